This design comes from an exercise in tuning for small area, a short achievable clock period and few clock cycles on the open sky130 flow, not from production work. Function was checked by simulation only, so behaviour that the tests miss may differ from the original. The runs stand in the order in which they began. Some may have run side by side, so a run need not build on the results above it, and the first need not be the original design. The series may have gaps, and a smaller design here may also do less where the tests do not look. Power is estimated from default activity; no workload was simulated.

==> design/flow/design.v <==
module bcd_calc (
    input  wire        clk,
    input  wire        rst,
    input  wire        cmd_valid,
    input  wire [15:0] cmd,
    output wire        cmd_ready,
    input  wire        ibuf_we,
    input  wire [3:0]  ibuf_addr,
    input  wire [7:0]  ibuf_wdata,
    output wire [7:0]  ibuf_rdata,
    input  wire [3:0]  rd_addr,
    output wire [64:0] rd_data,
    output wire [7:0]  status
);
    localparam [64:0] TRUE_ZERO = {1'b0, 56'd0, 8'd128};
    localparam [3:0] S_IDLE     = 4'd0,
                     S_START    = 4'd1,
                     S_PARSE    = 4'd2,
                     S_PARSE_END= 4'd3,
                     S_ALIGN    = 4'd4,
                     S_ADDSUB   = 4'd5,
                     S_NORM     = 4'd6,
                     S_MUL      = 4'd7,
                     S_MUL_NORM = 4'd8,
                     S_DIV      = 4'd9,
                     S_DIV_NORM = 4'd10,
                     S_WB       = 4'd11;
    localparam [3:0] OP_PARSE = 4'h1, OP_ADD = 4'h2, OP_SUB = 4'h3,
                     OP_MUL = 4'h4, OP_DIV = 4'h5;
    function [64:0] bcd_add;             
        input [63:0] a;
        input [63:0] b;
        integer k;
        reg [4:0] t;
        reg c;
        begin
            c = 1'b0;
            for (k = 0; k < 16; k = k + 1) begin
                t = {1'b0, a[4*k +: 4]} + {1'b0, b[4*k +: 4]} + {4'd0, c};
                if (t > 5'd9) begin
                    bcd_add[4*k +: 4] = t[3:0] + 4'd6;
                    c = 1'b1;
                end else begin
                    bcd_add[4*k +: 4] = t[3:0];
                    c = 1'b0;
                end
            end
            bcd_add[64] = c;
        end
    endfunction
    function [64:0] bcd_sub;             
        input [63:0] a;
        input [63:0] b;
        integer k;
        reg [4:0] t;
        reg br;
        begin
            br = 1'b0;
            for (k = 0; k < 16; k = k + 1) begin
                t = {1'b0, a[4*k +: 4]} - {1'b0, b[4*k +: 4]} - {4'd0, br};
                if (t[4]) begin
                    bcd_sub[4*k +: 4] = t[3:0] + 4'd10;
                    br = 1'b1;
                end else begin
                    bcd_sub[4*k +: 4] = t[3:0];
                    br = 1'b0;
                end
            end
            bcd_sub[64] = br;
        end
    endfunction
    function is_digit;
        input [7:0] ch;
        is_digit = (ch >= 8'h30) && (ch <= 8'h39);
    endfunction
    reg [64:0] dr [0:15];
    reg [7:0]  ibuf [0:15];
    reg [7:0]  status_r;
    assign rd_data    = dr[rd_addr];
    assign ibuf_rdata = ibuf[ibuf_addr];
    assign status     = status_r;
    reg [3:0]  state;
    reg [3:0]  op;
    reg [3:0]  rd;
    reg        bad_word;           
    reg [64:0] xr, yr;             
    reg [63:0] a_buf, b_buf;       
    reg [63:0] acc;                
    reg signed [10:0] e_acc;       
    reg        res_s;              
    reg [4:0]  cnt;                
    reg        shift_a;            
    reg [3:0]  mi, mj;             
    reg [3:0]  qd;                 
    reg [3:0]  ppos;
    reg        p_err, p_trail, p_dot, p_dig, p_sig;
    reg [3:0]  p_icnt, p_z, p_n;
    reg [55:0] p_mant;
    reg        wb_we;
    reg [64:0] wb_val;
    reg [7:0]  wb_stat;
    assign cmd_ready = (state == S_IDLE);
    wire        sx = xr[64];
    wire [55:0] mx = xr[63:8];
    wire [7:0]  ex = xr[7:0];
    wire        sy = yr[64];
    wire [55:0] my = yr[63:8];
    wire [7:0]  ey = yr[7:0];
    wire        x_zero = (mx == 56'd0);
    wire        y_zero = (my == 56'd0);
    wire [7:0]  ediff  = (ex < ey) ? (ey - ex) : (ex - ey);
    wire        eff_add = (op == OP_ADD) ? (sx == sy) : (sx != sy);
    wire        op_sub  = (op == OP_SUB);
    wire [64:0] add_r   = bcd_add(a_buf, b_buf);
    wire        a_ge_b  = (a_buf >= b_buf);
    wire [64:0] sub_r   = a_ge_b ? bcd_sub(a_buf, b_buf) : bcd_sub(b_buf, a_buf);
    wire [3:0]  mul_xd  = mx[55 - 4*mi -: 4];
    wire [3:0]  mul_yd  = my[55 - 4*mj -: 4];
    wire [6:0]  mul_p   = mul_xd * mul_yd;
    wire [6:0]  mul_q   = mul_p / 7'd10;
    wire [6:0]  mul_r   = mul_p % 7'd10;
    wire [3:0]  mul_t   = mul_q[3:0];
    wire [3:0]  mul_u   = mul_r[3:0];
    wire [63:0] mul_tb  = {56'd0, mul_t, mul_u} << (4 * (14 - mi));
    wire [63:0] mul_acc = (mi == 4'd13) ? {4'd0, acc[63:4]} : acc;
    wire [64:0] mul_sum = bcd_add(mul_acc, mul_tb);
    wire [64:0] div_sub = bcd_sub(a_buf, b_buf);
    wire        e_ov    = (e_acc < 11'sd1) || (e_acc > 11'sd255);
    wire        has_e   = (ibuf[12] == 8'h45);
    wire [3:0]  flen    = has_e ? 4'd11 : 4'd15;
    wire        pre_ok  = ((ibuf[0] == 8'h20) || (ibuf[0] == 8'h2D)) &&
                          (!has_e || (((ibuf[13] == 8'h2B) || (ibuf[13] == 8'h2D)) &&
                                      is_digit(ibuf[14]) && is_digit(ibuf[15])));
    wire [6:0]  e_mag   = (ibuf[14][3:0] * 7'd10) + {3'd0, ibuf[15][3:0]};
    wire signed [10:0] e0 = !has_e ? 11'sd128 :
                            (ibuf[13] == 8'h2B) ? (11'sd128 + $signed({4'd0, e_mag}))
                                                : (11'sd128 - $signed({4'd0, e_mag}));
    wire [7:0]  pch     = ibuf[ppos];
    wire [3:0]  pdig    = pch[3:0];
    wire signed [10:0] p_adj = (p_icnt != 4'd0) ? ($signed({7'd0, p_icnt}) - 11'sd1)
                                                : (-$signed({7'd0, p_z}) - 11'sd1);
    wire signed [10:0] p_exp = e0 + p_adj;
    integer k;
    always @(posedge clk) begin
        if (rst) begin
            for (k = 0; k < 16; k = k + 1) begin
                dr[k]   <= TRUE_ZERO;
                ibuf[k] <= 8'h00;
            end
            status_r <= 8'h00;
            state    <= S_IDLE;
        end else begin
            if (ibuf_we && cmd_ready)
                ibuf[ibuf_addr] <= ibuf_wdata;
            case (state)
            S_IDLE: begin
                if (cmd_valid) begin
                    op       <= cmd[15:12];
                    rd       <= cmd[11:8];
                    xr       <= dr[cmd[7:4]];
                    yr       <= dr[cmd[3:0]];
                    bad_word <= !((cmd[15:12] == OP_PARSE && cmd[7:0] == 8'h00) ||
                                  cmd[15:12] == OP_ADD || cmd[15:12] == OP_SUB ||
                                  cmd[15:12] == OP_MUL || cmd[15:12] == OP_DIV);
                    state    <= S_START;
                end
            end
            S_START: begin
                wb_we   <= 1'b0;
                wb_stat <= 8'h00;
                if (bad_word) begin
                    wb_stat <= 8'h10;
                    state   <= S_WB;
                end else begin
                    case (op)
                    OP_PARSE: begin
                        ppos    <= 4'd1;
                        p_err   <= 1'b0;
                        p_trail <= 1'b0;
                        p_dot   <= 1'b0;
                        p_dig   <= 1'b0;
                        p_sig   <= 1'b0;
                        p_icnt  <= 4'd0;
                        p_z     <= 4'd0;
                        p_n     <= 4'd0;
                        p_mant  <= 56'd0;
                        state   <= S_PARSE;
                    end
                    OP_ADD, OP_SUB: begin
                        wb_we <= 1'b1;
                        if (y_zero) begin
                            wb_val <= x_zero ? TRUE_ZERO : xr;
                            state  <= S_WB;
                        end else if (x_zero) begin
                            wb_val <= {sy ^ op_sub, my, ey};
                            state  <= S_WB;
                        end else if (ediff > 8'd14) begin
                            wb_val <= (ex < ey) ? {sy ^ op_sub, my, ey} : xr;
                            state  <= S_WB;
                        end else begin
                            a_buf   <= {mx, 8'h00};
                            b_buf   <= {my, 8'h00};
                            shift_a <= (ex < ey);
                            e_acc   <= (ex < ey) ? $signed({3'd0, ey}) : $signed({3'd0, ex});
                            cnt     <= ediff[4:0];
                            state   <= S_ALIGN;
                        end
                    end
                    OP_MUL: begin
                        wb_we <= 1'b1;
                        if (x_zero || y_zero) begin
                            wb_val <= TRUE_ZERO;
                            state  <= S_WB;
                        end else begin
                            res_s <= sx ^ sy;
                            e_acc <= $signed({3'd0, ex}) + $signed({3'd0, ey}) - 11'sd128;
                            acc   <= 64'd0;
                            mi    <= 4'd13;
                            mj    <= 4'd13;
                            state <= S_MUL;
                        end
                    end
                    OP_DIV: begin
                        wb_we <= 1'b1;
                        if (y_zero) begin
                            wb_val  <= {sx ^ sy, 56'd0, 8'd0};
                            wb_stat <= 8'h01;
                            state   <= S_WB;
                        end else if (x_zero) begin
                            wb_val <= TRUE_ZERO;
                            state  <= S_WB;
                        end else begin
                            res_s <= sx ^ sy;
                            e_acc <= $signed({3'd0, ex}) - $signed({3'd0, ey}) + 11'sd128;
                            a_buf <= {4'd0, mx, 4'd0};
                            b_buf <= {4'd0, my, 4'd0};
                            acc   <= 64'd0;
                            qd    <= 4'd0;
                            cnt   <= 5'd0;
                            state <= S_DIV;
                        end
                    end
                    default: state <= S_WB;
                    endcase
                end
            end
            S_PARSE: begin
                if (p_trail) begin
                    if (pch != 8'h20) p_err <= 1'b1;
                end else if (pch == 8'h20) begin
                    if (ppos == 4'd1) p_err <= 1'b1;
                    p_trail <= 1'b1;
                end else if (pch == 8'h2E) begin
                    if (p_dot) p_err <= 1'b1;
                    p_dot <= 1'b1;
                end else if (is_digit(pch)) begin
                    p_dig <= 1'b1;
                    if (!p_sig && pdig == 4'd0) begin
                        if (p_dot) p_z <= p_z + 4'd1;
                    end else begin
                        p_sig <= 1'b1;
                        if (p_n < 4'd14) begin
                            p_mant[55 - 4*p_n -: 4] <= pdig;
                            p_n <= p_n + 4'd1;
                        end
                        if (!p_dot) p_icnt <= p_icnt + 4'd1;
                    end
                end else begin
                    p_err <= 1'b1;
                end
                ppos <= ppos + 4'd1;
                if (ppos == flen) state <= S_PARSE_END;
            end
            S_PARSE_END: begin
                if (p_err || !pre_ok || !p_dig) begin
                    wb_stat <= 8'h04;
                end else begin
                    wb_we  <= 1'b1;
                    wb_val <= p_sig ? {ibuf[0] == 8'h2D, p_mant, p_exp[7:0]} : TRUE_ZERO;
                end
                state <= S_WB;
            end
            S_ALIGN: begin
                if (cnt != 5'd0) begin
                    if (shift_a) a_buf <= {4'd0, a_buf[63:4]};
                    else         b_buf <= {4'd0, b_buf[63:4]};
                    cnt <= cnt - 5'd1;
                end else begin
                    state <= S_ADDSUB;
                end
            end
            S_ADDSUB: begin
                if (eff_add) begin
                    res_s <= sx;
                    if (add_r[64]) begin
                        a_buf <= {4'd1, add_r[63:4]};
                        e_acc <= e_acc + 11'sd1;
                    end else begin
                        a_buf <= add_r[63:0];
                    end
                    state <= S_NORM;
                end else begin
                    res_s <= sx ^ !a_ge_b;
                    if (sub_r[63:0] == 64'd0) begin
                        wb_val <= TRUE_ZERO;
                        state  <= S_WB;
                    end else begin
                        a_buf <= sub_r[63:0];
                        state <= S_NORM;
                    end
                end
            end
            S_NORM: begin
                if (a_buf[63:60] == 4'd0) begin
                    a_buf <= {a_buf[59:0], 4'd0};
                    e_acc <= e_acc - 11'sd1;
                end else begin
                    wb_val  <= {res_s, a_buf[63:8], e_acc[7:0]};
                    wb_stat <= e_ov ? 8'h02 : 8'h00;
                    state   <= S_WB;
                end
            end
            S_MUL: begin
                acc <= mul_sum[63:0];
                if (mi == 4'd0) begin
                    mi <= 4'd13;
                    mj <= mj - 4'd1;
                    if (mj == 4'd0) state <= S_MUL_NORM;
                end else begin
                    mi <= mi - 4'd1;
                end
            end
            S_MUL_NORM: begin
                if (acc[63:60] == 4'd0) begin
                    wb_val  <= {res_s, acc[59:4], e_acc[7:0]};
                    wb_stat <= e_ov ? 8'h02 : 8'h00;
                end else begin
                    wb_val  <= {res_s, acc[63:8], e_acc[7:0] + 8'd1};
                    wb_stat <= ((e_acc + 11'sd1) < 11'sd1 || (e_acc + 11'sd1) > 11'sd255) ? 8'h02 : 8'h00;
                end
                state <= S_WB;
            end
            S_DIV: begin
                if (a_buf >= b_buf) begin
                    a_buf <= div_sub[63:0];
                    qd    <= qd + 4'd1;
                end else begin
                    acc   <= {acc[59:0], qd};
                    qd    <= 4'd0;
                    a_buf <= {a_buf[59:0], 4'd0};
                    cnt   <= cnt + 5'd1;
                    if (cnt == 5'd15) state <= S_DIV_NORM;
                end
            end
            S_DIV_NORM: begin
                if (acc[63:60] == 4'd0) begin
                    wb_val  <= {res_s, acc[59:4], e_acc[7:0] - 8'd1};
                    wb_stat <= ((e_acc - 11'sd1) < 11'sd1 || (e_acc - 11'sd1) > 11'sd255) ? 8'h02 : 8'h00;
                end else begin
                    wb_val  <= {res_s, acc[63:8], e_acc[7:0]};
                    wb_stat <= e_ov ? 8'h02 : 8'h00;
                end
                state <= S_WB;
            end
            S_WB: begin
                if (wb_we) dr[rd] <= wb_val;
                status_r <= wb_stat;
                state    <= S_IDLE;
            end
            default: state <= S_IDLE;
            endcase
        end
    end
endmodule
==> design/flow/run.sh <==
#!/bin/bash
# synth_recipe.tcl (not shown) runs the flow's synth.tcl, then flattens the netlist and writes it again
# the make line also repeats each setting of config.mk as NAME=value (left out here)
make -C /OpenROAD-flow-scripts/flow DESIGN_CONFIG=/design/flow/config.mk WORK_HOME=/design/flow/orfs CLKGATE_MAP_FILE= SYNTH_SCRIPT=/design/flow/synth_recipe.tcl finish
==> design/flow/config.mk <==
export PLATFORM = sky130hd
export DESIGN_NAME = bcd_calc
export DESIGN_NICKNAME = bcd_calc
export VERILOG_FILES = /design/flow/design.v
export SDC_FILE = /design/flow/constraint.sdc
export NUM_CORES = 4
export LEC_CHECK = 0
export CAP_MARGIN = 20
export CORE_MARGIN = 2
export CORE_UTILIZATION = 40
export SLEW_MARGIN = 20
==> design/flow/constraint.sdc <==
create_clock -name core_clock -period 40.0 [get_ports {clk}]
set_input_delay 8.0000 -clock core_clock [delete_from_list [all_inputs] [get_ports {clk}]]
set_output_delay 8.0000 -clock core_clock [all_outputs]
set_load 0.01 [all_outputs]
==> impl_metrics.tcl, run 1 <==
set metrics [dict create \
    peakVddDrop_v 0.00004884 \
    clock_sinks 1688 \
    dp.final_hpwl_um 325100 \
    grt_pass1_wl_um 670100 \
    routed_via_density 6.557 \
    ant_nets 0 \
    cp_num_cells 128 \
    fin_crit_sh_pct 94.09 \
    synth_area_per_cell_sq_um 12.24 \
    worstHoldEndpoint "status_r[1]" \
    core_area_sq_um 296800 \
    drt-initial-drc-count 13410 \
    arrival_ps 38230 \
    synthCells 9739 \
    critical-path-top-delay-family "adder cells" \
    worst-path-buf-inv 11 \
    outcome "timing/DRC/antenna clean" \
    rsz0062_at_grt "no" \
    path_clk_slew_ps 60 \
    max-slew-margin-rel_pct 9.631 \
    antenna_found_initial 57 \
    leakage_nw 48.38 \
    rows 200 \
    ys.flop_type "edfxtp_1" \
    rrSetupSlack_ps 2360 \
    synth-seq-area-share_pct 42.42 \
    min_path_type "register to register" \
    critical-path-slowest-cell "edfxtp_1" \
    cts_buffers 200 \
    syn_area_sq_um 119200 \
    syn2layout_area_growth_pct 9.915 \
    portBuffers 113 \
    cts_buffer_depth 4 \
    place.gp.congestion 1.001 \
    cpPeakStageDelay_ps 600 \
    crit_start "mi[2]" \
    fin_nets 10220 \
    drive_gt1_share_pct 17.66 \
    cp-start-kind "register" \
    final_hold_viol_count 0 \
    crit_top_cell "fa_1" \
    fillers 27170 \
    drc_errors 0 \
    post-cts-setup-buffers 0 \
    r2r_end "acc[63]" \
    hp-start "wb_stat[1]" \
    track_usage_pct 31.15 \
    period_minus_slack_ps 37640 \
    powerDensity_nw_per_um2 62.11 \
    die_w_um 549.9 \
    crit_fanout 17 \
    grt_pass1_vias 86770 \
    setup_viol 0 \
    regToRegStartpoint "mi[2]" \
    path_class "register to register" \
    setup_tns_ps 0 \
    drv_slew 0 \
    end_kind "register" \
    grt_max_degree 132 \
    r2r_cells 128 \
    drtPass1Iterations 9 \
    tightest_slew_ps 1356 \
    io_pins 118 \
    cts_tree "built" \
    root_buffer "clkbuf_16" \
    synth-edff-count 1676 \
    synth-seq-cells 1688 \
    cap_violations 0 \
    skew_ps 93.00 \
    ys_top_cells_by_area "edfxtp_1 (42%), mux4_2 (18%), and2_1 (6.2%), ha_1 (5.4%), fa_1 (2.3%)" \
    drt-wirelength-per-cell_um 35.08 \
    insertion_delay_ps 910 \
    initial_core_util_pct 40.16 \
    totalWireLength_um 478700 \
    ys_types 101 \
    whs_path_depth 2 \
    max_clock_freq_mhz 26.57 \
    die-height_um 549.9 \
    h-tree-depth 4 \
    yosys_warnings 1 \
    worstPathRequired_ps 40590 \
    dr_total_vias 89480 \
    power_mw 8.138 \
    die_area_sq_um 302400 \
    async_reset_ff_share_pct 0 \
    synth_top_area_share_pct 42.22 \
    synth_top_area_cell "edfxtp_1" \
    gr-total-overflow 0 \
]
==> per-stage QoR <==
step / std cells / hold slack [ps] / cell area [sq um] / utilization (%) / setup slack (ps)
after floorplan: 9742 / 452.5 / 119200 / - / 6241
after global placement: 13260 / 458.2 / 124500 / 41.94 / 2328
after detailed placement: 13270 / 473.0 / 124500 / 41.95 / 1503
after CTS: 13620 / 482.0 / 130800 / 44.08 / 1412
after global routing: 13630 / 504.5 / 131000 / 44.13 / 41.88
final: 13650 / 480.9 / 131000 / 44.15 / 2363
==> power breakdown <==
part | internal (mW) | switching [mW] | leakage (nW)
clock | 1.05 | 0.793 | 3.04
sequential | 2.17 | 0.290 | 16.8
combinational | 1.32 | 2.51 | 28.5
total | 4.54 | 3.60 | 48.4
==> state kept, by name, indices dropped and copies added, names as in the netlist, 4 cells and up, named ones only <==
| name | cells |
|---|---|
| p_icnt | 4 |
| b_buf | 64 |
| acc | 64 |
| status_r | 4 |
| p_z | 4 |
| cnt | 5 |
| ibuf | 128 |
| qd | 4 |
| mj | 4 |
| p_n | 4 |
| xr | 65 |
| rd | 4 |
| mi | 4 |
| p_mant | 56 |
| yr | 65 |
| dr | 1040 |
| ppos | 4 |
| wb_stat | 4 |
| a_buf | 64 |
| wb_val | 65 |
| state | 4 |
| op | 4 |
| e_acc | 11 |
==> synthesized netlist by cell type, types with 28 or more instances <==
| cell | instances |
|---|---|
| a211oi_1 | 30 |
| a21o_1 | 78 |
| a21oi_1 | 423 |
| a221o_1 | 49 |
| a221oi_1 | 76 |
| a222oi_1 | 46 |
| a22oi_1 | 79 |
| a31oi_1 | 85 |
| and2_1 | 1183 |
| and3_1 | 28 |
| buf_1 | 121 |
| clkbuf_1 | 581 |
| edfxtp_1 | 1676 |
| fa_1 | 135 |
| ha_1 | 516 |
| inv_1 | 431 |
| mux2_2 | 114 |
| mux2i_1 | 251 |
| mux4_2 | 968 |
| nand2_1 | 644 |
| nand2b_1 | 72 |
| nand3_1 | 87 |
| nand3b_1 | 38 |
| nand4_1 | 56 |
| nor2_1 | 454 |
| nor2b_1 | 37 |
| nor3_1 | 91 |
| nor3b_1 | 35 |
| nor4_1 | 57 |
| o211ai_1 | 28 |
| o21ai_0 | 367 |
| o21bai_1 | 28 |
| o221ai_1 | 31 |
| o22ai_1 | 113 |
| or3_1 | 58 |
| xnor2_1 | 221 |
| xor2_1 | 138 |
==> placed cells by master, fill, tap and decap left out, types with 38 or more instances in the layout <==
master	Yosys	routed
nand3_1	87	85
xnor2_1	221	217
clkbuf_16	0	203
a21oi_1	423	421
nand3b_1	38	38
clkinv_1	1	39
o21ai_1	19	38
inv_1	431	429
mux4_2	968	968
a221o_1	49	49
a221oi_1	76	71
nor2_1	454	433
nand4_1	56	56
nor3_1	91	85
mux2_2	114	114
or3_1	58	56
ha_1	516	516
nor4_1	57	52
mux2i_1	251	251
buf_4	4	189
clkdlybuf4s50_1	0	99
edfxtp_1	1676	1676
nand2_1	644	641
a21o_1	78	78
xor2_1	138	137
nand2b_1	72	72
and2_1	1183	1181
o21ai_0	367	336
a222oi_1	46	46
clkbuf_1	581	47
a31oi_1	85	85
o22ai_1	113	113
fa_1	135	135
a22oi_1	79	79
==> logic make-up (layout without fill, tap and decap cells) <==
kind of cell | after synthesis | in the layout | synth area share (%)
buf+inv | 1153 | 1095 | 3.667
flops | 1688 | 1688 | 42.42
other cells | 1 | 26 | 0.003146
xor+xnor | 367 | 367 | 2.778
compound gates | 1626 | 1626 | 8.926
simple gates | 2916 | 2916 | 13.00
fa+ha+maj | 651 | 651 | 7.683
mux | 1337 | 1337 | 21.52
==> worst reg2reg max path, delay by kind of cell (launching register included) <==
family	cells	cell delay [ps]
adders and majority gates	42	16990
AOI/OAI and AO/OA	35	8880
xor gates and xnor gates	20	5100
and+or+nand+nor	18	3640
buffers and inverters	11	1350
muxes	2	800
DFF	1	600
==> how the worst max path moves through the flow <==
stage	end	slack [ps]
detailed placement	acc[63]	1500
floorplan	wb_val[0]	6240
global placement	acc[63]	2330
global route	acc[63]	40
finish	acc[63]	2360
CTS	acc[63]	1410
==> metal layers <==
metal | up-vias | track usage (%) | routed length [um]
li1 | 36680 | - | -
met3 | 1119 | 8.283 | 59800
met5 | - | 0 | 200
met2 | 6002 | 47.15 | 211400
met1 | 45650 | 41.49 | 179800
met4 | 28 | 15.10 | 27460
==> cell type report <==
| type | count | area [sq um] | share of cell area, % |
|---|---|---|---|
| clock inverters | 104 | 1062 | 0.8108 |
| repair buffers | 307 | 2706 | 2.066 |
| flip-flops and latches | 1688 | 50570 | 38.60 |
| multi-input cells | 6901 | 64810 | 49.47 |
| diodes | 22 | 55.05 | 0.04202 |
| inverters | 434 | 1629 | 1.243 |
| clock buffers | 250 | 5256 | 4.012 |
| well taps | 3939 | 4928 | 3.762 |
==> timing repair <==
item / in CTS / in global routing
endpoints found under the setup margin: 0 / 3
hold buffers: 0 / 0
gates resized for setup: 0 / 8
Testbench counts, summed over its fixed seeds: cycles 83,970.
==> run 2, diff against run 1 <==
==> design/flow/design.v (replaced) <==
module bcd_calc (
    input  wire        clk,
    input  wire        rst,
    input  wire        cmd_valid,
    input  wire [15:0] cmd,
    output wire        cmd_ready,
    input  wire        ibuf_we,
    input  wire [3:0]  ibuf_addr,
    input  wire [7:0]  ibuf_wdata,
    output wire [7:0]  ibuf_rdata,
    input  wire [3:0]  rd_addr,
    output wire [64:0] rd_data,
    output wire [7:0]  status
);
    localparam [64:0] TRUE_ZERO = {1'b0, 56'd0, 8'd128};
    localparam [2:0] S_IDLE  = 3'd0,
                     S_CLR   = 3'd1,
                     S_PARSE = 3'd2,
                     S_Y     = 3'd3,
                     S_X     = 3'd4,
                     S_E     = 3'd5;
    function [3:0] dig_dbl;
        input [3:0] d;
        input [3:0] lo;
        begin
            dig_dbl[3] = (d[2] & ~d[1] & ~d[0]) | (d[3] & d[0]);
            dig_dbl[2] = (~d[2] & d[1]) | (d[1] & d[0]) | (d[3] & ~d[0]);
            dig_dbl[1] = (~d[3] & ~d[2] & d[0]) | (d[2] & d[1] & ~d[0]) | (d[3] & ~d[0]);
            dig_dbl[0] = lo[3] | (lo[2] & (lo[1] | lo[0]));
        end
    endfunction
    function [3:0] dig_x5;
        input [3:0] d;
        input [3:0] lo;
        reg [2:0] h;
        begin
            h = lo[3:1];
            dig_x5[3] = d[0] & (h[2] | (h[1] & h[0]));
            dig_x5[2] = d[0] ? ~(h[2] | (h[1] & h[0])) : h[2];
            dig_x5[1] = d[0] ? (h[1] ^ h[0]) : h[1];
            dig_x5[0] = d[0] ^ h[0];
        end
    endfunction
    function [59:0] dbl15;
        input [59:0] a;
        integer k;
        begin
            for (k = 0; k < 15; k = k + 1)
                dbl15[4*k +: 4] = dig_dbl(a[4*k +: 4], (k == 0) ? 4'd0 : a[4*k-4 +: 4]);
        end
    endfunction
    function [59:0] x5_15;
        input [59:0] a;
        integer k;
        begin
            for (k = 0; k < 15; k = k + 1)
                x5_15[4*k +: 4] = dig_x5(a[4*k +: 4], (k == 0) ? 4'd0 : a[4*k-4 +: 4]);
        end
    endfunction
    function [64:0] badd;
        input [63:0] a;
        input [63:0] b;
        input        sub;
        input        cin;
        integer k, d;
        reg [3:0]  x, y, pp, gg, r;
        reg [15:0] G, P;
        reg [63:0] pb, gb;
        reg [16:0] c;
        reg        c1, c2, c3;
        begin
            for (k = 0; k < 16; k = k + 1) begin
                x = a[4*k +: 4];
                if (!sub) x = {x[3] ^ (x[2] | x[1]), ~(x[2] ^ x[1]), ~x[1], x[0]};
                y = sub ? ~b[4*k +: 4] : b[4*k +: 4];
                pp = x ^ y;
                gg = x & y;
                pb[4*k +: 4] = pp;
                gb[4*k +: 4] = gg;
                G[k] = gg[3] | (pp[3] & gg[2]) | (pp[3] & pp[2] & gg[1]) | (pp[3] & pp[2] & pp[1] & gg[0]);
                P[k] = &pp;
            end
            G[0] = G[0] | (P[0] & cin);
            for (d = 1; d < 16; d = d * 2)
                for (k = 15; k >= d; k = k - 1) begin
                    G[k] = G[k] | (P[k] & G[k-d]);
                    P[k] = P[k] & P[k-d];
                end
            c[0] = cin;
            for (k = 1; k <= 16; k = k + 1) c[k] = G[k-1];
            for (k = 0; k < 16; k = k + 1) begin
                pp = pb[4*k +: 4];
                gg = gb[4*k +: 4];
                c1 = gg[0] | (pp[0] & c[k]);
                c2 = gg[1] | (pp[1] & gg[0]) | (pp[1] & pp[0] & c[k]);
                c3 = gg[2] | (pp[2] & gg[1]) | (pp[2] & pp[1] & gg[0]) | (pp[2] & pp[1] & pp[0] & c[k]);
                r = pp ^ {c3, c2, c1, c[k]};
                if (!c[k+1]) r = {~(r[3] ^ (r[2] & r[1])), r[2] ^ r[1], ~r[1], r[0]};
                badd[4*k +: 4] = r;
            end
            badd[64] = c[16];
        end
    endfunction
    function ge56;
        input [55:0] a;
        input [55:0] b;
        integer k, w;
        reg [63:0] gt, eq;
        begin
            gt = 64'd0;
            eq = {64{1'b1}};
            for (k = 0; k < 56; k = k + 1) begin
                gt[k] = a[k] & ~b[k];
                eq[k] = ~(a[k] ^ b[k]);
            end
            for (w = 1; w < 64; w = w * 2)
                for (k = 0; k + w < 64; k = k + 2 * w) begin
                    gt[k] = gt[k + w] | (eq[k + w] & gt[k]);
                    eq[k] = eq[k + w] & eq[k];
                end
            ge56 = gt[0] | eq[0];
        end
    endfunction
    function is_digit;
        input [7:0] ch;
        is_digit = (ch[7:4] == 4'h3) && (!ch[3] || (ch[2:1] == 2'b00));
    endfunction
    reg [64:0] dr [0:15];
    reg [7:0]  ibuf [0:15];
    reg [7:0]  status_r;
    reg [2:0]  state;
    reg        idle;
    reg        o_par, o_add, o_sub, o_mul, o_div;
    reg [3:0]  rd_r;               
    reg [3:0]  rs1_r;
    reg [3:0]  ia;                 
    reg        ys_r, yz_r;         
    reg [55:0] my_r;
    reg [7:0]  ey_r;
    reg [63:0] ra;                 
    reg [55:0] rb;                 
    reg        xs_r;
    reg [7:0]  xe_r;               
    reg [3:0]  sh;                 
    reg        eff_r;              
    reg [2:0]  cnt;
    reg [3:0]  dcnt;
    reg        lz;                 
    reg        first;              
    assign cmd_ready  = idle;
    assign ibuf_rdata = ibuf[ibuf_addr];
    assign status     = status_r;
    wire [3:0]  pa = idle ? rd_addr : ia;
    wire [64:0] pv = dr[pa];
    assign rd_data = pv;
    wire        px_s = pv[64];
    wire [55:0] px_m = pv[63:8];
    wire [7:0]  px_e = pv[7:0];
    wire        px_z = (px_m == 56'd0);
    wire [3:0] c_op  = cmd[15:12];
    wire       c_par = (c_op == 4'h1) && (cmd[7:0] == 8'h00);
    wire       c_ari = (c_op == 4'h2) || (c_op == 4'h3) || (c_op == 4'h4) || (c_op == 4'h5);
    wire [59:0] m1 = {4'd0, my_r};
    wire [59:0] m2 = dbl15(m1);
    wire [59:0] m4 = dbl15(m2);
    wire [59:0] m8 = dbl15(m4);
    wire [59:0] m5 = x5_15(m1);
    wire [64:0] m3c = badd({4'd0, m2}, {4'd0, m1}, 1'b0, 1'b0);
    wire [64:0] m7c = badd({4'd0, m5}, {4'd0, m2}, 1'b0, 1'b0);
    wire [64:0] m9c = badd({4'd0, m5}, {4'd0, m4}, 1'b0, 1'b0);
    wire [59:0] m3 = m3c[59:0];
    wire [59:0] m6 = dbl15(m3);
    wire [59:0] m7 = m7c[59:0];
    wire [59:0] m9 = m9c[59:0];
    wire [59:0] rr = ra[59:0];
    wire [7:0]  rt = rr[59:52];
    wire [9:1]  ck;
    reg  [7:0]  t3, t6, t7, t9;
    always @(posedge clk) begin
        t3 <= m3[59:52];
        t6 <= m6[59:52];
        t7 <= m7[59:52];
        t9 <= m9[59:52];
    end
    assign ck[1] = rt >= m1[59:52];
    assign ck[2] = rt >= m2[59:52];
    assign ck[3] = rt >= t3;
    assign ck[4] = rt >= m4[59:52];
    assign ck[5] = rt >= m5[59:52];
    assign ck[6] = rt >= t6;
    assign ck[7] = rt >= t7;
    assign ck[8] = rt >= m8[59:52];
    assign ck[9] = rt >= t9;
    wire [3:0] qc = ck[9] ? 4'd9 : ck[8] ? 4'd8 : ck[7] ? 4'd7 : ck[6] ? 4'd6 :
                    ck[5] ? 4'd5 : ck[4] ? 4'd4 : ck[3] ? 4'd3 : ck[2] ? 4'd2 :
                    ck[1] ? 4'd1 : 4'd0;
    wire [3:0] qc1 = qc - 4'd1;
    wire [3:0] sda = o_div ? qc  : rb[3:0];
    wire [3:0] sdb = o_div ? qc1 : rb[7:4];
    function [59:0] msel;
        input [3:0]  s;
        input [59:0] q1, q2, q3, q4, q5, q6, q7, q8, q9;
        begin
            case (s)
            4'd1: msel = q1;
            4'd2: msel = q2;
            4'd3: msel = q3;
            4'd4: msel = q4;
            4'd5: msel = q5;
            4'd6: msel = q6;
            4'd7: msel = q7;
            4'd8: msel = q8;
            4'd9: msel = q9;
            default: msel = 60'd0;
            endcase
        end
    endfunction
    wire [59:0] ma = msel(sda, m1, m2, m3, m4, m5, m6, m7, m8, m9);
    wire [59:0] mb = msel(sdb, m1, m2, m3, m4, m5, m6, m7, m8, m9);
    wire        x_gt_e = px_e > ey_r;
    wire        x_eq_e = px_e == ey_r;
    wire [7:0]  ed     = x_gt_e ? (px_e - ey_r) : (ey_r - px_e);
    wire        far    = ed > 8'd14;
    wire        xbig   = x_gt_e || (x_eq_e && ge56(px_m, my_r));
    wire        effadd = o_sub ? (px_s != ys_r) : (px_s == ys_r);
    wire [64:0] y_neg  = {ys_r ^ o_sub, my_r, ey_r};
    wire [63:0] s16 = {rb, 8'd0} >> {sh, 2'b00};
    wire [63:0] aa_a = o_div ? {4'd0, rr} : o_mul ? {8'd0, ra[59:4]} : ra;
    wire [63:0] aa_b = o_add ? s16 : {4'd0, ma};
    wire        aa_s = o_div || (o_add && !eff_r);
    wire [64:0] aa   = badd(aa_a, aa_b, aa_s, aa_s);
    wire [63:0] ab_a = o_div ? {4'd0, rr} : {8'd0, aa[59:4]};
    wire [64:0] ab   = badd(ab_a, {4'd0, mb}, o_div, o_div);
    wire        d_brw = !aa[64];
    wire [3:0]  qd    = d_brw ? qc1 : qc;
    wire [55:0] d_rem = d_brw ? ab[55:0] : aa[55:0];
    wire signed [9:0] div_e = $signed({2'd0, xe_r}) - $signed({2'd0, ey_r}) + 10'sd128
                              - (lz ? 10'sd1 : 10'sd0);
    wire [63:0] acc      = {ab[59:0], aa[3:0]};
    wire        acc_lead = (acc[63:60] != 4'd0);
    wire signed [9:0] mul_e = $signed({2'd0, xe_r}) + $signed({2'd0, ey_r}) - 10'sd128
                              + (acc_lead ? 10'sd1 : 10'sd0);
    wire [55:0] mul_m = acc_lead ? acc[63:8] : acc[59:4];
    wire        as_cy = eff_r && aa[64];
    wire [63:0] as_v  = as_cy ? {4'd1, aa[63:4]} : aa[63:0];
    wire        has_e = (ibuf[12] == 8'h45);
    reg  [14:0] f_sp, f_dig, f_dot;
    reg  [3:0]  f_val [0:15];
    reg  [15:0] dot_le;            
    reg  [59:0] pg;                
    reg         p_bad;
    reg  [3:0]  p_ni;              
    reg         p_ni_done;
    integer f;
    always @(*) begin
        for (f = 0; f < 15; f = f + 1) begin
            if (has_e && f >= 11) begin
                f_sp[f]  = 1'b1;
                f_dig[f] = 1'b0;
                f_dot[f] = 1'b0;
            end else begin
                f_sp[f]  = (ibuf[f+1] == 8'h20);
                f_dig[f] = is_digit(ibuf[f+1]);
                f_dot[f] = (ibuf[f+1] == 8'h2E);
            end
            f_val[f] = f_dig[f] ? ibuf[f+1][3:0] : 4'd0;
        end
        f_val[15] = 4'd0;
        p_bad = f_sp[0] || !(|f_dig);
        dot_le[0] = f_dot[0];
        for (f = 1; f < 15; f = f + 1) begin
            dot_le[f] = dot_le[f-1] | f_dot[f];
            if (f_dot[f] && dot_le[f-1]) p_bad = 1'b1;
        end
        dot_le[15] = 1'b1;
        for (f = 0; f < 15; f = f + 1) begin
            if (!(f_sp[f] || f_dig[f] || f_dot[f])) p_bad = 1'b1;
            if (f < 14 && f_sp[f] && !f_sp[f+1]) p_bad = 1'b1;
            pg[59 - 4*f -: 4] = dot_le[f] ? f_val[f+1] : f_val[f];
        end
        p_ni = 4'd15;
        p_ni_done = 1'b0;
        for (f = 0; f < 15; f = f + 1) begin
            if (!p_ni_done && (f_sp[f] || f_dot[f])) begin
                p_ni = f[3:0];
                p_ni_done = 1'b1;
            end
        end
    end
    wire p_pre = ((ibuf[0] == 8'h20) || (ibuf[0] == 8'h2D)) &&
                 (!has_e || (((ibuf[13] == 8'h2B) || (ibuf[13] == 8'h2D)) &&
                             is_digit(ibuf[14]) && is_digit(ibuf[15])));
    wire p_ok = p_pre && !p_bad;
    wire [6:0] p_mag = {ibuf[14][3:0], 3'd0} + {2'd0, ibuf[14][3:0], 1'b0} + {3'd0, ibuf[15][3:0]};
    wire [7:0] p_e0  = !has_e ? 8'd128 :
                       (ibuf[13] == 8'h2B) ? (8'd128 + {1'b0, p_mag}) : (8'd128 - {1'b0, p_mag});
    wire [63:0] nv = o_par ? {pg, 4'd0} : as_v;
    reg  [3:0]  nz;
    reg         nz_done;
    integer z;
    always @(*) begin
        nz = 4'd15;
        nz_done = 1'b0;
        for (z = 0; z < 15; z = z + 1) begin
            if (!nz_done && nv[63 - 4*z -: 4] != 4'd0) begin
                nz = z[3:0];
                nz_done = 1'b1;
            end
        end
    end
    wire        n_zero = (nv == 64'd0);
    wire [63:0] n_sh   = nv << {nz, 2'b00};
    wire signed [9:0] as_e = $signed({2'd0, xe_r}) + (as_cy ? 10'sd1 : 10'sd0)
                             - $signed({6'd0, nz});
    wire [7:0] p_e = p_e0 + {4'd0, p_ni} - 8'd1 - {4'd0, nz};
    reg        w_en;
    reg [64:0] w_val;
    reg [7:0]  w_st;
    reg        done;
    always @(*) begin
        w_en  = 1'b0;
        w_val = TRUE_ZERO;
        w_st  = 8'h00;
        done  = 1'b0;
        case (state)
        S_CLR: begin
            w_en = 1'b1;
        end
        S_PARSE: begin
            done = 1'b1;
            if (!p_ok) w_st = 8'h04;
            else begin
                w_en = 1'b1;
                if (!n_zero) w_val = {ibuf[0] == 8'h2D, n_sh[63:8], p_e};
            end
        end
        S_X: begin
            if (o_add) begin
                if (yz_r) begin
                    w_en = 1'b1;
                    done = 1'b1;
                    if (!px_z) w_val = pv;
                end else if (px_z) begin
                    w_en = 1'b1;
                    done = 1'b1;
                    w_val = y_neg;
                end else if (far) begin
                    w_en = 1'b1;
                    done = 1'b1;
                    w_val = xbig ? pv : y_neg;
                end
            end else if (o_mul) begin
                if (yz_r || px_z) begin
                    w_en = 1'b1;
                    done = 1'b1;
                end
            end else begin
                if (yz_r) begin
                    w_en  = 1'b1;
                    done  = 1'b1;
                    w_val = {px_s ^ ys_r, 56'd0, 8'd0};
                    w_st  = 8'h01;
                end else if (px_z) begin
                    w_en = 1'b1;
                    done = 1'b1;
                end
            end
        end
        S_E: begin
            if (o_add) begin
                done = 1'b1;
                w_en = 1'b1;
                if (!n_zero) begin
                    w_val = {xs_r, n_sh[63:8], as_e[7:0]};
                    w_st  = (as_e < 10'sd1 || as_e > 10'sd255) ? 8'h02 : 8'h00;
                end
            end else if (o_mul) begin
                if (cnt == 3'd6) begin
                    w_en  = 1'b1;
                    done  = 1'b1;
                    w_val = {xs_r ^ ys_r, mul_m, mul_e[7:0]};
                    w_st  = (mul_e < 10'sd1 || mul_e > 10'sd255) ? 8'h02 : 8'h00;
                end
            end else begin
                if (dcnt == 4'd13) begin
                    w_en  = 1'b1;
                    done  = 1'b1;
                    w_val = {xs_r ^ ys_r, rb[51:0], qd, div_e[7:0]};
                    w_st  = (div_e < 10'sd1 || div_e > 10'sd255) ? 8'h02 : 8'h00;
                end
            end
        end
        default: ;
        endcase
    end
    always @(posedge clk) begin
        if (w_en) dr[rd_r] <= w_val;
        if (state == S_CLR)
            ibuf[rd_r] <= 8'h00;
        else if (ibuf_we && idle)
            ibuf[ibuf_addr] <= ibuf_wdata;
    end
    always @(posedge clk) begin
        if (rst) begin
            state    <= S_CLR;
            idle     <= 1'b0;
            rd_r     <= 4'd0;
            status_r <= 8'h00;
        end else begin
            case (state)
            S_CLR: begin
                rd_r <= rd_r + 4'd1;
                if (rd_r == 4'd15) begin
                    state <= S_IDLE;
                    idle  <= 1'b1;
                end
            end
            S_IDLE: begin
                if (cmd_valid) begin
                    rd_r  <= cmd[11:8];
                    rs1_r <= cmd[7:4];
                    ia    <= cmd[3:0];
                    o_par <= c_par;
                    o_add <= (c_op == 4'h2) || (c_op == 4'h3);
                    o_sub <= (c_op == 4'h3);
                    o_mul <= (c_op == 4'h4);
                    o_div <= (c_op == 4'h5);
                    if (c_par || c_ari) begin
                        idle  <= 1'b0;
                        state <= c_par ? S_PARSE : S_Y;
                    end else begin
                        status_r <= 8'h10;
                    end
                end
            end
            S_Y: begin
                ia    <= rs1_r;
                ys_r  <= px_s;
                my_r  <= px_m;
                ey_r  <= px_e;
                yz_r  <= px_z;
                ra    <= 64'd0;
                state <= S_X;
            end
            S_X: begin
                xs_r <= px_s;
                xe_r <= px_e;
                cnt  <= 3'd0;
                lz   <= 1'b0;
                dcnt <= 4'd0;
                if (o_add) begin
                    ra    <= {xbig ? px_m : my_r, 8'd0};
                    rb    <= xbig ? my_r : px_m;
                    xe_r  <= xbig ? px_e : ey_r;
                    xs_r  <= effadd ? px_s : (px_s ^ !xbig);
                    sh    <= ed[3:0];
                    eff_r <= effadd;
                end else begin
                    if (o_div) ra[59:0] <= {4'd0, px_m};
                    rb <= px_m;
                end
                first <= 1'b1;
                state <= S_E;
            end
            S_E: begin
                if (o_mul) begin
                    ra[59:0] <= ab[59:0];
                    rb  <= {8'd0, rb[55:8]};
                    cnt <= cnt + 3'd1;
                end else if (o_div) begin
                    ra[59:0] <= {d_rem, 4'd0};
                    if (first && qd == 4'd0) lz <= 1'b1;
                    else begin
                        rb   <= {rb[51:0], qd};
                        dcnt <= dcnt + 4'd1;
                    end
                end
                first <= 1'b0;
            end
            default: ;
            endcase
            if (done) begin
                status_r <= w_st;
                state    <= S_IDLE;
                idle     <= 1'b1;
            end
        end
    end
endmodule
==> impl_metrics.tcl, run 2 <==
set metrics [dict create \
    outcome "timing/DRC/antenna clean" \
    portBuffers 113 \
    cts_buffers 163 \
    ant_nets 0 \
    core_area_sq_um 267700 \
    grt_pass1_vias 92280 \
    insertion_delay_ps 890 \
    cts_resized 0 \
    fin_nets 11480 \
    crit_fanout 43 \
    synth-seq-cells 1429 \
    drtPass1Iterations 7 \
    drt-wirelength-per-cell_um 38.61 \
    top_register "dr" \
    fin_crit_sh_pct 56.48 \
    gr-total-overflow 0 \
    rsz0062_at_grt "no" \
    initial_core_util_pct 40.17 \
    synthCells 10560 \
    period_minus_slack_ps 22590 \
    die_area_sq_um 273000 \
    ys_top_cells_by_area "edfxtp_1 (39%), ha_1 (8.1%), mux4_2 (6.3%), a21oi_1 (3.8%), xnor2_1 (3.4%)" \
    drc_errors 0 \
    ys_top_cells_by_count "edfxtp_1 (1390), nor2_1 (907), a21oi_1 (817), nand2_1 (817), ha_1 (694)" \
    fin_cells 14360 \
    setup_tns_ps 0 \
    post-cts-setup-buffers 0 \
    yosys_warnings 3 \
    drt-initial-drc-count 13500 \
    synth_top_area_share_pct 38.82 \
    drv_slew 0 \
    clock_sinks 1429 \
    largest_reg_flops 1040 \
    io_pins 118 \
    arrival_ps 14590 \
    layout_commonest_cell "edfxtp_1" \
    syn_area_sq_um 107500 \
    ys.flop_type "edfxtp_1" \
    end_kind "output pin" \
    grt_pass1_wl_um 756800 \
    max_clock_freq_mhz 44.26 \
    drive_gt1_share_pct 12.58 \
    place.gp.congestion 1.054 \
    synth_area_per_cell_sq_um 10.18 \
    hold_ws_ps 538.9 \
    cp-start-kind "input pin" \
    cap_violations 0 \
    die-height_um 522.5 \
    h-tree-depth 4 \
    mostFrequentLayoutCells "edfxtp_1 (1390), nor2_1 (877), a21oi_1 (812)" \
    synth-edff-count 1390 \
    reg_top3 "dr: 1040 flops, ibuf: 128 flops, ra: 64 flops" \
    synth-seq-area-share_pct 39.54 \
    root_buffer "clkbuf_16" \
    ys_types 122 \
    worstPathRequired_ps 32000 \
    grt_max_degree 116 \
    min_path_type "register to register" \
    dr_total_vias 97290 \
    syn2layout_area_growth_pct 11.86 \
    cts_hold_buffers 0 \
    synth_top_area_cell "edfxtp_1" \
    skew_ps 96.18 \
    path_clk_slew_ps 60 \
    dp.final_hpwl_um 414200 \
    async_reset_ff_share_pct 0 \
    routed_via_density 6.777 \
    path_class "input pin to output pin" \
    antenna_found_initial 35 \
    tightest_slew_ps 1327 \
    track_usage_pct 39.52 \
    synth_most_common_cell "edfxtp_1" \
    rows 190 \
    totalWireLength_um 554300 \
    final_hold_viol_count 0 \
    cts_buffer_depth 4 \
    die_w_um 522.5 \
    worst_slack_ps 17410 \
    setup_viol 0 \
    cts_tree "built" \
    dpl.cell_count 14050 \
    max-slew-margin-rel_pct 10.95 \
    dp_slack_ps 17270 \
]
run 2: path summary, 6_finish.rpt:
kind / from / endpoint / slack, ps / cells past startpoint
hold reg to reg: rs1_r[1] / ia[1] / 540 / 1
setup reg to reg: my_r[46] / dr[0][5] / 17740 / 72
hold / removal: rs1_r[1] / ia[1] / 540 / 1
setup / recovery: rd_addr[0] / rd_data[22] / 17410 / 12
run 2: metrics by stage:
| step | area (sq um) | utilization, % |
|---|---|---|
| 2_1_floorplan | 107500 | - |
| 3_3_place_gp | 114700 | 42.86 |
| 3_5_place_dp | 114800 | 42.89 |
| 4_1_cts | 120200 | 44.90 |
| 5_1_grt | 120300 | 44.92 |
| 6_report | 120300 | 44.94 |
run 2: cells by family after synthesis:
family,after synthesis,share of synthesized area (%)
compound gates,3213,19.68
xor+xnor,586,4.787
fa+ha+maj,781,9.695
buf+inv,1086,3.962
flops,1429,39.54
mux,735,10.51
other cells,1,0.003487
simple gates,2732,11.82
run 2: layout make-up:
class | instances | area, sq um
antenna | 13 | 32.53
clock buffer | 197 | 4302
clock inverter | 97 | 1074
fill | 25290 | 147400
inverter | 457 | 1724
multi-input combinational | 8051 | 61660
sequential | 1429 | 42520
tap | 3552 | 4444
timing repair buffer | 559 | 4527
run 2: metal layers:
metal  wire length, um  up-vias  GRT usage, %
met5                86        -             0
met4             43600       10         25.37
met3             58740     1372         9.398
met2            231300     6377         57.45
met1            220500    48940         52.62
li1                  -    40590             -
run 2: worst max-delay path: stages:
cell and delay [ps]:
clkdlybuf4s50_1 460, mux2i_4 150, buf_4 600, buf_4 750, buf_4 690, buf_4 700
buf_4 800, mux4_2 350, and2_1 130, a211oi_1 70, a31oi_2 960, clkdlybuf4s50_1 720
Testbench counts for the RTL of run 2, summed over its fixed seeds: cycles 12,004.
Power of run 2 is left out: the tool's default activity adds up to more than one toggle a clock period on the data nets, which glitch-free logic cannot reach.
==> run 3, diff against run 2 <==
--- a/design/flow/design.v
+++ b/design/flow/design.v
@@ -133,7 +133,7 @@
     reg        o_par, o_add, o_sub, o_mul, o_div;
     reg [3:0]  rd_r;               
     reg [3:0]  rs1_r;
-    reg [3:0]  ia;                 
+    reg [15:0] ia;                 
     reg        ys_r, yz_r;         
     reg [55:0] my_r;
     reg [7:0]  ey_r;
@@ -146,13 +146,19 @@
     reg [2:0]  cnt;
     reg [3:0]  dcnt;
     reg        lz;                 
-    reg        first;              
     assign cmd_ready  = idle;
     assign ibuf_rdata = ibuf[ibuf_addr];
     assign status     = status_r;
-    wire [3:0]  pa = idle ? rd_addr : ia;
-    wire [64:0] pv = dr[pa];
-    assign rd_data = pv;
+    reg  [64:0] rsel;
+    wire [15:0] sel = idle ? (16'd1 << rd_addr) : ia;
+    integer r;
+    always @(*) begin
+        rsel = 65'd0;
+        for (r = 0; r < 16; r = r + 1)
+            rsel = rsel | ({65{sel[r]}} & dr[r]);
+    end
+    assign rd_data = rsel;
+    wire [64:0] pv = rsel & {65{!idle}};
     wire        px_s = pv[64];
     wire [55:0] px_m = pv[63:8];
     wire [7:0]  px_e = pv[7:0];
@@ -168,29 +174,25 @@
     wire [64:0] m3c = badd({4'd0, m2}, {4'd0, m1}, 1'b0, 1'b0);
     wire [64:0] m7c = badd({4'd0, m5}, {4'd0, m2}, 1'b0, 1'b0);
     wire [64:0] m9c = badd({4'd0, m5}, {4'd0, m4}, 1'b0, 1'b0);
-    wire [59:0] m3 = m3c[59:0];
+    reg  [59:0] m3, m7, m9;
+    always @(posedge clk) begin
+        m3 <= m3c[59:0];
+        m7 <= m7c[59:0];
+        m9 <= m9c[59:0];
+    end
     wire [59:0] m6 = dbl15(m3);
-    wire [59:0] m7 = m7c[59:0];
-    wire [59:0] m9 = m9c[59:0];
     wire [59:0] rr = ra[59:0];
     wire [7:0]  rt = rr[59:52];
     wire [9:1]  ck;
-    reg  [7:0]  t3, t6, t7, t9;
-    always @(posedge clk) begin
-        t3 <= m3[59:52];
-        t6 <= m6[59:52];
-        t7 <= m7[59:52];
-        t9 <= m9[59:52];
-    end
     assign ck[1] = rt >= m1[59:52];
     assign ck[2] = rt >= m2[59:52];
-    assign ck[3] = rt >= t3;
+    assign ck[3] = rt >= m3[59:52];
     assign ck[4] = rt >= m4[59:52];
     assign ck[5] = rt >= m5[59:52];
-    assign ck[6] = rt >= t6;
-    assign ck[7] = rt >= t7;
+    assign ck[6] = rt >= m6[59:52];
+    assign ck[7] = rt >= m7[59:52];
     assign ck[8] = rt >= m8[59:52];
-    assign ck[9] = rt >= t9;
+    assign ck[9] = rt >= m9[59:52];
     wire [3:0] qc = ck[9] ? 4'd9 : ck[8] ? 4'd8 : ck[7] ? 4'd7 : ck[6] ? 4'd6 :
                     ck[5] ? 4'd5 : ck[4] ? 4'd4 : ck[3] ? 4'd3 : ck[2] ? 4'd2 :
                     ck[1] ? 4'd1 : 4'd0;
@@ -221,7 +223,9 @@
     wire        x_eq_e = px_e == ey_r;
     wire [7:0]  ed     = x_gt_e ? (px_e - ey_r) : (ey_r - px_e);
     wire        far    = ed > 8'd14;
-    wire        xbig   = x_gt_e || (x_eq_e && ge56(px_m, my_r));
+    wire        mx_ge  = ge56(px_m, my_r);
+    wire        x_lt_y = !mx_ge;
+    wire        xbig   = x_gt_e || (x_eq_e && mx_ge);
     wire        effadd = o_sub ? (px_s != ys_r) : (px_s == ys_r);
     wire [64:0] y_neg  = {ys_r ^ o_sub, my_r, ey_r};
     wire [63:0] s16 = {rb, 8'd0} >> {sh, 2'b00};
@@ -294,7 +298,8 @@
     wire [6:0] p_mag = {ibuf[14][3:0], 3'd0} + {2'd0, ibuf[14][3:0], 1'b0} + {3'd0, ibuf[15][3:0]};
     wire [7:0] p_e0  = !has_e ? 8'd128 :
                        (ibuf[13] == 8'h2B) ? (8'd128 + {1'b0, p_mag}) : (8'd128 - {1'b0, p_mag});
-    wire [63:0] nv = o_par ? {pg, 4'd0} : as_v;
+    wire [63:0] nv = (idle || o_par) ? {pg, 4'd0} :
+                     o_div ? {rb, 8'd0} : as_v;
     reg  [3:0]  nz;
     reg         nz_done;
     integer z;
@@ -326,6 +331,16 @@
         S_CLR: begin
             w_en = 1'b1;
         end
+        S_IDLE: begin
+            if (cmd_valid && c_par && !ibuf_we) begin
+                done = 1'b1;
+                if (!p_ok) w_st = 8'h04;
+                else begin
+                    w_en = 1'b1;
+                    if (!n_zero) w_val = {ibuf[0] == 8'h2D, n_sh[63:8], p_e};
+                end
+            end
+        end
         S_PARSE: begin
             done = 1'b1;
             if (!p_ok) w_st = 8'h04;
@@ -387,14 +402,20 @@
                     done  = 1'b1;
                     w_val = {xs_r ^ ys_r, rb[51:0], qd, div_e[7:0]};
                     w_st  = (div_e < 10'sd1 || div_e > 10'sd255) ? 8'h02 : 8'h00;
+                end else if (rr == 60'd0) begin
+                    w_en  = 1'b1;
+                    done  = 1'b1;
+                    w_val = {xs_r ^ ys_r, n_sh[63:8], div_e[7:0]};
+                    w_st  = (div_e < 10'sd1 || div_e > 10'sd255) ? 8'h02 : 8'h00;
                 end
             end
         end
         default: ;
         endcase
     end
+    wire [3:0] wa = idle ? cmd[11:8] : rd_r;
     always @(posedge clk) begin
-        if (w_en) dr[rd_r] <= w_val;
+        if (w_en) dr[wa] <= w_val;
         if (state == S_CLR)
             ibuf[rd_r] <= 8'h00;
         else if (ibuf_we && idle)
@@ -419,22 +440,22 @@
                 if (cmd_valid) begin
                     rd_r  <= cmd[11:8];
                     rs1_r <= cmd[7:4];
-                    ia    <= cmd[3:0];
+                    ia    <= 16'd1 << cmd[3:0];
                     o_par <= c_par;
                     o_add <= (c_op == 4'h2) || (c_op == 4'h3);
                     o_sub <= (c_op == 4'h3);
                     o_mul <= (c_op == 4'h4);
                     o_div <= (c_op == 4'h5);
-                    if (c_par || c_ari) begin
+                    if (c_ari || (c_par && ibuf_we)) begin
                         idle  <= 1'b0;
                         state <= c_par ? S_PARSE : S_Y;
-                    end else begin
+                    end else if (!c_par) begin
                         status_r <= 8'h10;
                     end
                 end
             end
             S_Y: begin
-                ia    <= rs1_r;
+                ia    <= 16'd1 << rs1_r;
                 ys_r  <= px_s;
                 my_r  <= px_m;
                 ey_r  <= px_e;
@@ -455,11 +476,13 @@
                     xs_r  <= effadd ? px_s : (px_s ^ !xbig);
                     sh    <= ed[3:0];
                     eff_r <= effadd;
-                end else begin
-                    if (o_div) ra[59:0] <= {4'd0, px_m};
+                end else if (o_mul) begin
                     rb <= px_m;
+                end else begin
+                    ra[59:0] <= x_lt_y ? {px_m, 4'd0} : {4'd0, px_m};
+                    lz       <= x_lt_y;
+                    rb       <= 56'd0;
                 end
-                first <= 1'b1;
                 state <= S_E;
             end
             S_E: begin
@@ -469,13 +492,9 @@
                     cnt <= cnt + 3'd1;
                 end else if (o_div) begin
                     ra[59:0] <= {d_rem, 4'd0};
-                    if (first && qd == 4'd0) lz <= 1'b1;
-                    else begin
-                        rb   <= {rb[51:0], qd};
-                        dcnt <= dcnt + 4'd1;
-                    end
+                    rb   <= {rb[51:0], qd};
+                    dcnt <= dcnt + 4'd1;
                 end
-                first <= 1'b0;
             end
             default: ;
             endcase
==> design/flow/flow/run.sh (new file) <==
#!/bin/bash
# The standard layout (standard.sh, unchanged synthesis), with the
# timing repair asked to leave a larger setup margin than the default, so
# that the resizer works on the paths that set the achieved period.
set -euo pipefail
bash standard.sh SETUP_SLACK_MARGIN=21 TNS_END_PERCENT=100 finish > standard_flow.log 2>&1
==> design/flow/standard.sh (new file) <==
#!/bin/bash
# synth_recipe.tcl (not shown) runs the flow's synth.tcl, then flattens the netlist and writes it again
# the make line also repeats each setting of config.mk as NAME=value (left out here)
make -C /OpenROAD-flow-scripts/flow DESIGN_CONFIG=/design/flow/config.mk WORK_HOME=/design/flow/orfs CLKGATE_MAP_FILE= SYNTH_SCRIPT=/design/flow/synth_recipe.tcl "${@:-finish}"
removed: design/flow/run.sh
==> impl_metrics.tcl, run 3 <==
set metrics [dict create \
    r2r_cells 67 \
    syn_area_sq_um 109300 \
    mostFrequentLayoutCells "edfxtp_1 (1401), nor2_1 (952), a21oi_1 (821)" \
    rrSetupSlack_ps 21630 \
    worstHoldEndpoint "status_r[2]" \
    utilization_pct 45.26 \
    ant_nets 0 \
    r2r_end "status_r[1]" \
    rsz0062_at_grt "no" \
    largest_reg_flops 1040 \
    grt_max_degree 111 \
    layout_commonest_cell "edfxtp_1" \
    drtPass1Iterations 7 \
    track_usage_pct 39.07 \
    dr_total_vias 102300 \
    ys_top_cells_by_count "edfxtp_1 (1401), nor2_1 (987), a21oi_1 (836), nand2_1 (729), ha_1 (696)" \
    synthCells 11130 \
    gr-total-overflow 0 \
    synth-seq-area-share_pct 41.93 \
    powerDensity_nw_per_um2 65.04 \
    regToRegStartpoint "my_r[51]" \
    tightest_slew_ps 1370 \
    initial_core_util_pct 40.30 \
    hp-start "status_r[2]" \
    h-tree-depth 4 \
    drv_slew 0 \
    die-height_um 526.8 \
    skew_ps 100.4 \
    cp-start-kind "input pin" \
    synth_top_area_cell "edfxtp_1" \
    synth-seq-cells 1589 \
    root_buffer "clkbuf_16" \
    drive_gt1_share_pct 10.64 \
    io_pins 118 \
    cts_buffers 182 \
    max_clock_freq_mhz 52.53 \
    cts_buffer_depth 4 \
    ys_types 107 \
    reg_top3 "dr: 1040 flops, ibuf: 128 flops, ra: 64 flops" \
    design_area_sq_um 122800 \
    core_area_sq_um 271200 \
    cap_violations 0 \
    place_area_sq_um 115700 \
    final_hold_viol_count 0 \
    ys.flop_type "edfxtp_1" \
    syn2layout_area_growth_pct 12.30 \
    die_w_um 526.8 \
    setup_viol 0 \
    arrival_ps 11040 \
    synth-edff-count 1401 \
    portBuffers 113 \
    setup_tns_ps 0 \
    min_path_type "register to register" \
    synth_area_per_cell_sq_um 9.824 \
    yosys_warnings 3 \
    whs_path_depth 2 \
    path_clk_slew_ps 60 \
    dp.final_hpwl_um 406000 \
    async_reset_ff_share_pct 0 \
    max-slew-margin-rel_pct 8.649 \
    drc_errors 0 \
    clock_sinks 1589 \
    insertion_delay_ps 910 \
    period_minus_slack_ps 19040 \
    crit_fanout 43 \
    die_area_sq_um 277500 \
    leakage_nw 46.81 \
    dp_slack_ps 19710 \
    peakVddDrop_v 0.00005106 \
    drt-wirelength-per-cell_um 37.76 \
    fin_crit_sh_pct 47.59 \
    synth_top_area_share_pct 38.48 \
    end_kind "output pin" \
    rows 191 \
    grt_pass1_vias 95350 \
    top_register "dr" \
    path_class "input pin to output pin" \
    antenna_found_initial 43 \
    outcome "timing/DRC/antenna clean" \
    fin_nets 11990 \
    crit_start "rd_addr[3]" \
    ys_top_cells_by_area "edfxtp_1 (38%), ha_1 (8.0%), a21oi_1 (3.8%), dfxtp_1 (3.4%), nor2_1 (3.4%)" \
    cts_tree "built" \
    grt_pass1_wl_um 768900 \
    worstPathRequired_ps 32000 \
    routed_via_density 6.866 \
    totalWireLength_um 562800 \
    place.gp.congestion 1.077 \
    power_mw 7.985 \
    synth_most_common_cell "edfxtp_1" \
    worst_slack_ps 20960 \
    drt-initial-drc-count 16610 \
]
[run 3: cell types whose count changed in the layout (fill, tap and decap cells not counted), moves of 70 or more]
cell	delta
a211oi_1	-163
a221oi_1	+153
a22o_1	+88
a22oi_1	+332
and2_1	-73
dfxtp_1	+148
inv_1	+95
mux4_2	-262
nand2_1	-91
nand3_1	+110
nand4_1	+70
nor2_1	+75
[run 3: what timing repair did]
action,4_1_cts,5_1_grt
pin swaps,7,5
endpoints found under the setup margin,770,775
resized for setup,106,52
setup buffers,13,42
gates cloned,13,0
hold buffers,0,0
[run 3: through the flow]
stage	hold slack (ps)	cells
floorplan	480.5	11130
global placement	557.1	14480
detailed placement	582.7	14490
CTS	596.1	14840
global route	616.5	14880
finish	587.5	14900
[run 3: worst max-delay path by stage]
stage,end,depth (start not counted)
2_1_floorplan,rd_data[1],12
4_1_cts,rd_data[50],10
5_1_grt,status_r[1],80
6_report,rd_data[5],10
3_3_place_gp,status_r[1],70
3_5_place_dp,dr[15][7],76
[run 3: cell type report]
cell class	count	area [sq um]
Multi-Input combinational cell	8330	60110
Tap cell	3570	4467
Antenna cell	21	52.55
Sequential cell	1589	45840
Clock buffer	220	4790
Inverter	539	2028
Timing Repair Buffer	531	4511
Fill cell	25520	148500
Clock inverter	102	980.9
[run 3: logic make-up after synthesis]
| logic type | count (synthesis) | share of synthesized area [%] |
|---|---|---|
| DFF | 1589 | 41.93 |
| other | 1 | 0.003430 |
| buffers and inverters | 1225 | 4.274 |
| AOI/OAI and AO/OA | 3597 | 22.13 |
| and+or+nand+nor | 2835 | 12.04 |
| xor gates and xnor gates | 551 | 4.440 |
| adders and majority gates | 785 | 9.577 |
| muxes | 545 | 5.604 |
[run 3: critical path, stage by stage]
cell	delay, ps
buf_2	320
nor2_4	160
a41o_4	490
buf_12	260
a22o_1	330
a221oi_1	230
nand3_1	140
nor2_2	330
inv_1	100
clkdlybuf4s50_1	500
[run 3: where the power goes]
part	switching, mW	leakage (nW)	internal (mW)	total (mW)
registers	0.113	15.3	2.07	2.19
logic	2.94	28.7	1.18	4.12
clock network	0.748	2.81	0.929	1.68
[run 3: layer usage]
| metal | global-route usage (%) | wire (um) |
|---|---|---|
| met5 | 0.05195 | 108 |
| met1 | 51.18 | 217100 |
| met4 | 24.67 | 44780 |
| met2 | 57.09 | 233500 |
| met3 | 10.24 | 67280 |
Testbench counts for the RTL of run 3, summed over its fixed seeds: cycles 10,945.
==> run 4, diff against run 3 <==
--- a/design/flow/design.v
+++ b/design/flow/design.v
@@ -174,25 +174,29 @@
     wire [64:0] m3c = badd({4'd0, m2}, {4'd0, m1}, 1'b0, 1'b0);
     wire [64:0] m7c = badd({4'd0, m5}, {4'd0, m2}, 1'b0, 1'b0);
     wire [64:0] m9c = badd({4'd0, m5}, {4'd0, m4}, 1'b0, 1'b0);
-    reg  [59:0] m3, m7, m9;
-    always @(posedge clk) begin
-        m3 <= m3c[59:0];
-        m7 <= m7c[59:0];
-        m9 <= m9c[59:0];
-    end
+    wire [59:0] m3 = m3c[59:0];
     wire [59:0] m6 = dbl15(m3);
+    wire [59:0] m7 = m7c[59:0];
+    wire [59:0] m9 = m9c[59:0];
     wire [59:0] rr = ra[59:0];
     wire [7:0]  rt = rr[59:52];
     wire [9:1]  ck;
+    reg  [7:0]  t3, t6, t7, t9;
+    always @(posedge clk) begin
+        t3 <= m3[59:52];
+        t6 <= m6[59:52];
+        t7 <= m7[59:52];
+        t9 <= m9[59:52];
+    end
     assign ck[1] = rt >= m1[59:52];
     assign ck[2] = rt >= m2[59:52];
-    assign ck[3] = rt >= m3[59:52];
+    assign ck[3] = rt >= t3;
     assign ck[4] = rt >= m4[59:52];
     assign ck[5] = rt >= m5[59:52];
-    assign ck[6] = rt >= m6[59:52];
-    assign ck[7] = rt >= m7[59:52];
+    assign ck[6] = rt >= t6;
+    assign ck[7] = rt >= t7;
     assign ck[8] = rt >= m8[59:52];
-    assign ck[9] = rt >= m9[59:52];
+    assign ck[9] = rt >= t9;
     wire [3:0] qc = ck[9] ? 4'd9 : ck[8] ? 4'd8 : ck[7] ? 4'd7 : ck[6] ? 4'd6 :
                     ck[5] ? 4'd5 : ck[4] ? 4'd4 : ck[3] ? 4'd3 : ck[2] ? 4'd2 :
                     ck[1] ? 4'd1 : 4'd0;
==> design/flow/flow/run.sh (replaced) <==
#!/bin/bash
# The standard layout (standard.sh, unchanged synthesis), with the
# timing repair asked to leave a larger setup margin than the default and
# allowed to resize cells across footprints, so that the resizer works on
# the paths that set the achieved period.
set -euo pipefail
bash standard.sh ABC_AREA=1 SETUP_SLACK_MARGIN=22 TNS_END_PERCENT=100 MATCH_CELL_FOOTPRINT=0 finish > standard_flow.log 2>&1
==> impl_metrics.tcl, run 4 <==
set metrics [dict create \
    end_kind "output pin" \
    setup_tns_ps 0 \
    synth-seq-area-share_pct 39.10 \
    initial_core_util_pct 40.13 \
    yosys_warnings 3 \
    synth_area_per_cell_sq_um 8.050 \
    max-slew-margin-rel_pct 8.057 \
    critical-path-slowest-cell "a221oi_2" \
    die_w_um 527.5 \
    clock_sinks 1440 \
    gr-total-overflow 0 \
    tightest_slew_ps 1365 \
    h-tree-depth 4 \
    r2r_cells 68 \
    drtPass1Iterations 9 \
    drt-wirelength-per-cell_um 34.50 \
    outcome "timing/DRC/antenna clean" \
    path_class "input pin to output pin" \
    synth_top_area_cell "edfxtp_1" \
    largest_reg_flops 1040 \
    fillers 26690 \
    rsz0062_at_grt "yes" \
    skew_ps 121.0 \
    fin_crit_sh_pct 46.03 \
    io_pins 118 \
    hp-start "status_r[4]" \
    worstPathCellList "buf_8 -> nor2_4 -> clkinvlp_4 -> buf_6 -> buf_8 -> o21ai_4 -> buf_12 -> buf_12 -> buf_6 -> buf_16 -> buf_4 -> nand2_4 -> nand2_2 -> a21oi_2 -> nand3_1 -> a221oi_2 -> nand4_1 -> buf_6 -> buf_6" \
    synth_top_area_share_pct 38.38 \
    synth-seq-cells 1440 \
    totalWireLength_um 612900 \
    insertion_delay_ps 960 \
    regToRegStartpoint "my_r[49]" \
    reg_top3 "dr: 1040 flops, ibuf: 128 flops, ra: 64 flops" \
    rrSetupSlack_ps 22100 \
    layout_commonest_cell "nand2_1" \
    r2r_end "ra[55]" \
    critical-path-top-delay-family "buffers and inverters" \
    track_usage_pct 42.24 \
    die_area_sq_um 278200 \
    setup_viol 0 \
    ys_types 86 \
    portBuffers 113 \
    core_area_sq_um 273100 \
    fin_nets 14840 \
    grt_pass1_wl_um 828400 \
    top_register "dr" \
    ys_top_cells_by_count "nand2_1 (2977), inv_1 (1543), edfxtp_1 (1401), o21ai_0 (1124), nor2_1 (930)" \
    rows 192 \
    drive_gt1_share_pct 11.25 \
    drt-initial-drc-count 19850 \
    die-height_um 527.5 \
    cap_violations 0 \
    peakVddDrop_v 0.00007286 \
    drv_slew 0 \
    ys_top_cells_by_area "edfxtp_1 (38%), nand2_1 (10%), ha_1 (7.9%), inv_1 (5.3%), o21ai_0 (5.1%)" \
    mostFrequentLayoutCells "nand2_1 (2893), inv_1 (1516), edfxtp_1 (1401)" \
    cts_tree "built" \
    dp_slack_ps 19300 \
    ant_nets 0 \
    antenna_found_initial 51 \
    cts_buffer_depth 4 \
    syn2layout_area_growth_pct 16.64 \
    synth-edff-count 1401 \
    leakage_nw 53.33 \
    period_minus_slack_ps 18410 \
    synthCells 13620 \
    drc_errors 0 \
    worst_slack_ps 21590 \
    dr_total_vias 115000 \
    arrival_ps 10410 \
    crit_fanout 7 \
    cpPeakStageDelay_ps 340 \
    path_clk_slew_ps 60 \
    root_buffer "clkbuf_16" \
    worstPathRequired_ps 32000 \
    grt_pass1_vias 102800 \
    place.gp.congestion 1.129 \
    final_hold_viol_count 0 \
    whs_path_depth 2 \
    grt_max_degree 118 \
    crit_top_cell "buf_6" \
    syn_area_sq_um 109600 \
    powerDensity_nw_per_um2 70.37 \
    async_reset_ff_share_pct 0 \
    cts_hold_buffers 0 \
    routed_via_density 6.475 \
    ys.flop_type "edfxtp_1" \
    dp.final_hpwl_um 434200 \
    cts_buffers 164 \
    cp-start-kind "input pin" \
    worstHoldEndpoint "status_r[4]" \
    synth_most_common_cell "nand2_1" \
    worst-path-buf-inv 11 \
    min_path_type "register to register" \
    max_clock_freq_mhz 54.32 \
]
run 4: cell types whose count changed after synthesis, sizes merged, moves of 181 or more:
cell / before / now
nand3: 248 / 858
inv: 535 / 1571
xnor2: 366 / 185
nand2: 729 / 3005
a22oi: 471 / 29
o21ai: 635 / 1194
mux2i: 369 / 33
run 4: how the worst max path moves through the flow:
stage               start           to  slack (ps)  cells after the start
2_1_floorplan  rd_addr[3]   rd_data[1]       22010                     14
3_3_place_gp   rd_addr[3]   rd_data[4]       19240                     14
3_5_place_dp   rd_addr[3]   rd_data[4]       19300                     14
4_1_cts        rd_addr[3]   rd_data[4]       21730                     18
5_1_grt        rd_addr[3]   rd_data[4]       21610                     18
6_report       rd_addr[3]  rd_data[30]       21590                     19
run 4: power breakdown:
part	internal, mW	total [mW]	switching [mW]
Clock	0.868	1.54	0.677
Combinational	1.36	5.32	3.97
Sequential	2.03	2.13	0.0950
Total	4.26	9.00	4.74
run 4: cell families after synthesis:
kind of cell               synth area share, %
DFF                                      39.10
AOI/OAI and AO/OA                        18.54
muxes                                   0.3014
adders and majority gates                9.500
buffers and inverters                    7.900
and+or+nand+nor                          20.49
xor gates and xnor gates                 4.163
other                                 0.003421
run 4: layout make-up:
type                    count  area [sq um]  area share (%)
diodes                     30         75.07         0.05872
clock buffers             192          4240           3.317
clock inverters            97          1065          0.8329
inverters                1603          6344           4.962
multi-input cells        9943         60270           47.14
flip-flops and latches   1440         42850           33.52
well taps                3589          4491           3.513
repair buffers            863          8404           6.574
repair inverters           10         100.1         0.07830
run 4: stage by stage:
stage	total power, mW	cell area [sq um]	util (%)	hold WS, ps	cells
6_report	8.996	127800	46.80	458.3	17770
3_5_place_dp	6.546	115100	42.15	454.4	16960
3_3_place_gp	6.567	115100	42.13	452.2	16960
4_1_cts	8.481	125700	46.01	465.1	17620
5_1_grt	9.118	127800	46.78	494.3	17740
2_1_floorplan	4.491	109600	-	453.1	13620
run 4: worst min-delay path: stages, from the launching register on:
cell and delay [ps]:
dfxtp_1 310, inv_1 50, a21oi_1 50
run 4: per-layer routing:
| layer | up-vias | global-route usage [%] | share of wire [%] |
|---|---|---|---|
| li1 | 48540 | - | - |
| met1 | 54700 | 53.25 | 36 |
| met2 | 9441 | 59.89 | 40 |
| met3 | 2345 | 13.41 | 14 |
| met4 | 18 | 32.18 | 9.5 |
| met5 | - | 0 | 0.021 |
run 4: timing repair:
item | 4_1_cts | 5_1_grt
pin swaps | 123 | 112
setup buffers | 327 | 111
gates cloned | 39 | 4
gates resized for setup | 625 | 293
endpoints found under the setup margin | 692 | 1154
hold endpoints to repair | 0 | 0
Testbench counts for the RTL of run 4, summed over its fixed seeds: cycles 10,945.
==> run 5, diff against run 4 <==
--- a/design/flow/design.v
+++ b/design/flow/design.v
@@ -174,29 +174,25 @@
     wire [64:0] m3c = badd({4'd0, m2}, {4'd0, m1}, 1'b0, 1'b0);
     wire [64:0] m7c = badd({4'd0, m5}, {4'd0, m2}, 1'b0, 1'b0);
     wire [64:0] m9c = badd({4'd0, m5}, {4'd0, m4}, 1'b0, 1'b0);
-    wire [59:0] m3 = m3c[59:0];
+    reg  [59:0] m3, m7, m9;
+    always @(posedge clk) begin
+        m3 <= m3c[59:0];
+        m7 <= m7c[59:0];
+        m9 <= m9c[59:0];
+    end
     wire [59:0] m6 = dbl15(m3);
-    wire [59:0] m7 = m7c[59:0];
-    wire [59:0] m9 = m9c[59:0];
     wire [59:0] rr = ra[59:0];
     wire [7:0]  rt = rr[59:52];
     wire [9:1]  ck;
-    reg  [7:0]  t3, t6, t7, t9;
-    always @(posedge clk) begin
-        t3 <= m3[59:52];
-        t6 <= m6[59:52];
-        t7 <= m7[59:52];
-        t9 <= m9[59:52];
-    end
     assign ck[1] = rt >= m1[59:52];
     assign ck[2] = rt >= m2[59:52];
-    assign ck[3] = rt >= t3;
+    assign ck[3] = rt >= m3[59:52];
     assign ck[4] = rt >= m4[59:52];
     assign ck[5] = rt >= m5[59:52];
-    assign ck[6] = rt >= t6;
-    assign ck[7] = rt >= t7;
+    assign ck[6] = rt >= m6[59:52];
+    assign ck[7] = rt >= m7[59:52];
     assign ck[8] = rt >= m8[59:52];
-    assign ck[9] = rt >= t9;
+    assign ck[9] = rt >= m9[59:52];
     wire [3:0] qc = ck[9] ? 4'd9 : ck[8] ? 4'd8 : ck[7] ? 4'd7 : ck[6] ? 4'd6 :
                     ck[5] ? 4'd5 : ck[4] ? 4'd4 : ck[3] ? 4'd3 : ck[2] ? 4'd2 :
                     ck[1] ? 4'd1 : 4'd0;
==> design/flow/flow/run.sh (replaced) <==
#!/bin/bash
# The standard layout (standard.sh, unchanged synthesis), with the
# timing repair asked to leave a larger setup margin than the default and
# allowed to resize cells across footprints, so that the resizer works on
# the paths that set the achieved period.
set -euo pipefail
bash standard.sh SETUP_SLACK_MARGIN=22 TNS_END_PERCENT=100 MATCH_CELL_FOOTPRINT=0 finish > standard_flow.log 2>&1
--- a/design/flow/config.mk
+++ b/design/flow/config.mk
@@ -5,7 +5,8 @@
 export SDC_FILE = /design/flow/constraint.sdc
 export NUM_CORES = 4
 export LEC_CHECK = 0
+export ABC_AREA = 1
 export CAP_MARGIN = 20
 export CORE_MARGIN = 2
-export CORE_UTILIZATION = 40
+export CORE_UTILIZATION = 55
 export SLEW_MARGIN = 20
==> impl_metrics.tcl, run 5 <==
set metrics [dict create \
    lastStage "global routing (5_1_grt)" \
    track_usage_pct 73.45 \
    firstError "[ERROR GRT-0116] Global routing finished with congestion. Check the congestion regions in the DRC Viewer." \
    async_reset_ff_share_pct 0 \
    die_w_um 454.4 \
    die-height_um 454.4 \
    place.gp.congestion 1.161 \
    gr-total-overflow 8 \
    synth_most_common_cell "nand2_1" \
    io_pins 118 \
    synth_top_area_cell "edfxtp_1" \
    yosys_warnings 3 \
    initial_core_util_pct 55.25 \
    ys_top_cells_by_count "nand2_1 (2474), inv_1 (1633), edfxtp_1 (1401), nor2_1 (1044), o21ai_0 (1036)" \
    synth-edff-count 1401 \
    synth_top_area_share_pct 37.71 \
    grt_pass1_vias 129000 \
    syn_area_sq_um 111600 \
    clock_sinks 1589 \
    cts_buffers 169 \
    synth_area_per_cell_sq_um 8.356 \
    ys_types 80 \
    synth-seq-cells 1589 \
    synthCells 13350 \
    ys.flop_type "edfxtp_1" \
    dp.final_hpwl_um 447900 \
    grt_pass1_wl_um 1057000 \
    cts_buffer_depth 3 \
    outcome "stopped before the end" \
    portBuffers 113 \
    root_buffer "clkbuf_16" \
    cts_hold_buffers 0 \
    grt_max_degree 103 \
    h-tree-depth 4 \
    synth-seq-area-share_pct 41.09 \
    ys_top_cells_by_area "edfxtp_1 (38%), nand2_1 (8.3%), ha_1 (7.8%), inv_1 (5.5%), o21ai_0 (4.6%)" \
    rows 165 \
]
run 5: changes by cell type after synthesis, sizes merged, moves of 44 or more:
cell	previous run	this run
a22o	129	184
o21ai	1194	1111
a21oi	857	760
nand2	3005	2502
clkbuf	480	431
nand4	205	154
nor2	946	1058
inv	1571	1665
o22ai	220	302
nand3	858	733
dfxtp	39	188
buf	152	196
run 5: how the worst max path moves through the flow:
stage | slack (ps) | startpoint | depth (start not counted) | endpoint
floorplan | 22080 | rd_addr[3] | 12 | rd_data[5]
CTS | 21820 | rd_addr[3] | 12 | rd_data[7]
global placement | 19420 | my_r[54] | 80 | dr[0][7]
detailed placement | 19220 | my_r[54] | 80 | dr[3][7]
run 5: metal layers:
layer | GRT overflow | global-route usage (%)
met5 | 0 | 38.41
met4 | 2 | 64.13
met3 | 4 | 60.92
met2 | 2 | 84.95
met1 | 0 | 78.50
run 5: cell families after synthesis:
family                   count (synthesis)  share of synthesized area (%)
XOR/XNOR                               555                          4.357
AND/OR/NAND/NOR                       4710                          17.82
multiplexers                            41                         0.3780
adder cells (fa/ha/maj)                783                          9.368
buffers and inverters                 2320                          8.044
flip-flops                            1589                          41.09
other                                    1                       0.003362
AO/OA/AOI/OAI                         3352                          18.94
run 5: through the flow:
| stage | cell area [sq um] | instances | hold WS [ps] | worst slack, ps |
|---|---|---|---|---|
| detailed placement | 115900 | 15780 | 496.1 | 19220 |
| global placement | 115800 | 15770 | 466.1 | 19420 |
| CTS | 126300 | 16310 | 516.1 | 21820 |
| floorplan | 111600 | 13350 | 453.4 | 22080 |
run 5: repair_timing:
| item | CTS |
|---|---|
| endpoints found under the setup margin | 1100 |
| pin swaps | 123 |
| cloned | 47 |
| setup buffers | 176 |
| gates resized for setup | 717 |
| endpoints found under the hold margin | 0 |
Testbench counts for the RTL of run 5, summed over its fixed seeds: cycles 10,945.
==> run 6, diff against run 5 <==
--- a/design/flow/design.v
+++ b/design/flow/design.v
@@ -132,7 +132,6 @@
     reg        idle;
     reg        o_par, o_add, o_sub, o_mul, o_div;
     reg [3:0]  rd_r;               
-    reg [3:0]  rs1_r;
     reg [15:0] ia;                 
     reg        ys_r, yz_r;         
     reg [55:0] my_r;
@@ -150,7 +149,7 @@
     assign ibuf_rdata = ibuf[ibuf_addr];
     assign status     = status_r;
     reg  [64:0] rsel;
-    wire [15:0] sel = idle ? (16'd1 << rd_addr) : ia;
+    wire [15:0] sel = 16'd1 << rd_addr;
     integer r;
     always @(*) begin
         rsel = 65'd0;
@@ -158,7 +157,14 @@
             rsel = rsel | ({65{sel[r]}} & dr[r]);
     end
     assign rd_data = rsel;
-    wire [64:0] pv = rsel & {65{!idle}};
+    reg  [64:0] pv;
+    wire [15:0] isel = idle ? (16'd1 << cmd[3:0]) : ia;
+    always @(*) begin
+        pv = 65'd0;
+        for (r = 0; r < 16; r = r + 1)
+            pv = pv | ({65{isel[r]}} & dr[r]);
+    end
+    wire [64:0] yv = pv;
     wire        px_s = pv[64];
     wire [55:0] px_m = pv[63:8];
     wire [7:0]  px_e = pv[7:0];
@@ -174,25 +180,29 @@
     wire [64:0] m3c = badd({4'd0, m2}, {4'd0, m1}, 1'b0, 1'b0);
     wire [64:0] m7c = badd({4'd0, m5}, {4'd0, m2}, 1'b0, 1'b0);
     wire [64:0] m9c = badd({4'd0, m5}, {4'd0, m4}, 1'b0, 1'b0);
-    reg  [59:0] m3, m7, m9;
-    always @(posedge clk) begin
-        m3 <= m3c[59:0];
-        m7 <= m7c[59:0];
-        m9 <= m9c[59:0];
-    end
+    wire [59:0] m3 = m3c[59:0];
     wire [59:0] m6 = dbl15(m3);
+    wire [59:0] m7 = m7c[59:0];
+    wire [59:0] m9 = m9c[59:0];
     wire [59:0] rr = ra[59:0];
     wire [7:0]  rt = rr[59:52];
     wire [9:1]  ck;
+    reg  [7:0]  t3, t6, t7, t9;
+    always @(posedge clk) begin
+        t3 <= m3[59:52];
+        t6 <= m6[59:52];
+        t7 <= m7[59:52];
+        t9 <= m9[59:52];
+    end
     assign ck[1] = rt >= m1[59:52];
     assign ck[2] = rt >= m2[59:52];
-    assign ck[3] = rt >= m3[59:52];
+    assign ck[3] = rt >= t3;
     assign ck[4] = rt >= m4[59:52];
     assign ck[5] = rt >= m5[59:52];
-    assign ck[6] = rt >= m6[59:52];
-    assign ck[7] = rt >= m7[59:52];
+    assign ck[6] = rt >= t6;
+    assign ck[7] = rt >= t7;
     assign ck[8] = rt >= m8[59:52];
-    assign ck[9] = rt >= m9[59:52];
+    assign ck[9] = rt >= t9;
     wire [3:0] qc = ck[9] ? 4'd9 : ck[8] ? 4'd8 : ck[7] ? 4'd7 : ck[6] ? 4'd6 :
                     ck[5] ? 4'd5 : ck[4] ? 4'd4 : ck[3] ? 4'd3 : ck[2] ? 4'd2 :
                     ck[1] ? 4'd1 : 4'd0;
@@ -439,8 +449,12 @@
             S_IDLE: begin
                 if (cmd_valid) begin
                     rd_r  <= cmd[11:8];
-                    rs1_r <= cmd[7:4];
-                    ia    <= 16'd1 << cmd[3:0];
+                    ia    <= 16'd1 << cmd[7:4];
+                    ys_r  <= yv[64];
+                    my_r  <= yv[63:8];
+                    ey_r  <= yv[7:0];
+                    yz_r  <= (yv[63:8] == 56'd0);
+                    ra    <= 64'd0;
                     o_par <= c_par;
                     o_add <= (c_op == 4'h2) || (c_op == 4'h3);
                     o_sub <= (c_op == 4'h3);
@@ -448,21 +462,12 @@
                     o_div <= (c_op == 4'h5);
                     if (c_ari || (c_par && ibuf_we)) begin
                         idle  <= 1'b0;
-                        state <= c_par ? S_PARSE : S_Y;
+                        state <= c_par ? S_PARSE : S_X;
                     end else if (!c_par) begin
                         status_r <= 8'h10;
                     end
                 end
             end
-            S_Y: begin
-                ia    <= 16'd1 << rs1_r;
-                ys_r  <= px_s;
-                my_r  <= px_m;
-                ey_r  <= px_e;
-                yz_r  <= px_z;
-                ra    <= 64'd0;
-                state <= S_X;
-            end
             S_X: begin
                 xs_r <= px_s;
                 xe_r <= px_e;
==> design/flow/flow/run.sh (replaced) <==
#!/bin/bash
# The standard layout (standard.sh, unchanged synthesis), with the
# timing repair asked to leave a larger setup margin than the default, so
# that the resizer works on the paths that set the achieved period.
set -euo pipefail
bash standard.sh SETUP_SLACK_MARGIN=21 TNS_END_PERCENT=100 finish > standard_flow.log 2>&1
--- a/design/flow/config.mk
+++ b/design/flow/config.mk
@@ -8,5 +8,5 @@
 export ABC_AREA = 1
 export CAP_MARGIN = 20
 export CORE_MARGIN = 2
-export CORE_UTILIZATION = 55
+export CORE_UTILIZATION = 40
 export SLEW_MARGIN = 20
==> impl_metrics.tcl, run 6 <==
set metrics [dict create \
    async_reset_ff_share_pct 0 \
    drive_gt1_share_pct 6.814 \
    syn_area_sq_um 116300 \
    end_kind "output pin" \
    io_pins 118 \
    cts_buffers 167 \
    grt_pass1_vias 110700 \
    tightest_slew_ps 1426 \
    ys.flop_type "edfxtp_1" \
    critical-path-slowest-cell "o2111ai_1" \
    gr-total-overflow 0 \
    layout_commonest_cell "nand2_1" \
    synth_top_area_share_pct 36.06 \
    yosys_warnings 3 \
    skew_ps 94.24 \
    cts_buffer_depth 4 \
    synth-seq-area-share_pct 36.73 \
    dp.final_hpwl_um 436000 \
    drt-wirelength-per-cell_um 32.54 \
    outcome "timing/DRC/antenna clean" \
    antenna_found_initial 41 \
    clock_sinks 1436 \
    mostFrequentLayoutCells "nand2_1 (2738), inv_1 (2109), edfxtp_1 (1397)" \
    design_area_sq_um 129900 \
    drc_errors 0 \
    die_area_sq_um 295200 \
    path_clk_slew_ps 50 \
    drtPass1Iterations 12 \
    synth_top_area_cell "edfxtp_1" \
    min_path_type "register to register" \
    dpl.cell_count 18570 \
    initial_core_util_pct 40.11 \
    hp-start "rd_r[3]" \
    fin_crit_sh_pct 47.75 \
    rrSetupSlack_ps 21660 \
    synth-edff-count 1397 \
    place_area_sq_um 122500 \
    top_register "dr" \
    path_class "input pin to output pin" \
    synth_most_common_cell "nand2_1" \
    ys_top_cells_by_count "nand2_1 (2760), inv_1 (2126), edfxtp_1 (1397), o21ai_0 (1210), nor2_1 (1064)" \
    cp-endpoint "rd_data[33]" \
    die_w_um 543.3 \
    setup_tns_ps 0 \
    regArea_sq_um 42730 \
    hold_ws_ps 527.7 \
    fillers 29150 \
    worstPathRequired_ps 32000 \
    worstPathCellList "clkdlybuf4s15_2 -> inv_2 -> buf_4 -> nor3_4 -> buf_12 -> nand2_4 -> buf_8 -> o2111ai_1 -> clkdlybuf4s50_1" \
    regToRegStartpoint "my_r[22]" \
    cp-start-kind "input pin" \
    portBuffers 113 \
    rsz0062_at_grt "yes" \
    synth-seq-cells 1436 \
    r2r_cells 72 \
    drt-initial-drc-count 21530 \
    max_clock_freq_mhz 52.36 \
    die-height_um 543.3 \
    track_usage_pct 40.23 \
    totalWireLength_um 618300 \
    cap_violations 0 \
    cpPeakStageDelay_ps 680 \
    final_hold_viol_count 0 \
    critical-path-top-delay-family "buffers and inverters" \
    synthCells 14980 \
    largest_reg_flops 1040 \
    dr_total_vias 122800 \
    fin_nets 15770 \
    ys_types 82 \
    arrival_ps 11100 \
    setup_viol 0 \
    routed_via_density 6.463 \
    grt_max_degree 219 \
    ys_top_cells_by_area "edfxtp_1 (36%), nand2_1 (8.9%), ha_1 (7.5%), inv_1 (6.9%), o21ai_0 (5.2%)" \
    period_minus_slack_ps 19100 \
    cts_tree "built" \
    synth_area_per_cell_sq_um 7.768 \
    worst-path-buf-inv 6 \
    crit_start "rd_addr[1]" \
    grt_pass1_wl_um 848600 \
    r2r_end "dr[15][6]" \
    multiInputGateArea_sq_um 63570 \
    crit_fanout 44 \
    h-tree-depth 4 \
    max-slew-margin-rel_pct 4.627 \
    drv_slew 0 \
    place.gp.congestion 1.078 \
    syn2layout_area_growth_pct 11.69 \
    rows 198 \
    root_buffer "clkbuf_16" \
    insertion_delay_ps 900 \
    cp_num_cells 9 \
    ant_nets 0 \
    reg_top3 "dr: 1040 flops, ibuf: 128 flops, ra: 64 flops" \
    fin_cells 19000 \
    core_area_sq_um 290100 \
]
-- run 6: changes by cell type after synthesis, moves of 71 or more --
cell,delta
nand2_1,+286
o21ai_0,+174
dfxtp_1,-149
o2111ai_1,+71
nand3_1,+212
a22o_1,-154
inv_1,+493
o22ai_1,+231
a21oi_1,+192
clkbuf_1,+105
-- run 6: logic make-up after synthesis --
logic type | count (synthesis) | share of synthesized area [%]
mux | 45 | 0.3882
fa+ha+maj | 780 | 8.949
other cells | 1 | 0.003223
flops | 1436 | 36.73
simple gates | 5328 | 19.43
buf+inv | 2940 | 9.677
xor+xnor | 538 | 4.062
compound gates | 3909 | 20.76
-- run 6: layout make-up --
type,count,share of cell area [%]
Timing Repair Buffer,540,3.808
Clock inverter,97,0.7703
Antenna cell,27,0.05199
Multi-Input combinational cell,10610,48.92
Tap cell,3900,3.755
Clock buffer,193,3.373
Inverter,2195,6.422
Sequential cell,1436,32.88
Timing Repair inverter,2,0.01252
-- run 6: layer usage --
layer	part of all wire (%)	vias to the layer above	global-route usage, %
met5	0.020	-	0
met4	9.5	16	30.14
met3	15	2694	13.03
met2	40	10340	57.17
met1	36	57250	50.63
li1	-	52500	-
-- run 6: how the worst min path moves through the flow --
stage,endpoint,slack [ps],cells past startpoint
3_3_place_gp,rd_r[3],520,2
4_1_cts,rd_r[3],520,2
3_5_place_dp,rd_r[3],510,2
2_1_floorplan,rd_r[3],470,2
5_1_grt,rd_r[3],550,2
6_report,rd_r[3],530,2
-- run 6: what timing repair did --
| item | CTS | global route |
|---|---|---|
| pin swaps | 13 | 11 |
| endpoints found under the hold margin | 0 | 0 |
| setup buffers | 19 | 80 |
| cloned | 11 | 4 |
| gates resized for setup | 163 | 138 |
| hold buffers | 0 | 0 |
| endpoints found under the setup margin | 130 | 1007 |
-- run 6: worst min-delay path: stages (launching register included) --
cell and delay [ps]:
dfxtp_1 340, nand2_1 80, a21oi_1 60
-- run 6: through the flow --
stage / setup WS [ps] / util [%]
after global placement: 19080 / 42.22
after CTS: 20980 / 44.36
final: 20900 / 44.79
after global routing: 20890 / 44.77
after floorplan: 22020 / -
after detailed placement: 19000 / 42.22
Testbench counts for the RTL of run 6, summed over its fixed seeds: cycles 10,068.
Power of run 6 is not shown: the default activity estimate is doubtful for this run.

==> separate check: timing with driven ports <==
Ports are ideal in the flow. The routed layouts listed here were re-timed in OpenROAD.
Step 1 (the two cells are an assumption about what drives the block):
set clk [get_ports {clk}]
set_driving_cell -lib_cell sky130_fd_sc_hd__clkbuf_16 $clk
set_driving_cell -lib_cell sky130_fd_sc_hd__buf_2 [delete_from_list [all_inputs] $clk]
Step 2 adds t to the input delays and takes it off the output delays; t is the mean of the earliest and latest rising clock arrival at the registers after step 1. Input paths then give back, and output paths get back, about the clock's delay inside the block.
Slacks: ideal / step 1 / step 2; pairs: ideal / step 1.
| run | shift t [ns] | setup slack, ns | hold WS [ns] | worst setup path after step 2 | worst register clock-pin slew, ns |
|---|---|---|---|---|---|
| run 1 | 0.956 | 2.363 / 2.363 / 2.363 | 0.481 / 0.481 / 0.481 | register to register | 0.08 / 0.08 |
| run 2 | 0.939 | 17.406 / 17.385 / 17.385 | 0.539 / 0.539 / 0.539 | input to output | 0.07 / 0.07 |
| run 3 | 0.968 | 20.965 / 20.849 / 20.562 | 0.588 / 0.588 / 0.588 | input to register | 0.07 / 0.07 |
| run 4 | 1.004 | 21.589 / 21.540 / 21.016 | 0.458 / 0.458 / 0.458 | input to register | 0.07 / 0.07 |
| run 6 | 0.953 | 20.902 / 20.857 / 20.325 | 0.528 / 0.528 / 0.528 | input to register | 0.07 / 0.07 |
After both steps every run listed still meets setup and hold. For run 6, which loses most, drivers alone change the setup slack by -0.045 ns; drivers and shift together by -0.577 ns.
